What follows belongs to an exercise in optimizing a design on an open flow for a short achievable clock period and few clock cycles; a production flow would make more cautious choices. Only simulation tests tie the RTL to the original design; equivalence was not proved. Runs are listed by start time; runs that overlapped did not see each other's results, and the first one shown may already differ from the original design. The series may have gaps, and a smaller design here may also do less where the tests do not look. Power figures rest on the tool's default switching activity, not on a simulated workload.

--- flow/design.v ---
module remi16_core (
    input  wire        clk,
    input  wire        rst,           
    input  wire        start,         
    input  wire        mode,          
    output wire        ready,
    output reg         done,
    output reg  [1:0]  outcome,       
    output reg  [2:0]  fault_code,    
    input  wire [3:0]  dbg_sel,
    output wire [15:0] dbg_rdata,
    input  wire [14:0] prog_n,        
    output wire [13:0] imem_addr,     
    input  wire [31:0] imem_rdata,
    output wire        dmem_req,
    output wire        dmem_we,
    output wire [17:0] dmem_addr,     
    output wire [7:0]  dmem_wdata,
    input  wire        dmem_gnt,
    input  wire [7:0]  dmem_rdata     
);
    localparam [1:0] OUT_CONTINUE = 2'd0, OUT_HALT = 2'd1, OUT_FAULT = 2'd2;
    localparam [2:0] F_BUS = 3'd1, F_OPCODE = 3'd2, F_REG = 3'd3, F_FETCH = 3'd4;
    localparam [7:0] OP_NOP = 8'h00, OP_HLT = 8'h01, OP_MOV_LIT_REG = 8'h02,
                     OP_MOV_REG_REG = 8'h03, OP_MOV_REG_MEM = 8'h04,
                     OP_MOV_MEM_REG = 8'h05, OP_ADD_REG_REG = 8'h06;
    localparam [2:0] S_IDLE   = 3'd0,
                     S_FETCH  = 3'd1,
                     S_DECODE = 3'd2,
                     S_EXEC   = 3'd3,
                     S_MEM0   = 3'd4,    
                     S_RD0    = 3'd5,    
                     S_MEM1   = 3'd6,    
                     S_RD1    = 3'd7;    
    reg  [2:0]  state;
    reg         run_mode;
    reg  [31:0] ir;
    reg  [15:0] maddr;
    reg  [7:0]  rd_lo;
    reg  [15:0] x [0:15];
    wire [15:0] pc = x[0];
    wire [15:0] mb = x[5];
    wire [7:0]  op   = ir[7:0];
    wire [7:0]  arg0 = ir[15:8];
    wire [7:0]  arg1 = ir[23:16];
    wire [7:0]  arg2 = ir[31:24];
    wire [15:0] w_bw = ir[31:16];    
    wire [15:0] w_wb = ir[23:8];     
    reg bad_reg;
    always @(*) begin
        case (op)
            OP_MOV_LIT_REG: bad_reg = (arg2 > 8'd15);
            OP_MOV_REG_REG: bad_reg = (arg0 > 8'd15) || (arg1 > 8'd15);
            OP_MOV_REG_MEM: bad_reg = (arg0 > 8'd15);
            OP_MOV_MEM_REG: bad_reg = (arg2 > 8'd15);
            OP_ADD_REG_REG: bad_reg = (arg0 > 8'd15) || (arg1 > 8'd15);
            default:        bad_reg = 1'b0;
        endcase
    end
    wire        is_store = (op == OP_MOV_REG_MEM);
    wire [15:0] mem_ea   = is_store ? w_bw : w_wb;
    wire [3:0]  st_rs    = arg0[3:0];
    wire [3:0]  ld_rd    = arg2[3:0];
    wire fetch_bad = (pc[1:0] != 2'b00) || ({1'b0, pc[15:2]} >= prog_n);
    wire [15:0] acc_addr = (state == S_MEM1) ? (maddr + 16'd1) : maddr;
    wire [2:0]  region   = acc_addr[15] ? ({1'b0, mb[1:0]} + 3'd1) : 3'd0;
    assign dmem_req   = (state == S_MEM0) || (state == S_MEM1);
    assign dmem_we    = is_store;
    assign dmem_addr  = {region, acc_addr[14:0]};
    assign dmem_wdata = (state == S_MEM1) ? x[st_rs][15:8] : x[st_rs][7:0];
    assign imem_addr  = pc[15:2];
    assign ready      = (state == S_IDLE);
    assign dbg_rdata  = x[dbg_sel];
    integer i;
    always @(posedge clk) begin
        if (rst) begin
            state      <= S_IDLE;
            run_mode   <= 1'b0;
            done       <= 1'b0;
            outcome    <= OUT_CONTINUE;
            fault_code <= 3'd0;
            ir         <= 32'd0;
            maddr      <= 16'd0;
            rd_lo      <= 8'd0;
            for (i = 0; i < 16; i = i + 1)
                x[i] <= 16'd0;
        end else begin
            done <= 1'b0;
            case (state)
                S_IDLE: begin
                    if (start) begin
                        run_mode <= mode;
                        state    <= S_FETCH;
                    end
                end
                S_FETCH: begin
                    if (fetch_bad) begin
                        state      <= S_IDLE;
                        done       <= 1'b1;
                        outcome    <= OUT_FAULT;
                        fault_code <= F_FETCH;
                    end else begin
                        state <= S_DECODE;
                    end
                end
                S_DECODE: begin
                    ir    <= imem_rdata;
                    state <= S_EXEC;
                end
                S_EXEC: begin
                    if (op > OP_ADD_REG_REG) begin
                        state      <= S_IDLE;
                        done       <= 1'b1;
                        outcome    <= OUT_FAULT;
                        fault_code <= F_OPCODE;
                    end else if (bad_reg) begin
                        state      <= S_IDLE;
                        done       <= 1'b1;
                        outcome    <= OUT_FAULT;
                        fault_code <= F_REG;
                    end else begin
                        case (op)
                            OP_HLT: begin
                                state      <= S_IDLE;
                                done       <= 1'b1;
                                outcome    <= OUT_HALT;
                                fault_code <= 3'd0;
                            end
                            OP_MOV_REG_MEM, OP_MOV_MEM_REG: begin
                                if (mem_ea == 16'hFFFF) begin
                                    state      <= S_IDLE;
                                    done       <= 1'b1;
                                    outcome    <= OUT_FAULT;
                                    fault_code <= F_BUS;
                                end else begin
                                    maddr <= mem_ea;
                                    state <= S_MEM0;
                                end
                            end
                            OP_MOV_LIT_REG: begin
                                x[arg2[3:0]] <= w_wb;
                                x[0] <= ((arg2[3:0] == 4'd0) ? w_wb : pc) + 16'd4;
                                retire();
                            end
                            OP_MOV_REG_REG: begin
                                x[arg1[3:0]] <= x[arg0[3:0]];
                                x[0] <= ((arg1[3:0] == 4'd0) ? x[arg0[3:0]] : pc) + 16'd4;
                                retire();
                            end
                            OP_ADD_REG_REG: begin
                                x[1] <= x[arg0[3:0]] + x[arg1[3:0]];
                                x[0] <= pc + 16'd4;
                                retire();
                            end
                            default: begin  
                                x[0] <= pc + 16'd4;
                                retire();
                            end
                        endcase
                    end
                end
                S_MEM0: begin
                    if (dmem_gnt)
                        state <= is_store ? S_MEM1 : S_RD0;
                end
                S_RD0: begin
                    rd_lo <= dmem_rdata;
                    state <= S_MEM1;
                end
                S_MEM1: begin
                    if (dmem_gnt) begin
                        if (is_store) begin
                            x[0] <= pc + 16'd4;
                            retire();
                        end else begin
                            state <= S_RD1;
                        end
                    end
                end
                S_RD1: begin
                    x[ld_rd] <= {dmem_rdata, rd_lo};
                    x[0] <= ((ld_rd == 4'd0) ? {dmem_rdata, rd_lo} : pc) + 16'd4;
                    retire();
                end
                default: state <= S_IDLE;
            endcase
        end
    end
    task retire;
        begin
            if (run_mode) begin
                state <= S_FETCH;
            end else begin
                state      <= S_IDLE;
                done       <= 1'b1;
                outcome    <= OUT_CONTINUE;
                fault_code <= 3'd0;
            end
        end
    endtask
endmodule
--- flow/run.sh ---
#!/bin/bash
# synth_recipe.tcl (not shown) runs the flow's synth.tcl, then flattens the netlist and writes it again
# the make line also repeats each setting of config.mk as NAME=value (left out here)
make -C /OpenROAD-flow-scripts/flow DESIGN_CONFIG=/design/flow/config.mk WORK_HOME=/design/flow/orfs CLKGATE_MAP_FILE= SYNTH_SCRIPT=/design/flow/synth_recipe.tcl finish
--- flow/config.mk ---
export PLATFORM = sky130hd
export DESIGN_NAME = remi16_core
export DESIGN_NICKNAME = remi16_core
export VERILOG_FILES = /design/flow/design.v
export SDC_FILE = /design/flow/constraint.sdc
export NUM_CORES = 4
export LEC_CHECK = 0
export CAP_MARGIN = 20
export CORE_MARGIN = 2
export CORE_UTILIZATION = 40
export PLACE_DENSITY = 0.6
export SLEW_MARGIN = 20
--- flow/constraint.sdc ---
create_clock -name core_clock -period 6.0 [get_ports {clk}]
set_input_delay 1.2000 -clock core_clock [delete_from_list [all_inputs] [get_ports {clk}]]
set_output_delay 1.2000 -clock core_clock [all_outputs]
set_load 0.01 [all_outputs]
==> reports/qor.yml, run 1 <==
flow_run:
  maxCapViolCount: 0
global_route:
  first_pass_grt_wire_length_um: 115800
  antenna_found_initial: 2
  grt_util_all_layers_pct: 27.51
  pin_count_of_the_biggest_net_entering_global_routing: 50
  number_of_global_route_vias_before_repair: 17213
  grt-ovfl-total: 0
sta:
  worst_slew_slack_as_a_fraction_of_its_limit_pct: 29.39
  worst_slack_ps: 745.0
  fin_worst_skew_ps: 41.73
  max_freq_ghz: 0.1903
  report.final.setup_viol: 0
  rsz_0062_raised_after_global_routing: "false"
  finalCriticalPeriod_ps: 5255
  slew_of_the_pin_with_the_lowest_slew_margin_ps: 1050
  final-hold-violation-count: 0
  finalMaxSlewViolations: 0
  fin_crit_sh_pct: 87.58
  setup_total_negative_slack_ps: 0
hold_path:
  holdPathEnd: "ir[6]"
  worstHoldStart: "ir[6]"
  min_path_type: "flop to flop"
  cell_depth_of_the_worst_hold_path: 2
cts:
  clock_tree.root_cell: "clkbuf_16"
  worst_setup_hold_path_clk_slew_ps: 60
  cts_tree: "built"
  cts-hold-fix-buffers: 0
  numCtsBuffers: 40
  clk-insertion-delay-late_ps: 580
  cts.sink_count: 330
  ctsLongestPathBuffers: 3
  total_of_cells_resized_after_clock_tree_synthesis: 0
  post_cts_setup_inserts: 0
  clock_tree.htree_level_count: 2
critical_path:
  path_cells: "nor2b_1 > and2_1 > and3_1 > nand2_1 > nor2_1 > nand3_1 > xor2_1 > nor2b_1 > clkdlybuf4s50_1"
  timing.critical_path.mode_cell: "nor2b_1"
  critPathLaunchType: "flop"
  worst_ep_arrival_time_ps: 4060
  cpMaxStageDelayCell: "dfxtp_1"
  reg2reg_depth: 14
  worst-path-buf-inv: 1
  r2r_slack_ps: 1280
  critical_path.endpoint_type: "output pin"
  required_worst_endpoint_ps: 4800
  critical_path.max_stage_delay_ps: 690
  critPathMaxFanout: 19
  path_delay_family: "simple AND/OR/NAND/NOR gates"
  reg2reg_to: "x[1][14]"
  timing.setup.critical_path_class: "flop to output pin"
pwr:
  power_density_nw_per_um2: 250.0
  power.ir.vdd_worst_uv: 207.3
  leakage_nw: 8.543
die:
  standard_cell_rows: 86
  chipWidth_um: 240.1
  design.die.area_um2: 57660
  floorplan.core_area_um2: 55090
  initial_utilization_pct: 40.48
  die_y_um: 240.1
  design.portCount: 129
synth:
  netlist_instances: 1947
  ys_dominant_reg_cell: "edfxtp_1"
  synth-seq-cells: 330
  synthDistinctLibCells: 81
  netlist_area_um2: 22300
  synth.net_count: 2047
  synth_enable_flop_cells: 256
  synth_seq_area_share_pct: 41.11
  synth.yosys.warnings: 1
  synthArstFlopShare_pct: 0
  synth.avg_cell_area_um2: 11.46
drt:
  wirelength_um: 79030
  ant_nets: 0
  wire_per_inst_um: 28.38
  vias: 17851
  detailedRoute.firstPassIterationCount: 6
  first_iter_violations: 2548
  detail_route.vias_per_cell: 6.410
  detail_route.drc_violations: 0
placed_design:
  final_hpwl_dp_um: 55430
  routabilityCongestion: 0.9533
  io_buffer_count: 128
  dpl_worst_slack_ps: 1244
run_status:
  result_of_the_run: "complete, no violations"
layout:
  layout-drive-gt1-share_pct: 20.37
  syn_to_final_growth_pct: 14.14
  mostFrequentLayoutCell: "nor2_1"
  most-common-layout-cells: "315 x nor2_1, 256 x edfxtp_1, 215 x nand2_1, 208 x mux4_2, 125 x clkdlybuf4s50_1"
  diodes: 0
  finalNetCount: 2108
-- flip-flops by register name, summed over array words and instances, names as in the netlist, named ones only --
name and flops:
done 1, state 3, fault_code 3, run_mode 1, rd_lo 8, maddr 16, ir 32, x 256
outcome 2
-- synthesized netlist by cell type, types with 4 or more instances --
master	n	share of area (%)
a31oi_1	11	0.31
o21ai_4	8	0.58
nand3b_1	7	0.24
buf_6	10	0.50
nand2_1	215	3.6
mux4_2	208	21
edfxtp_1	256	34
a211oi_1	13	0.44
a2111oi_0	4	0.16
o21a_1	6	0.20
mux2i_1	39	1.8
dfxtp_1	74	6.6
buf_1	20	0.34
o211ai_1	7	0.24
o22ai_1	23	0.65
a22oi_1	9	0.30
nor2_1	315	5.3
mux2_2	22	1.1
nand3_1	47	1.1
or3_1	8	0.22
nand2_2	14	0.39
inv_1	28	0.47
nor2b_1	5	0.14
xnor2_1	40	1.6
nand4_1	13	0.36
ha_1	35	2.0
a21o_1	8	0.27
and3_1	15	0.42
a21oi_1	116	2.6
buf_2	20	0.45
buf_4	36	1.2
clkbuf_1	85	1.4
xor2_1	36	1.4
nor3_1	26	0.58
nor4_1	7	0.20
and2_1	12	0.34
o21ai_0	36	0.81
mux4_1	22	2.6
nand2b_1	24	0.67
-- through the flow --
stage	total power, W	area [um^2]	std cells	utilization, %	hold WS, ps
floorplan	0.003500	22300	1947	-	435.6
global placement	0.003934	24140	2712	43.82	447.3
detailed placement	0.003948	24180	2714	43.88	455.2
CTS	0.006359	25460	2785	46.21	464.0
global route	0.006553	25460	2785	46.21	487.7
finish	0.006364	25460	2785	46.21	461.3
-- tightest hold or removal path, stage by stage, from the launching register on --
cell     delay [ps]
dfxtp_1         310
nand2_1          50
a21oi_1          50
-- area by class of cell --
class / count / area [um^2]
Clock buffer: 50 / 1071
Clock inverter: 21 / 207.7
Fill cell: 5071 / 29640
Inverter: 29 / 108.9
Multi-Input combinational cell: 1413 / 12140
Sequential cell: 330 / 9180
Tap cell: 748 / 935.9
Timing Repair Buffer: 194 / 1809
-- logic make-up after synthesis --
kind of cell | after synthesis | synth area share, %
simple gates | 736 | 14.71
flops | 330 | 41.11
mux | 292 | 26.56
compound gates | 273 | 7.944
buf+inv | 204 | 4.639
xor+xnor | 76 | 2.984
fa+ha+maj | 36 | 2.053
-- where the power goes --
part | internal (W) | leakage (nW) | total [W] | switching [W]
Clock | 0.00140 | 0.623 | 0.00243 | 0.00103
Combinational | 0.000559 | 4.67 | 0.00125 | 0.000695
Sequential | 0.00254 | 3.25 | 0.00267 | 0.000136
-- routing by layer --
metal	global-route usage, %	share of wire, %	vias to the layer above
met5	0	0.023	-
met4	11.01	4.3	2
met3	5.855	11	196
met2	43.57	46	1253
met1	36.94	39	8924
li1	-	-	7476
-- worst max path at each step --
stage          startpoint             to  depth (start not counted)
6_report         state[2]  dmem_addr[16]                          9
5_1_grt          state[2]  dmem_addr[16]                          9
4_1_cts          state[2]  dmem_addr[16]                          9
3_5_place_dp   dbg_sel[0]   dbg_rdata[6]                          5
3_3_place_gp         flop       x[1][14]                         14
2_1_floorplan        flop       x[1][14]                         15
Testbench counts, summed over its fixed seeds: cycles 26,671.
==> inputs of run 2 (changes only) <==
==> flow/design.v (replaced) <==
module remi16_core (
    input  wire        clk,
    input  wire        rst,           
    input  wire        start,         
    input  wire        mode,          
    output wire        ready,
    output reg         done,
    output reg  [1:0]  outcome,       
    output reg  [2:0]  fault_code,    
    input  wire [3:0]  dbg_sel,
    output wire [15:0] dbg_rdata,
    input  wire [14:0] prog_n,        
    output wire [13:0] imem_addr,     
    input  wire [31:0] imem_rdata,
    output wire        dmem_req,
    output wire        dmem_we,
    output wire [17:0] dmem_addr,     
    output wire [7:0]  dmem_wdata,
    input  wire        dmem_gnt,
    input  wire [7:0]  dmem_rdata     
);
    localparam [1:0] OUT_CONTINUE = 2'd0, OUT_HALT = 2'd1, OUT_FAULT = 2'd2;
    localparam [2:0] F_BUS = 3'd1, F_OPCODE = 3'd2, F_REG = 3'd3, F_FETCH = 3'd4;
    reg         run;             
    reg         mode_r;          
    reg  [14:0] pn;              
    reg         d_once;          
    reg         wait_ldpc;       
    reg         pcfix;           
    reg         sfin;            
    reg  [15:0] sfin_pc;
    reg  [15:0] x [0:15];
    reg  [15:0] dbg_q;
    reg  [15:0] fpc;             
    reg         fly;             
    reg  [15:0] ipc;             
    reg  [1:0]  cnt;
    reg  [15:0] q_pc   [0:2];
    reg         q_end  [0:2];    
    reg  [3:0]  q_ff   [0:2];    
    reg         q_mem  [0:2];
    reg         q_st   [0:2];
    reg         q_lit  [0:2];
    reg         q_add  [0:2];
    reg         q_b4   [0:2];    
    reg  [3:0]  q_sA   [0:2];
    reg  [3:0]  q_sB   [0:2];
    reg  [15:0] q_smask[0:2];    
    reg  [3:0]  q_dest [0:2];
    reg  [15:0] q_dmask[0:2];    
    reg         q_wr   [0:2];    
    reg         q_movpc[0:2];
    reg         q_ldpc [0:2];
    reg  [15:0] q_val  [0:2];    
    reg         ev;
    reg  [15:0] e_a, e_b;
    reg         e_we;
    reg  [3:0]  e_dest;
    reg         e_pcres;         
    reg         e_movpc;         
    reg  [15:0] e_npc;
    reg         m_v, m_ph, m_we, m_lw;
    reg  [17:0] m_cur, m_a1;
    reg  [7:0]  m_wd, m_hi;
    reg  [3:0]  m_dest;
    reg  [15:0] m_dm;            
    localparam NB = 3;
    reg  [1:0]  bcnt;
    reg         b_we [0:NB-1];
    reg         b_lw [0:NB-1];
    reg  [17:0] b_a0 [0:NB-1];
    reg  [17:0] b_a1 [0:NB-1];
    reg  [15:0] b_d  [0:NB-1];
    reg  [3:0]  b_dest [0:NB-1];
    reg  [15:0] b_dm [0:NB-1];
    reg         rd0, wbv;
    reg  [3:0]  wb_dest;
    reg  [7:0]  lo;
    wire        m_acc    = m_v && dmem_gnt;
    wire        m_last   = m_acc && m_ph;
    wire        m_free   = !m_v || m_last;
    wire        b_any    = (bcnt != 2'd0);
    wire        ho_ok    = !m_v || (bcnt < NB);
    wire [15:0] ldval    = {dmem_rdata, lo};
    wire        drain_ok = !b_any && (!m_v || (m_last && m_we));
    reg  [15:0] pend;
    reg  [15:0] b_live;          
    integer j;
    always @(*) begin
        b_live = 16'd0;
        for (j = 0; j < NB; j = j + 1)
            if (j < bcnt) b_live = b_live | b_dm[j];
    end
    assign dmem_req   = m_v && !rst;
    assign dmem_we    = m_we;
    assign dmem_addr  = m_cur;
    assign dmem_wdata = m_wd;
    function [17:0] phys;
        input [15:0] a;
        input [1:0]  mb;
        phys = a[15] ? {({1'b0, mb} + 3'd1), a[14:0]} : {3'd0, a[14:0]};
    endfunction
    wire [31:0] iw  = imem_rdata;
    wire [7:0]  iop = iw[7:0];
    wire [7:0]  ia0 = iw[15:8];
    wire [7:0]  ia1 = iw[23:16];
    wire [7:0]  ia2 = iw[31:24];
    wire i_fb   = (ipc[1:0] != 2'b00) || ({1'b0, ipc[15:2]} >= pn);
    wire i_bop  = (iop > 8'd6);
    reg  i_breg;
    always @(*) begin
        case (iop)
            8'h02, 8'h05: i_breg = (ia2[7:4] != 4'd0);
            8'h03, 8'h06: i_breg = (ia0[7:4] != 4'd0) || (ia1[7:4] != 4'd0);
            8'h04:        i_breg = (ia0[7:4] != 4'd0);
            default:      i_breg = 1'b0;
        endcase
    end
    wire        i_st   = (iop == 8'h04);
    wire        i_ld   = (iop == 8'h05);
    wire        i_lit  = (iop == 8'h02);
    wire        i_mov  = (iop == 8'h03);
    wire        i_add  = (iop == 8'h06);
    wire [15:0] i_val  = i_st ? iw[31:16] : iw[23:8];
    wire        i_bbus = (i_st && iw[31:16] == 16'hFFFF) || (i_ld && iw[23:8] == 16'hFFFF);
    wire        i_end  = i_fb || i_bop || i_breg || i_bbus || (iop == 8'h01);
    wire [3:0]  i_sA   = ia0[3:0];
    wire [3:0]  i_sB   = ia1[3:0];
    wire [3:0]  i_dest = i_lit ? ia2[3:0] : i_mov ? ia1[3:0] : i_add ? 4'd1 : ia2[3:0];
    wire        i_d0   = (i_dest == 4'd0);
    wire        i_wr   = ((i_lit || i_mov) && !i_d0) || i_add;
    wire        i_useM = (i_st || i_ld) && (i_val[15] || i_val == 16'h7FFF);
    wire        i_useA = i_mov || i_add || i_st;
    wire [15:0] i_smask = ((i_useA && i_sA != 4'd0) ? (16'd1 << i_sA) : 16'd0) |
                          ((i_add && i_sB != 4'd0) ? (16'd1 << i_sB) : 16'd0) |
                          (i_useM ? 16'h0020 : 16'd0);
    wire [15:0] i_dmask = ((i_wr || i_ld) && !i_d0) ? (16'd1 << i_dest) : 16'd0;
    wire [15:0] i_tgt  = iw[23:8] + 16'd4;
    wire        i_jmp  = fly && i_lit && (ia2 == 8'h00) && (iw[23:8] != ipc);
    wire [15:0] e_res   = e_a + e_b;
    wire        e_redir = ev && e_movpc && mode_r;
    wire        e_wr    = ev && e_we;
    wire        q0v  = (cnt != 2'd0);
    wire [15:0] hpc  = q_pc[0];
    wire [3:0]  sA   = q_sA[0];
    wire [3:0]  sB   = q_sB[0];
    function [15:0] rd;
        input [3:0] r;
        if (r == 4'd0)                     rd = hpc;
        else if (e_wr && e_dest == r)      rd = e_res;
        else if (wbv && wb_dest == r)      rd = ldval;
        else                               rd = x[r];
    endfunction
    wire [15:0] vA = rd(sA);
    wire [15:0] vB = rd(sB);
    wire [1:0]  vM = (e_wr && e_dest == 4'd5) ? (e_a[1:0] + e_b[1:0]) :
                     (wbv && wb_dest == 4'd5) ? lo[1:0] : x[5][1:0];
    wire d_hz    = |(pend & q_smask[0]);
    wire [3:0] c_oh = {cnt == 2'd3, cnt == 2'd2, cnt == 2'd1, cnt == 2'd0};
    wire d_block = (!mode_r && d_once) || wait_ldpc || pcfix || e_redir;
    wire d_ok    = run && q0v && !d_block;
    wire d_go    = d_ok && !q_end[0] && !d_hz && (!q_mem[0] || ho_ok);
    wire d_alu   = d_go && !q_mem[0];
    wire d_disp  = d_go && q_mem[0];
    wire [15:0] kmask = (d_alu && q_wr[0]) ? q_dmask[0] : 16'd0;
    wire        killB0 = |(b_dm[0] & kmask);
    wire        killM = |(m_dm & kmask);
    wire [17:0] d_p0 = phys(q_val[0], vM);
    wire [15:0] d_ea1 = q_val[0] + 16'd1;
    wire [17:0] d_p1 = phys(d_ea1, vM);
    wire [3:0]  qff  = q_ff[0];
    wire [2:0]  d_fc = qff[3] ? F_FETCH : qff[2] ? F_OPCODE : qff[1] ? F_REG :
                       qff[0] ? F_BUS : 3'd0;
    wire f_d   = d_ok && q_end[0] && drain_ok;
    wire f_sm  = sfin && drain_ok;
    wire f_pf  = pcfix && !mode_r;
    wire fin   = run && (f_d || f_sm || f_pf);
    wire [15:0] x0p4 = x[0] + 16'd4;
    reg  [15:0] fin_pc;
    always @(*) begin
        if (f_d)       fin_pc = hpc;
        else if (f_sm) fin_pc = sfin_pc;
        else           fin_pc = x0p4;
    end
    wire [1:0] fin_oc = !f_d ? OUT_CONTINUE : (qff != 4'd0) ? OUT_FAULT : OUT_HALT;
    assign imem_addr = fpc[15:2];
    assign ready     = !run;
    assign dbg_rdata = dbg_q;
    wire redir_ld = pcfix && mode_r;                     
    wire ldpc_go  = d_disp && q_ldpc[0] && mode_r;
    wire issue    = !wait_ldpc && ({1'b0, cnt} + {2'b0, fly} <= 3'd2);
    reg  [15:0] xn0;
    always @(*) begin
        if (rst)                              xn0 = 16'd0;
        else if (fin)                         xn0 = fin_pc;
        else if (wbv && wb_dest == 4'd0)      xn0 = ldval;
        else                                  xn0 = x[0];
    end
    integer i;
    always @(posedge clk) begin
        x[0] <= xn0;
        for (i = 1; i < 16; i = i + 1) begin
            if (rst)                              x[i] <= 16'd0;
            else if (e_wr && e_dest == i)         x[i] <= e_res;
            else if (wbv && wb_dest == i)         x[i] <= ldval;
        end
        if (rst)                                  dbg_q <= 16'd0;
        else if (dbg_sel == 4'd0)                 dbg_q <= xn0;
        else if (e_wr && e_dest == dbg_sel)       dbg_q <= e_res;
        else if (wbv && wb_dest == dbg_sel)       dbg_q <= ldval;
        else                                      dbg_q <= x[dbg_sel];
    end
    reg [1:0] cnt_p, b_cp;
    reg       b_pop, b_push;
    integer k;
    always @(posedge clk) begin
        rd0 <= 1'b0;
        wbv <= 1'b0;
        done <= 1'b0;
        if (rd0) lo <= dmem_rdata;
        e_a     <= q_lit[0] ? q_val[0] : vA;
        e_b     <= q_add[0] ? vB : q_b4[0] ? 16'd4 : 16'd0;
        e_we    <= q_wr[0];
        e_dest  <= q_dest[0];
        e_pcres <= q_b4[0];
        e_movpc <= q_movpc[0];
        e_npc   <= hpc + 16'd4;
        if (rst) begin
            run       <= 1'b0;
            mode_r    <= 1'b0;
            d_once    <= 1'b0;
            wait_ldpc <= 1'b0;
            pcfix     <= 1'b0;
            sfin      <= 1'b0;
            pend      <= 16'd0;
            fpc       <= 16'd0;
            fly       <= 1'b0;
            cnt       <= 2'd0;
            ev        <= 1'b0;
            m_v       <= 1'b0;
            bcnt      <= 2'd0;
            outcome   <= OUT_CONTINUE;
            fault_code <= 3'd0;
        end else if (!run) begin
            if (start) begin
                run    <= 1'b1;
                mode_r <= mode;
                pn     <= prog_n;
                d_once <= 1'b0;
                fly    <= 1'b1;
                ipc    <= fpc;
                fpc    <= fpc + 16'd4;
                cnt    <= 2'd0;
            end
        end else begin
            pend <= (pend & ~kmask &
                     ((m_last && m_lw) ? ~(m_dm & ~b_live) : 16'hFFFF)) |
                    ((d_disp && !q_st[0]) ? q_dmask[0] : 16'd0);
            for (j = 0; j < NB; j = j + 1)
                if (|(b_dm[j] & kmask)) begin b_lw[j] <= 1'b0; b_dm[j] <= 16'd0; end
            if (killM) begin m_lw <= 1'b0; m_dm <= 16'd0; end
            if (m_acc && !m_ph) begin
                m_ph  <= 1'b1;
                m_cur <= m_a1;
                m_wd  <= m_hi;
                rd0   <= !m_we;
            end
            if (m_last && m_lw && !killM) begin
                wbv     <= 1'b1;
                wb_dest <= m_dest;
            end
            if (m_free) begin
                if (b_any) begin
                    m_v <= 1'b1; m_ph <= 1'b0; m_we <= b_we[0];
                    m_lw <= b_lw[0] && !killB0; m_dm <= killB0 ? 16'd0 : b_dm[0];
                    m_cur <= b_a0[0]; m_a1 <= b_a1[0];
                    m_wd <= b_d[0][7:0]; m_hi <= b_d[0][15:8]; m_dest <= b_dest[0];
                end else if (d_disp) begin
                    m_v <= 1'b1; m_ph <= 1'b0; m_we <= q_st[0];
                    m_lw <= !q_st[0]; m_dm <= q_st[0] ? 16'd0 : q_dmask[0];
                    m_cur <= d_p0; m_a1 <= d_p1;
                    m_wd <= vA[7:0]; m_hi <= vA[15:8]; m_dest <= q_dest[0];
                end else begin
                    m_v <= 1'b0;
                end
            end
            b_pop  = m_free && b_any;
            b_push = d_disp && !(m_free && !b_any);
            b_cp   = bcnt - {1'b0, b_pop};
            bcnt  <= b_cp + {1'b0, b_push};
            for (j = 0; j < NB; j = j + 1) begin
                if (b_push && b_cp == j) begin
                    b_we[j] <= q_st[0];
                    b_lw[j] <= !q_st[0]; b_dm[j] <= q_st[0] ? 16'd0 : q_dmask[0];
                    b_a0[j] <= d_p0; b_a1[j] <= d_p1; b_d[j] <= vA; b_dest[j] <= q_dest[0];
                end else if (b_pop && j < NB - 1) begin
                    b_we[j] <= b_we[j+1];
                    b_lw[j] <= b_lw[j+1] && !(|(b_dm[j+1] & kmask));
                    b_dm[j] <= (|(b_dm[j+1] & kmask)) ? 16'd0 : b_dm[j+1];
                    b_a0[j] <= b_a0[j+1]; b_a1[j] <= b_a1[j+1]; b_d[j] <= b_d[j+1];
                    b_dest[j] <= b_dest[j+1];
                end
            end
            if (d_go) d_once <= 1'b1;
            ev <= d_alu;
            if (d_disp && !mode_r && !q_ldpc[0]) begin
                sfin    <= 1'b1;
                sfin_pc <= hpc + 16'd4;
            end
            if (ev && !mode_r) begin
                sfin    <= 1'b1;
                sfin_pc <= e_pcres ? e_res : e_npc;
            end
            if (ldpc_go)
                wait_ldpc <= 1'b1;
            if (wbv && wb_dest == 4'd0)
                pcfix <= 1'b1;
            if (i_jmp) begin
                fly <= 1'b0;
                fpc <= i_tgt;
            end else begin
                fly <= issue;
                if (issue) begin
                    ipc <= fpc;
                    fpc <= fpc + 16'd4;
                end
            end
            cnt_p = cnt - {1'b0, d_go};
            cnt <= cnt_p + {1'b0, fly};
            for (k = 0; k < 3; k = k + 1) begin
                if (fly && (d_go ? c_oh[k+1] : c_oh[k])) begin
                    q_pc[k]    <= ipc;
                    q_end[k]   <= i_end;
                    q_ff[k]    <= {i_fb, i_bop, i_breg, i_bbus};
                    q_mem[k]   <= i_st || i_ld;
                    q_st[k]    <= i_st;
                    q_lit[k]   <= i_lit;
                    q_add[k]   <= i_add;
                    q_b4[k]    <= (i_lit || i_mov) && i_d0;
                    q_sA[k]    <= i_sA;
                    q_sB[k]    <= i_sB;
                    q_smask[k] <= i_smask;
                    q_dest[k]  <= i_dest;
                    q_dmask[k] <= i_dmask;
                    q_wr[k]    <= i_wr;
                    q_movpc[k] <= i_mov && i_d0;
                    q_ldpc[k]  <= i_ld && i_d0;
                    q_val[k]   <= i_val;
                end else if (d_go && k < 2) begin
                    q_pc[k]    <= q_pc[k+1];
                    q_end[k]   <= q_end[k+1];
                    q_ff[k]    <= q_ff[k+1];
                    q_mem[k]   <= q_mem[k+1];
                    q_st[k]    <= q_st[k+1];
                    q_lit[k]   <= q_lit[k+1];
                    q_add[k]   <= q_add[k+1];
                    q_b4[k]    <= q_b4[k+1];
                    q_sA[k]    <= q_sA[k+1];
                    q_sB[k]    <= q_sB[k+1];
                    q_smask[k] <= q_smask[k+1];
                    q_dest[k]  <= q_dest[k+1];
                    q_dmask[k] <= q_dmask[k+1];
                    q_wr[k]    <= q_wr[k+1];
                    q_movpc[k] <= q_movpc[k+1];
                    q_ldpc[k]  <= q_ldpc[k+1];
                    q_val[k]   <= q_val[k+1];
                end
            end
            if (e_redir) begin
                cnt <= 2'd0;
                fly <= 1'b0;
                fpc <= e_res;
            end
            if (ldpc_go) begin
                cnt <= 2'd0;
                fly <= 1'b0;
            end
            if (redir_ld) begin
                pcfix     <= 1'b0;
                wait_ldpc <= 1'b0;
                cnt <= 2'd0;
                fly <= 1'b0;
                fpc <= x0p4;
            end
            if (fin) begin
                run        <= 1'b0;
                done       <= 1'b1;
                outcome    <= fin_oc;
                fault_code <= f_d ? d_fc : 3'd0;
                ev         <= 1'b0;
                cnt        <= 2'd0;
                fly        <= 1'b0;
                fpc        <= fin_pc;
                sfin       <= 1'b0;
                pend       <= 16'd0;
                pcfix      <= 1'b0;
                wait_ldpc  <= 1'b0;
            end
        end
    end
endmodule
--- a/flow/config.mk
+++ b/flow/config.mk
@@ -5,8 +5,10 @@
 export SDC_FILE = /design/flow/constraint.sdc
 export NUM_CORES = 4
 export LEC_CHECK = 0
+export ABC_CLOCK_PERIOD_IN_PS = 2500
 export CAP_MARGIN = 20
 export CORE_MARGIN = 2
 export CORE_UTILIZATION = 40
 export PLACE_DENSITY = 0.6
+export SETUP_SLACK_MARGIN = 3.3
 export SLEW_MARGIN = 20
==> reports/qor.yml, run 2 <==
run_status:
  result_of_the_run: "complete, no violations"
critical_path:
  timing.setup.critical_path_class: "flop to flop"
  crit_path_end: "b_d[1][4]"
  worst_ep_arrival_time_ps: 3640
  reg2reg_depth: 12
  cp-startpoint: "q_sA[0][2]"
  critPathMaxFanout: 6
  critical_path.endpoint_type: "flop"
  r2r_slack_ps: 2870
  critPathLaunchType: "flop"
  reg2reg_to: "b_d[1][4]"
  required_worst_endpoint_ps: 6510
  worst_r2r_startpoint: "q_sA[0][2]"
die:
  design.die.area_um2: 136000
  chipWidth_um: 368.8
  die_y_um: 368.8
  design.portCount: 129
  floorplan.core_area_um2: 131800
  standard_cell_rows: 133
  initial_utilization_pct: 40.39
synth:
  synthDistinctLibCells: 103
  synth_enable_flop_cells: 623
  synth.top_cells.by_area: "edfxtp_1 35%, dfxtp_1 14%, nand2_1 4.9%, mux2i_1 4.3%, a211oi_1 3.7%"
  synthArstFlopShare_pct: 0
  synth.net_count: 5521
  netlist_instances: 5413
  yosys.cell_count.top_type: "nand2_1"
  synth.avg_cell_area_um2: 9.834
  synth-seq-cells: 1003
  ys_dominant_reg_cell: "edfxtp_1"
  netlist_top_cells_count: "694 x nand2_1, 623 x edfxtp_1, 418 x nor2_1"
  synthDominantCellAreaShare_pct: 35.14
  synth.yosys.warnings: 26
  synth_seq_area_share_pct: 49.43
  netlist_area_um2: 53230
  synth.largest_area_cell: "edfxtp_1"
drt:
  detail_route.vias_per_cell: 6.757
  wirelength_um: 246500
  detailedRoute.firstPassIterationCount: 12
  vias: 51856
  wire_per_inst_um: 32.12
  ant_nets: 0
  detail_route.drc_violations: 0
  first_iter_violations: 9062
cts:
  cts.sink_count: 1003
  cts_tree: "built"
  worst_setup_hold_path_clk_slew_ps: 70
  clk-insertion-delay-late_ps: 770
  numCtsBuffers: 107
  clock_tree.root_cell: "clkbuf_16"
  cts-hold-fix-buffers: 0
  clock_tree.htree_level_count: 3
  ctsLongestPathBuffers: 3
pwr:
  power_density_nw_per_um2: 224.7
  power.ir.vdd_worst_uv: 236.7
  leakage_nw: 25.38
  power.total_w: 0.01579
flow_run:
  maxCapViolCount: 0
global_route:
  first_pass_grt_wire_length_um: 338100
  pin_count_of_the_biggest_net_entering_global_routing: 84
  grt-ovfl-total: 0
  number_of_global_route_vias_before_repair: 46464
  antenna_found_initial: 15
  grt_util_all_layers_pct: 33.77
sta:
  finalCriticalPeriod_ps: 3131
  worst_slew_slack_as_a_fraction_of_its_limit_pct: 18.11
  fin_worst_skew_ps: 77.91
  report.final.setup_viol: 0
  finalMaxSlewViolations: 0
  fin_crit_sh_pct: 52.19
  final-hold-violation-count: 0
  worst_hold_slack_ps: 362.6
  max_freq_ghz: 0.3194
  slew_of_the_pin_with_the_lowest_slew_margin_ps: 1225
  rsz_0062_raised_after_global_routing: "true"
  setup_total_negative_slack_ps: 0
layout:
  most-common-layout-cells: "623 x edfxtp_1, 598 x nand2_1, 387 x buf_4, 376 x nor2_1, 344 x dfxtp_1"
  fin_cells: 7674
  registers.top_by_ff_count: "x"
  layout-drive-gt1-share_pct: 28.37
  mostFrequentLayoutCell: "edfxtp_1"
  finalNetCount: 5930
  syn_to_final_growth_pct: 31.94
  number_of_flip_flops_under_the_largest_register_name: 256
  fill_cells: 11308
  finish.utilization_pct: 53.29
  biggestRegsByFlops: "x (256), b_a0 (54), b_a1 (54)"
placed_design:
  io_buffer_count: 128
  routabilityCongestion: 0.9933
  final_hpwl_dp_um: 144300
  placed_cells_incl_taps: 6962
hold_path:
  min_path_type: "flop to flop"
[run 2: stage by stage]
stage / area, um^2 / setup slack (ps)
global placement: 56680 / 1085
global route: 70220 / 2897
CTS: 65940 / 3075
finish: 70240 / 2869
detailed placement: 56720 / 958.7
floorplan: 53560 / 1275
[run 2: final cells by class]
cell class	count	area, um^2	share of cell area, %
Antenna cell	5	12.51	0.01781
Timing Repair Buffer	776	8698	12.38
Inverter	135	545.5	0.7767
Multi-Input combinational cell	3799	28800	41.00
Tap cell	1755	2196	3.126
Clock inverter	47	525.5	0.7482
Sequential cell	1003	26400	37.59
Clock buffer	154	3058	4.354
[run 2: cell families (layout without fill, tap and decap cells)]
group | count (synthesis) | count (layout) | synth area share (%)
xor+xnor | 108 | 108 | 1.777
other cells | 1 | 6 | 0.007044
compound gates | 1529 | 1535 | 20.10
fa+ha+maj | 44 | 44 | 1.048
mux | 375 | 375 | 7.399
simple gates | 1721 | 1736 | 15.37
buf+inv | 632 | 1112 | 4.861
flops | 1003 | 1003 | 49.43
[run 2: worst max-delay path, stage by stage (launching register included)]
cell	delay [ps]
edfxtp_1	400
buf_8	160
buf_12	140
buf_6	110
nor4bb_4	150
buf_12	160
buf_12	150
a222oi_1	380
and3_1	280
a31oi_4	150
mux2i_4	320
a21oi_4	160
mux2_4	300
[run 2: layer usage]
layer  GRT usage [%]  up-vias  part of all wire, %
met4           17.78       24                  6.9
met1           46.48    24892                   38
li1                -    21368                    -
met3           11.54     1143                   15
met5               0        -                0.068
met2           46.38     4429                   40
[run 2: repair_timing]
action                                  in CTS  in global routing
pin swaps                                  153                238
resized for setup                          812                598
endpoints found under the setup margin    1386                862
setup buffers                              269                156
gates cloned                                44                 35
[run 2: worst min path at each step]
stage / start / end / slack [ps] / cells past startpoint
2_1_floorplan: q_movpc[0] / e_movpc / 320 / 0
3_3_place_gp: q_movpc[0] / e_movpc / 340 / 0
3_5_place_dp: q_movpc[0] / e_movpc / 350 / 0
4_1_cts: q_movpc[0] / e_movpc / 360 / 0
5_1_grt: q_movpc[0] / e_movpc / 380 / 0
6_report: q_movpc[0] / e_movpc / 360 / 0
[run 2: report_power, final]
group	internal [W]	leakage [nW]	total (W)	switching, W
combinational	0.000522	14.8	0.00139	0.000865
clock	0.00383	1.75	0.00689	0.00306
sequential	0.00738	8.81	0.00751	0.000132
Testbench counts for the RTL of run 2, summed over its fixed seeds: cycles 7,821.
==> inputs of run 3 (changes only) <==
==> flow/design.v (replaced) <==
module remi16_core (
    input  wire        clk,
    input  wire        rst,           
    input  wire        start,         
    input  wire        mode,          
    output wire        ready,
    output reg         done,
    output reg  [1:0]  outcome,       
    output reg  [2:0]  fault_code,    
    input  wire [3:0]  dbg_sel,
    output wire [15:0] dbg_rdata,
    input  wire [14:0] prog_n,        
    output wire [13:0] imem_addr,     
    input  wire [31:0] imem_rdata,
    output wire        dmem_req,
    output wire        dmem_we,
    output wire [17:0] dmem_addr,     
    output wire [7:0]  dmem_wdata,
    input  wire        dmem_gnt,
    input  wire [7:0]  dmem_rdata     
);
    localparam [1:0] OUT_CONTINUE = 2'd0, OUT_HALT = 2'd1, OUT_FAULT = 2'd2;
    localparam [2:0] F_BUS = 3'd1, F_OPCODE = 3'd2, F_REG = 3'd3, F_FETCH = 3'd4;
    reg         run;             
    reg         idle;            
    reg         mode_r;          
    reg  [14:0] pn;              
    reg         d_once;          
    reg         wait_ldpc;       
    reg         pcfix;           
    reg         sfin;            
    reg  [15:0] sfin_pc;
    reg  [15:0] x [0:15];
    reg  [15:0] dbg_q;
    reg  [15:0] fpc;             
    reg         fly;             
    reg  [15:0] ipc;             
    reg  [1:0]  cnt;
    reg  [15:0] q_pc   [0:2];
    reg         q_end  [0:2];    
    reg  [3:0]  q_ff   [0:2];    
    reg         q_mem  [0:2];
    reg         q_st   [0:2];
    reg         q_ld   [0:2];
    reg         q_lit  [0:2];
    reg         q_mov  [0:2];
    reg         q_add  [0:2];
    reg         q_hi7  [0:2];    
    reg         q_mid7 [0:2];    
    reg  [23:0] q_w    [0:2];    
    reg  [15:0] h_ohA, h_ohB;    
    reg  [15:0] h_smask;         
    reg         h_fEA, h_fWA;    
    reg         h_fEB, h_fWB;
    reg         ev;
    reg  [15:0] e_a, e_b;
    reg         e_we;
    reg  [3:0]  e_dest;
    reg         e_pcres;         
    reg         e_movpc;         
    reg  [15:0] e_npc;
    reg         m_v, m_ph, m_we, m_lw;
    reg  [17:0] m_cur, m_a1;
    reg  [7:0]  m_wd, m_hi;
    reg  [3:0]  m_dest;
    localparam NB = 3;
    reg  [1:0]  bcnt;
    reg         b_we [0:NB-1];
    reg         b_lw [0:NB-1];   
    reg  [15:0] b_ea [0:NB-1];
    reg  [1:0]  b_mb [0:NB-1];
    reg  [15:0] b_d  [0:NB-1];
    reg  [3:0]  b_dest [0:NB-1];
    reg         rd0, wbv;
    reg  [3:0]  wb_dest;
    reg  [7:0]  lo;
    reg  [15:0] pend;            
    function [15:0] oh;
        input [3:0] r;
        oh = 16'd1 << r;
    endfunction
    function [15:0] smask_of;
        input       useA;
        input [3:0] sA;
        input       useB;
        input [3:0] sB;
        input       useM;
        smask_of = ((useA && sA != 4'd0) ? oh(sA) : 16'd0) |
                   ((useB && sB != 4'd0) ? oh(sB) : 16'd0) |
                   (useM ? 16'h0020 : 16'd0);
    endfunction
    function [17:0] phys;
        input [15:0] a;
        input [1:0]  mb;
        phys = a[15] ? {({1'b0, mb} + 3'd1), a[14:0]} : {3'd0, a[14:0]};
    endfunction
    wire        m_acc    = m_v && dmem_gnt;
    wire        m_last   = m_acc && m_ph;
    wire        m_free   = !m_v || m_last;
    wire        b_any    = (bcnt != 2'd0);
    wire        ho_ok    = !m_v || (bcnt < NB);
    wire [15:0] ldval    = {dmem_rdata, lo};
    wire        drain_ok = !b_any && (!m_v || (m_last && m_we));
    reg  [15:0] b_live;          
    integer j;
    always @(*) begin
        b_live = 16'd0;
        for (j = 0; j < NB; j = j + 1)
            if (j < bcnt && b_lw[j]) b_live = b_live | oh(b_dest[j]);
    end
    assign dmem_req   = m_v && !rst;
    assign dmem_we    = m_we;
    assign dmem_addr  = m_cur;
    assign dmem_wdata = m_wd;
    wire [31:0] iw  = imem_rdata;
    wire [7:0]  iop = iw[7:0];
    wire [7:0]  ia0 = iw[15:8];
    wire [7:0]  ia1 = iw[23:16];
    wire [7:0]  ia2 = iw[31:24];
    wire i_fb   = (ipc[1:0] != 2'b00) || ({1'b0, ipc[15:2]} >= pn);
    wire i_bop  = (iop > 8'd6);
    reg  i_breg;
    always @(*) begin
        case (iop)
            8'h02, 8'h05: i_breg = (ia2[7:4] != 4'd0);
            8'h03, 8'h06: i_breg = (ia0[7:4] != 4'd0) || (ia1[7:4] != 4'd0);
            8'h04:        i_breg = (ia0[7:4] != 4'd0);
            default:      i_breg = 1'b0;
        endcase
    end
    wire        i_st   = (iop == 8'h04);
    wire        i_ld   = (iop == 8'h05);
    wire        i_lit  = (iop == 8'h02);
    wire        i_mov  = (iop == 8'h03);
    wire        i_add  = (iop == 8'h06);
    wire        i_bbus = (i_st && iw[31:16] == 16'hFFFF) || (i_ld && iw[23:8] == 16'hFFFF);
    wire        i_end  = i_fb || i_bop || i_breg || i_bbus || (iop == 8'h01);
    wire [3:0]  i_sA   = ia0[3:0];
    wire [3:0]  i_sB   = ia1[3:0];
    wire        i_hi7  = iw[31] || iw[31:16] == 16'h7FFF;
    wire        i_mid7 = iw[23] || iw[23:8] == 16'h7FFF;
    wire [15:0] i_tgt  = iw[23:8] + 16'd4;
    wire        i_jmp  = fly && i_lit && (ia2 == 8'h00) && (iw[23:8] != ipc);
    wire [15:0] e_res   = e_a + e_b;
    wire        e_redir = ev && e_movpc && mode_r;
    wire        e_wr    = ev && e_we;
    wire        q0v  = (cnt != 2'd0);
    wire [15:0] hpc  = q_pc[0];
    wire [23:0] hw   = q_w[0];
    wire [3:0]  sA   = hw[3:0];
    wire [3:0]  sB   = hw[11:8];
    wire [3:0]  a2n  = hw[19:16];
    wire        d_lit = q_lit[0], d_mov = q_mov[0], d_add = q_add[0];
    wire        d_st  = q_st[0],  d_ld  = q_ld[0];
    wire        a1z  = (sB == 4'd0);
    wire        a2z  = (a2n == 4'd0);
    wire [3:0]  d_dest = d_mov ? sB : d_add ? 4'd1 : a2n;
    wire        d_d0  = d_mov ? a1z : (!d_add && a2z);
    wire        d_wr  = ((d_lit || d_mov) && !d_d0) || d_add;
    wire        d_b4  = (d_lit || d_mov) && d_d0;
    wire        d_movpc = d_mov && a1z;
    wire        d_ldpc  = d_ld && a2z;
    wire [15:0] d_val = d_st ? hw[23:8] : hw[15:0];
    wire        useA  = d_mov || d_add || d_st;
    wire        useM  = (d_st && q_hi7[0]) || (d_ld && q_mid7[0]);
    function [15:0] rdoh;
        input [15:0] sel;
        input [15:0] v0;
        integer n;
        begin
            rdoh = sel[0] ? v0 : 16'd0;
            for (n = 1; n < 16; n = n + 1)
                rdoh = rdoh | (sel[n] ? x[n] : 16'd0);
        end
    endfunction
    wire [15:0] vA = h_fEA ? e_res : h_fWA ? ldval : rdoh(h_ohA, hpc);
    wire        use_dbg = idle || !q0v || q_end[0] || (!mode_r && d_once) || wait_ldpc || pcfix;
    wire        fEB = use_dbg ? (e_wr && e_dest == dbg_sel) : h_fEB;
    wire        fWB = use_dbg ? (wbv && wb_dest == dbg_sel && wb_dest != 4'd0) : h_fWB;
    wire [15:0] vB  = fEB ? e_res : fWB ? ldval : rdoh(use_dbg ? oh(dbg_sel) : h_ohB, hpc);
    wire [1:0]  vM = (e_wr && e_dest == 4'd5) ? (e_a[1:0] + e_b[1:0]) :
                     (wbv && wb_dest == 4'd5) ? lo[1:0] : x[5][1:0];
    wire d_hz    = |(pend & h_smask);
    wire [3:0] c_oh = {cnt == 2'd3, cnt == 2'd2, cnt == 2'd1, cnt == 2'd0};
    wire d_block = (!mode_r && d_once) || wait_ldpc || pcfix || e_redir;
    wire d_ok    = run && q0v && !d_block;
    wire d_go    = d_ok && !q_end[0] && !d_hz && (!q_mem[0] || ho_ok);
    wire d_alu   = d_go && !q_mem[0];
    wire d_disp  = d_go && q_mem[0];
    wire arr0    = fly && (d_go ? c_oh[1] : c_oh[0]);    
    wire kill    = d_alu && d_wr;         
    wire [3:0] kd = d_dest;
    wire killM   = kill && m_lw && (m_dest == kd);
    wire wbn     = m_last && m_lw && !killM && (m_dest != 4'd0);
    wire [17:0] d_p0 = phys(d_val, vM);
    wire [17:0] d_p1 = phys(d_val + 16'd1, vM);
    wire [17:0] b_p0 = phys(b_ea[0], b_mb[0]);
    wire [17:0] b_p1 = phys(b_ea[0] + 16'd1, b_mb[0]);
    wire [3:0]  qff  = q_ff[0];
    wire [2:0]  d_fc = qff[3] ? F_FETCH : qff[2] ? F_OPCODE : qff[1] ? F_REG :
                       qff[0] ? F_BUS : 3'd0;
    wire f_d   = d_ok && q_end[0] && drain_ok;
    wire f_sm  = sfin && drain_ok;
    wire f_pf  = pcfix && !mode_r;
    wire fin   = run && (f_d || f_sm || f_pf);
    wire [15:0] x0p4 = x[0] + 16'd4;
    reg  [15:0] fin_pc;
    always @(*) begin
        if (f_d)       fin_pc = hpc;
        else if (f_sm) fin_pc = sfin_pc;
        else           fin_pc = x0p4;
    end
    wire [1:0] fin_oc = !f_d ? OUT_CONTINUE : (qff != 4'd0) ? OUT_FAULT : OUT_HALT;
    assign imem_addr = fpc[15:2];
    assign ready     = idle;
    assign dbg_rdata = dbg_q;
    wire redir_ld = pcfix && mode_r;                     
    wire ldpc_go  = d_disp && d_ldpc && mode_r;
    wire issue    = !wait_ldpc && ({1'b0, cnt} + {2'b0, fly} <= 3'd2);
    reg  [15:0] xn0;
    always @(*) begin
        if (rst)                              xn0 = 16'd0;
        else if (fin)                         xn0 = fin_pc;
        else if (wbv && wb_dest == 4'd0)      xn0 = ldval;
        else                                  xn0 = x[0];
    end
    integer i;
    always @(posedge clk) begin
        x[0] <= xn0;
        for (i = 1; i < 16; i = i + 1) begin
            if (rst)                              x[i] <= 16'd0;
            else if (e_wr && e_dest == i)         x[i] <= e_res;
            else if (wbv && wb_dest == i)         x[i] <= ldval;
        end
        if (rst)                                  dbg_q <= 16'd0;
        else if (dbg_sel == 4'd0)                 dbg_q <= xn0;
        else                                      dbg_q <= vB;
    end
    reg [1:0] b_cp;
    reg       b_pop, b_push;
    integer k;
    always @(posedge clk) begin
        rd0 <= 1'b0;
        wbv <= 1'b0;
        done <= 1'b0;
        if (rd0) lo <= dmem_rdata;
        e_a     <= d_lit ? hw[15:0] : vA;
        e_b     <= d_add ? vB : d_b4 ? 16'd4 : 16'd0;
        e_we    <= d_wr;
        e_dest  <= d_dest;
        e_pcres <= d_b4;
        e_movpc <= d_movpc;
        e_npc   <= hpc + 16'd4;
        if (rst) begin
            run       <= 1'b0;
            idle      <= 1'b1;
            mode_r    <= 1'b0;
            d_once    <= 1'b0;
            wait_ldpc <= 1'b0;
            pcfix     <= 1'b0;
            sfin      <= 1'b0;
            pend      <= 16'd0;
            fpc       <= 16'd0;
            fly       <= 1'b0;
            cnt       <= 2'd0;
            ev        <= 1'b0;
            m_v       <= 1'b0;
            bcnt      <= 2'd0;
            outcome   <= OUT_CONTINUE;
            fault_code <= 3'd0;
        end else if (!run) begin
            if (start) begin
                run    <= 1'b1;
                idle   <= 1'b0;
                mode_r <= mode;
                pn     <= prog_n;
                d_once <= 1'b0;
                fly    <= 1'b1;
                ipc    <= fpc;
                fpc    <= fpc + 16'd4;
                cnt    <= 2'd0;
            end
        end else begin
            pend <= (pend & ~(kill ? oh(kd) : 16'd0) &
                     ((m_last && m_lw) ? ~(oh(m_dest) & ~b_live) : 16'hFFFF)) |
                    ((d_disp && d_ld && !a2z) ? oh(a2n) : 16'd0);
            for (j = 0; j < NB; j = j + 1)
                if (kill && b_dest[j] == kd) b_lw[j] <= 1'b0;
            if (killM) m_lw <= 1'b0;
            if (m_acc && !m_ph) begin
                m_ph  <= 1'b1;
                m_cur <= m_a1;
                m_wd  <= m_hi;
                rd0   <= !m_we;
            end
            if (m_last && m_lw && !killM) begin
                wbv     <= 1'b1;
                wb_dest <= m_dest;
            end
            if (m_free) begin
                if (b_any) begin
                    m_v <= 1'b1; m_ph <= 1'b0; m_we <= b_we[0];
                    m_lw <= b_lw[0] && !(kill && b_dest[0] == kd);
                    m_cur <= b_p0; m_a1 <= b_p1;
                    m_wd <= b_d[0][7:0]; m_hi <= b_d[0][15:8]; m_dest <= b_dest[0];
                end else if (d_disp) begin
                    m_v <= 1'b1; m_ph <= 1'b0; m_we <= d_st;
                    m_lw <= !d_st;
                    m_cur <= d_p0; m_a1 <= d_p1;
                    m_wd <= vA[7:0]; m_hi <= vA[15:8]; m_dest <= a2n;
                end else begin
                    m_v <= 1'b0;
                end
            end
            b_pop  = m_free && b_any;
            b_push = d_disp && !(m_free && !b_any);
            b_cp   = bcnt - {1'b0, b_pop};
            bcnt  <= b_cp + {1'b0, b_push};
            for (j = 0; j < NB; j = j + 1) begin
                if (b_push && b_cp == j) begin
                    b_we[j] <= d_st; b_lw[j] <= !d_st;
                    b_ea[j] <= d_val; b_mb[j] <= vM;
                    b_d[j] <= vA; b_dest[j] <= a2n;
                end else if (b_pop && j < NB - 1) begin
                    b_we[j] <= b_we[j+1];
                    b_lw[j] <= b_lw[j+1] && !(kill && b_dest[j+1] == kd);
                    b_ea[j] <= b_ea[j+1]; b_mb[j] <= b_mb[j+1];
                    b_d[j] <= b_d[j+1]; b_dest[j] <= b_dest[j+1];
                end
            end
            if (d_go) d_once <= 1'b1;
            ev <= d_alu;
            if (d_disp && !mode_r && !d_ldpc) begin
                sfin    <= 1'b1;
                sfin_pc <= hpc + 16'd4;
            end
            if (ev && !mode_r) begin
                sfin    <= 1'b1;
                sfin_pc <= e_pcres ? e_res : e_npc;
            end
            if (ldpc_go)
                wait_ldpc <= 1'b1;
            if (wbv && wb_dest == 4'd0)
                pcfix <= 1'b1;
            h_fEA <= kill && (arr0 ? (i_sA == kd) : (q_w[1][3:0] == kd));
            h_fEB <= kill && (arr0 ? (i_sB == kd) : (q_w[1][11:8] == kd));
            h_fWA <= wbn && (arr0 ? (i_sA == m_dest) : d_go ? (q_w[1][3:0] == m_dest) : (sA == m_dest));
            h_fWB <= wbn && (arr0 ? (i_sB == m_dest) : d_go ? (q_w[1][11:8] == m_dest) : (sB == m_dest));
            if (arr0) begin
                h_ohA   <= oh(i_sA);
                h_ohB   <= oh(i_sB);
                h_smask <= smask_of(i_mov || i_add || i_st, i_sA, i_add, i_sB,
                                    (i_st && i_hi7) || (i_ld && i_mid7));
            end else if (d_go) begin
                h_ohA   <= oh(q_w[1][3:0]);
                h_ohB   <= oh(q_w[1][11:8]);
                h_smask <= smask_of(q_mov[1] || q_add[1] || q_st[1], q_w[1][3:0],
                                    q_add[1], q_w[1][11:8],
                                    (q_st[1] && q_hi7[1]) || (q_ld[1] && q_mid7[1]));
            end
            if (i_jmp) begin
                fly <= 1'b0;
                fpc <= i_tgt;
            end else begin
                fly <= issue;
                if (issue) begin
                    ipc <= fpc;
                    fpc <= fpc + 16'd4;
                end
            end
            cnt <= cnt - {1'b0, d_go} + {1'b0, fly};
            for (k = 0; k < 3; k = k + 1) begin
                if (fly && (d_go ? c_oh[k+1] : c_oh[k])) begin
                    q_pc[k]    <= ipc;
                    q_end[k]   <= i_end;
                    q_ff[k]    <= {i_fb, i_bop, i_breg, i_bbus};
                    q_mem[k]   <= i_st || i_ld;
                    q_st[k]    <= i_st;
                    q_ld[k]    <= i_ld;
                    q_lit[k]   <= i_lit;
                    q_mov[k]   <= i_mov;
                    q_add[k]   <= i_add;
                    q_hi7[k]   <= i_hi7;
                    q_mid7[k]  <= i_mid7;
                    q_w[k]     <= iw[31:8];
                end else if (d_go && k < 2) begin
                    q_pc[k]    <= q_pc[k+1];
                    q_end[k]   <= q_end[k+1];
                    q_ff[k]    <= q_ff[k+1];
                    q_mem[k]   <= q_mem[k+1];
                    q_st[k]    <= q_st[k+1];
                    q_ld[k]    <= q_ld[k+1];
                    q_lit[k]   <= q_lit[k+1];
                    q_mov[k]   <= q_mov[k+1];
                    q_add[k]   <= q_add[k+1];
                    q_hi7[k]   <= q_hi7[k+1];
                    q_mid7[k]  <= q_mid7[k+1];
                    q_w[k]     <= q_w[k+1];
                end
            end
            if (e_redir) begin
                cnt <= 2'd0;
                fly <= 1'b0;
                fpc <= e_res;
            end
            if (ldpc_go) begin
                cnt <= 2'd0;
                fly <= 1'b0;
            end
            if (redir_ld) begin
                pcfix     <= 1'b0;
                wait_ldpc <= 1'b0;
                cnt <= 2'd0;
                fly <= 1'b0;
                fpc <= x0p4;
            end
            if (fin) begin
                run        <= 1'b0;
                idle       <= 1'b1;
                done       <= 1'b1;
                outcome    <= fin_oc;
                fault_code <= f_d ? d_fc : 3'd0;
                ev         <= 1'b0;
                cnt        <= 2'd0;
                fly        <= 1'b0;
                fpc        <= fin_pc;
                sfin       <= 1'b0;
                pend       <= 16'd0;
                pcfix      <= 1'b0;
                wait_ldpc  <= 1'b0;
            end
        end
    end
endmodule
==> reports/qor.yml, run 3 <==
run_status:
  result_of_the_run: "complete, no violations"
cts:
  clk-insertion-delay-late_ps: 740
  worst_setup_hold_path_clk_slew_ps: 60
  cts_tree: "built"
  clock_tree.root_cell: "clkbuf_16"
  ctsLongestPathBuffers: 3
  numCtsBuffers: 91
  clock_tree.htree_level_count: 3
  cts.sink_count: 828
synth:
  yosys.cell_count.top_type: "nor2_1"
  netlist_instances: 4580
  synth.avg_cell_area_um2: 9.711
  synth_seq_area_share_pct: 47.33
  synth_enable_flop_cells: 447
  synthArstFlopShare_pct: 0
  synth.largest_area_cell: "edfxtp_1"
  ys_dominant_reg_cell: "edfxtp_1"
  synthDistinctLibCells: 100
  synth.net_count: 4690
  netlist_area_um2: 44480
  synth.top_cells.by_area: "edfxtp_1 30%, dfxtp_1 17%, mux2i_1 7.1%, a211oi_1 4.4%, nor2_1 4.1%"
  netlist_top_cells_count: "488 x nor2_1, 447 x edfxtp_1, 445 x nand2_1"
  synth-seq-cells: 828
  synth.yosys.warnings: 20
  synthDominantCellAreaShare_pct: 30.18
placed_design:
  routabilityCongestion: 0.9952
  final_hpwl_dp_um: 118200
  io_buffer_count: 128
  detailed_place.area_um2: 47410
critical_path:
  critical_path.max_stage_delay_ps: 500
  timing.setup.critical_path_class: "flop to flop"
  worst-path-stages: 13
  cpMaxStageDelayCell: "edfxtp_1"
  path_delay_family: "simple AND/OR/NAND/NOR gates"
  reg2reg_depth: 13
  path_cells: "nor3_2 > and4b_2 > buf_12 > buf_12 > buf_16 > mux2_4 > buf_12 > a22o_1 > a221oi_2 > and4_4 > buf_12 > a21oi_4 > o21a_1"
  required_worst_endpoint_ps: 6600
  worst-path-buf-inv: 5
  worst_ep_arrival_time_ps: 3740
  cp-startpoint: "q_end[0]"
  worst_r2r_startpoint: "q_end[0]"
  timing.critical_path.mode_cell: "buf_12"
  critical_path.endpoint_type: "flop"
  critPathLaunchType: "flop"
  critPathMaxFanout: 5
layout:
  number_of_flip_flops_under_the_largest_register_name: 256
  finalNetCount: 5092
  mostFrequentLayoutCell: "edfxtp_1"
  fill_cells: 9186
  most-common-layout-cells: "447 x edfxtp_1, 420 x nor2_1, 345 x dfxtp_1, 330 x nand2_1, 296 x mux2i_1"
  biggestRegsByFlops: "x (256), q_w (72)"
  finish.utilization_pct: 55.66
  layout-drive-gt1-share_pct: 32.19
  final_area_um2: 61510
  syn_to_final_growth_pct: 38.30
  registers.top_by_ff_count: "x"
drt:
  detailedRoute.firstPassIterationCount: 14
  detail_route.drc_violations: 0
  wire_per_inst_um: 33.39
  detail_route.vias_per_cell: 6.734
  wirelength_um: 218900
  ant_nets: 0
  vias: 44156
  first_iter_violations: 7733
hold_path:
  min_path_type: "flop to flop"
  worstHoldStart: "fpc[0]"
  cell_depth_of_the_worst_hold_path: 0
die:
  floorplan.core_area_um2: 110500
  standard_cell_rows: 122
  chipWidth_um: 337.5
  design.portCount: 129
  design.die.area_um2: 113900
  initial_utilization_pct: 40.25
  die_y_um: 337.5
global_route:
  number_of_global_route_vias_before_repair: 39033
  pin_count_of_the_biggest_net_entering_global_routing: 181
  first_pass_grt_wire_length_um: 289500
  grt-ovfl-total: 0
  grt_util_all_layers_pct: 35.20
  antenna_found_initial: 23
pwr:
  power.ir.vdd_worst_uv: 232.4
  leakage_nw: 23.11
  power_density_nw_per_um2: 225.2
sta:
  fin_worst_skew_ps: 55.30
  final-hold-violation-count: 0
  report.final.setup_viol: 0
  worst_slew_slack_as_a_fraction_of_its_limit_pct: 19.02
  finalCriticalPeriod_ps: 3140
  rsz_0062_raised_after_global_routing: "true"
  max_freq_ghz: 0.3184
  setup_total_negative_slack_ps: 0
  fin_crit_sh_pct: 52.34
  slew_of_the_pin_with_the_lowest_slew_margin_ps: 1215
  finalMaxSlewViolations: 0
flow_run:
  maxCapViolCount: 0
-- run 3: cell types whose count changed after synthesis, sizes merged, moves of 42 or more --
cell | previous run | this run
a22o | 36 | 118
a21oi | 228 | 176
a22oi | 239 | 53
buf | 128 | 86
nor2 | 423 | 492
edfxtp | 623 | 447
a222oi | 48 | 1
nand3 | 147 | 100
mux2i | 227 | 316
o21ai | 264 | 197
a221oi | 22 | 116
nand2 | 695 | 446
-- run 3: timing repair --
| action | in CTS | in global routing |
|---|---|---|
| gates resized for setup | 739 | 733 |
| setup buffers | 209 | 159 |
| gates cloned | 70 | 45 |
| setup endpoints to repair | 1000 | 826 |
| pin swaps | 159 | 255 |
| hold buffers | 0 | 0 |
-- run 3: metrics by stage --
stage / std cells / setup WS (ps) / power (W) / hold slack [ps]
detailed placement: 5893 / 1188 / 0.007231 / 432.1
global placement: 5892 / 1281 / 0.007227 / 446.1
CTS: 6343 / 3026 / 0.01338 / 460.0
finish: 6557 / 2860 / 0.01385 / 463.1
floorplan: 4580 / 2207 / 0.006782 / 409.0
global route: 6550 / 2851 / 0.01407 / 484.8
-- run 3: worst paths after layout --
kind	slack (ps)	endpoint
max reg2reg	2860	dbg_q[10]
min	460	ipc[0]
min reg2reg	460	ipc[0]
max	2860	dbg_q[10]
-- run 3: cell type report --
class / instances / area, um^2 / share of cell area, %
timing repair buffer: 702 / 8655 / 14.07
tap: 1488 / 1862 / 3.027
inverter: 94 / 380.4 / 0.6184
multi-input combinational: 3265 / 26330 / 42.80
clock inverter: 52 / 615.6 / 1.001
clock buffer: 119 / 2526 / 4.107
antenna: 9 / 22.52 / 0.03661
sequential: 828 / 21120 / 34.34
-- run 3: logic make-up (layout without fill, tap and decap cells) --
group                    Yosys count  after routing  share of synthesized area [%]
adder cells (fa/ha/maj)           46             46                          1.311
buffers and inverters            517            967                          4.661
AND/OR/NAND/NOR                 1405           1415                          14.43
XOR/XNOR                         140            146                          2.757
flip-flops                       828            828                          47.33
other                              0              9                              0
AO/OA/AOI/OAI                   1198           1199                          19.10
multiplexers                     446            459                          10.41
-- run 3: report_power, final --
part / leakage, nW / internal, W / switching, W / total, W
logic: 14.4 / 0.000633 / 0.00102 / 0.00166
registers: 7.22 / 0.00603 / 0.000107 / 0.00614
clock network: 1.54 / 0.00347 / 0.00259 / 0.00606
-- run 3: layer usage --
metal | vias to the layer above | global-route usage, % | part of all wire [%]
li1 | 18040 | - | -
met1 | 21032 | 44.96 | 36
met2 | 3833 | 51.14 | 41
met3 | 1222 | 12.79 | 14
met4 | 29 | 20.10 | 8.9
met5 | - | 0.6809 | 0.24
Testbench counts for the RTL of run 3, summed over its fixed seeds: cycles 7,821.
==> inputs of run 4 (changes only) <==
--- a/flow/design.v
+++ b/flow/design.v
@@ -64,7 +64,7 @@
     reg  [7:0]  m_wd, m_hi;
     reg  [3:0]  m_dest;
     localparam NB = 3;
-    reg  [1:0]  bcnt;
+    reg  [1:0]  bcnt, b_rp, b_wp;
     reg         b_we [0:NB-1];
     reg         b_lw [0:NB-1];   
     reg  [15:0] b_ea [0:NB-1];
@@ -89,6 +89,28 @@
                    ((useB && sB != 4'd0) ? oh(sB) : 16'd0) |
                    (useM ? 16'h0020 : 16'd0);
     endfunction
+    function [15:0] add16;
+        input [15:0] a;
+        input [15:0] b;
+        reg   [15:0] p0, g, p, gn, pn;
+        integer lv, n;
+        begin
+            p0 = a ^ b;
+            g  = a & b;
+            p  = p0;
+            for (lv = 1; lv < 16; lv = lv * 2) begin
+                gn = g;
+                pn = p;
+                for (n = lv; n < 16; n = n + 1) begin
+                    gn[n] = g[n] | (p[n] & g[n - lv]);
+                    pn[n] = p[n] & p[n - lv];
+                end
+                g = gn;
+                p = pn;
+            end
+            add16 = p0 ^ {g[14:0], 1'b0};
+        end
+    endfunction
     function [17:0] phys;
         input [15:0] a;
         input [1:0]  mb;
@@ -102,11 +124,21 @@
     wire [15:0] ldval    = {dmem_rdata, lo};
     wire        drain_ok = !b_any && (!m_v || (m_last && m_we));
     reg  [15:0] b_live;          
+    wire [2:0]  b_liv = (bcnt == 2'd0) ? 3'b000 :
+                        (bcnt == 2'd1) ? (3'b001 << b_rp) :
+                        (bcnt == 2'd2) ? ((b_rp == 2'd0) ? 3'b011 : (b_rp == 2'd1) ? 3'b110 : 3'b101) :
+                        3'b111;
+    wire        bh_we   = b_we[b_rp];
+    wire        bh_lw   = b_lw[b_rp];
+    wire [15:0] bh_ea   = b_ea[b_rp];
+    wire [1:0]  bh_mb   = b_mb[b_rp];
+    wire [15:0] bh_d    = b_d[b_rp];
+    wire [3:0]  bh_dest = b_dest[b_rp];
     integer j;
     always @(*) begin
         b_live = 16'd0;
         for (j = 0; j < NB; j = j + 1)
-            if (j < bcnt && b_lw[j]) b_live = b_live | oh(b_dest[j]);
+            if (b_liv[j] && b_lw[j]) b_live = b_live | oh(b_dest[j]);
     end
     assign dmem_req   = m_v && !rst;
     assign dmem_we    = m_we;
@@ -140,8 +172,8 @@
     wire        i_hi7  = iw[31] || iw[31:16] == 16'h7FFF;
     wire        i_mid7 = iw[23] || iw[23:8] == 16'h7FFF;
     wire [15:0] i_tgt  = iw[23:8] + 16'd4;
-    wire        i_jmp  = fly && i_lit && (ia2 == 8'h00) && (iw[23:8] != ipc);
-    wire [15:0] e_res   = e_a + e_b;
+    wire        i_jmp  = fly && ({iw[31:24], iw[7:0]} == 16'h0002) && (iw[23:8] != ipc);
+    wire [15:0] e_res   = add16(e_a, e_b);
     wire        e_redir = ev && e_movpc && mode_r;
     wire        e_wr    = ev && e_we;
     wire        q0v  = (cnt != 2'd0);
@@ -174,10 +206,7 @@
         end
     endfunction
     wire [15:0] vA = h_fEA ? e_res : h_fWA ? ldval : rdoh(h_ohA, hpc);
-    wire        use_dbg = idle || !q0v || q_end[0] || (!mode_r && d_once) || wait_ldpc || pcfix;
-    wire        fEB = use_dbg ? (e_wr && e_dest == dbg_sel) : h_fEB;
-    wire        fWB = use_dbg ? (wbv && wb_dest == dbg_sel && wb_dest != 4'd0) : h_fWB;
-    wire [15:0] vB  = fEB ? e_res : fWB ? ldval : rdoh(use_dbg ? oh(dbg_sel) : h_ohB, hpc);
+    wire [15:0] vB = h_fEB ? e_res : h_fWB ? ldval : rdoh(h_ohB, hpc);
     wire [1:0]  vM = (e_wr && e_dest == 4'd5) ? (e_a[1:0] + e_b[1:0]) :
                      (wbv && wb_dest == 4'd5) ? lo[1:0] : x[5][1:0];
     wire d_hz    = |(pend & h_smask);
@@ -194,8 +223,8 @@
     wire wbn     = m_last && m_lw && !killM && (m_dest != 4'd0);
     wire [17:0] d_p0 = phys(d_val, vM);
     wire [17:0] d_p1 = phys(d_val + 16'd1, vM);
-    wire [17:0] b_p0 = phys(b_ea[0], b_mb[0]);
-    wire [17:0] b_p1 = phys(b_ea[0] + 16'd1, b_mb[0]);
+    wire [17:0] b_p0 = phys(bh_ea, bh_mb);
+    wire [17:0] b_p1 = phys(bh_ea + 16'd1, bh_mb);
     wire [3:0]  qff  = q_ff[0];
     wire [2:0]  d_fc = qff[3] ? F_FETCH : qff[2] ? F_OPCODE : qff[1] ? F_REG :
                        qff[0] ? F_BUS : 3'd0;
@@ -217,6 +246,9 @@
     wire redir_ld = pcfix && mode_r;                     
     wire ldpc_go  = d_disp && d_ldpc && mode_r;
     wire issue    = !wait_ldpc && ({1'b0, cnt} + {2'b0, fly} <= 3'd2);
+    wire [15:0] fpc_o = idle ? (start ? x0p4 : x[0]) : fin ? fin_pc :
+                        e_redir ? e_res : redir_ld ? x0p4 : issue ? fpc + 16'd4 : fpc;
+    wire [15:0] fpc_n = (i_jmp && !idle && !fin && !e_redir && !redir_ld) ? i_tgt : fpc_o;
     reg  [15:0] xn0;
     always @(*) begin
         if (rst)                              xn0 = 16'd0;
@@ -225,6 +257,8 @@
         else                                  xn0 = x[0];
     end
     integer i;
+    always @(posedge clk)
+        fpc <= rst ? 16'd0 : fpc_n;
     always @(posedge clk) begin
         x[0] <= xn0;
         for (i = 1; i < 16; i = i + 1) begin
@@ -234,9 +268,10 @@
         end
         if (rst)                                  dbg_q <= 16'd0;
         else if (dbg_sel == 4'd0)                 dbg_q <= xn0;
-        else                                      dbg_q <= vB;
+        else if (e_wr && e_dest == dbg_sel)       dbg_q <= e_res;
+        else if (wbv && wb_dest == dbg_sel)       dbg_q <= ldval;
+        else                                      dbg_q <= x[dbg_sel];
     end
-    reg [1:0] b_cp;
     reg       b_pop, b_push;
     integer k;
     always @(posedge clk) begin
@@ -260,12 +295,13 @@
             pcfix     <= 1'b0;
             sfin      <= 1'b0;
             pend      <= 16'd0;
-            fpc       <= 16'd0;
             fly       <= 1'b0;
             cnt       <= 2'd0;
             ev        <= 1'b0;
             m_v       <= 1'b0;
             bcnt      <= 2'd0;
+            b_rp      <= 2'd0;
+            b_wp      <= 2'd0;
             outcome   <= OUT_CONTINUE;
             fault_code <= 3'd0;
         end else if (!run) begin
@@ -276,8 +312,7 @@
                 pn     <= prog_n;
                 d_once <= 1'b0;
                 fly    <= 1'b1;
-                ipc    <= fpc;
-                fpc    <= fpc + 16'd4;
+                ipc    <= x[0];
                 cnt    <= 2'd0;
             end
         end else begin
@@ -285,7 +320,7 @@
                      ((m_last && m_lw) ? ~(oh(m_dest) & ~b_live) : 16'hFFFF)) |
                     ((d_disp && d_ld && !a2z) ? oh(a2n) : 16'd0);
             for (j = 0; j < NB; j = j + 1)
-                if (kill && b_dest[j] == kd) b_lw[j] <= 1'b0;
+                if (kill && b_dest[j] == kd && b_liv[j]) b_lw[j] <= 1'b0;
             if (killM) m_lw <= 1'b0;
             if (m_acc && !m_ph) begin
                 m_ph  <= 1'b1;
@@ -298,34 +333,29 @@
                 wb_dest <= m_dest;
             end
             if (m_free) begin
+                m_ph <= 1'b0;
                 if (b_any) begin
-                    m_v <= 1'b1; m_ph <= 1'b0; m_we <= b_we[0];
-                    m_lw <= b_lw[0] && !(kill && b_dest[0] == kd);
+                    m_v <= 1'b1; m_we <= bh_we;
+                    m_lw <= bh_lw && !(kill && bh_dest == kd);
                     m_cur <= b_p0; m_a1 <= b_p1;
-                    m_wd <= b_d[0][7:0]; m_hi <= b_d[0][15:8]; m_dest <= b_dest[0];
-                end else if (d_disp) begin
-                    m_v <= 1'b1; m_ph <= 1'b0; m_we <= d_st;
+                    m_wd <= bh_d[7:0]; m_hi <= bh_d[15:8]; m_dest <= bh_dest;
+                end else begin
+                    m_v <= d_disp; m_we <= d_st;
                     m_lw <= !d_st;
                     m_cur <= d_p0; m_a1 <= d_p1;
                     m_wd <= vA[7:0]; m_hi <= vA[15:8]; m_dest <= a2n;
-                end else begin
-                    m_v <= 1'b0;
                 end
             end
             b_pop  = m_free && b_any;
             b_push = d_disp && !(m_free && !b_any);
-            b_cp   = bcnt - {1'b0, b_pop};
-            bcnt  <= b_cp + {1'b0, b_push};
+            bcnt  <= bcnt - {1'b0, b_pop} + {1'b0, b_push};
+            if (b_pop)  b_rp <= (b_rp == 2'd2) ? 2'd0 : b_rp + 2'd1;
+            if (b_push) b_wp <= (b_wp == 2'd2) ? 2'd0 : b_wp + 2'd1;
             for (j = 0; j < NB; j = j + 1) begin
-                if (b_push && b_cp == j) begin
+                if (b_wp == j && bcnt != NB) begin
                     b_we[j] <= d_st; b_lw[j] <= !d_st;
                     b_ea[j] <= d_val; b_mb[j] <= vM;
                     b_d[j] <= vA; b_dest[j] <= a2n;
-                end else if (b_pop && j < NB - 1) begin
-                    b_we[j] <= b_we[j+1];
-                    b_lw[j] <= b_lw[j+1] && !(kill && b_dest[j+1] == kd);
-                    b_ea[j] <= b_ea[j+1]; b_mb[j] <= b_mb[j+1];
-                    b_d[j] <= b_d[j+1]; b_dest[j] <= b_dest[j+1];
                 end
             end
             if (d_go) d_once <= 1'b1;
@@ -358,16 +388,8 @@
                                     q_add[1], q_w[1][11:8],
                                     (q_st[1] && q_hi7[1]) || (q_ld[1] && q_mid7[1]));
             end
-            if (i_jmp) begin
-                fly <= 1'b0;
-                fpc <= i_tgt;
-            end else begin
-                fly <= issue;
-                if (issue) begin
-                    ipc <= fpc;
-                    fpc <= fpc + 16'd4;
-                end
-            end
+            fly <= issue && !i_jmp;
+            ipc <= fpc;      
             cnt <= cnt - {1'b0, d_go} + {1'b0, fly};
             for (k = 0; k < 3; k = k + 1) begin
                 if (fly && (d_go ? c_oh[k+1] : c_oh[k])) begin
@@ -401,7 +423,6 @@
             if (e_redir) begin
                 cnt <= 2'd0;
                 fly <= 1'b0;
-                fpc <= e_res;
             end
             if (ldpc_go) begin
                 cnt <= 2'd0;
@@ -412,7 +433,6 @@
                 wait_ldpc <= 1'b0;
                 cnt <= 2'd0;
                 fly <= 1'b0;
-                fpc <= x0p4;
             end
             if (fin) begin
                 run        <= 1'b0;
@@ -423,7 +443,6 @@
                 ev         <= 1'b0;
                 cnt        <= 2'd0;
                 fly        <= 1'b0;
-                fpc        <= fin_pc;
                 sfin       <= 1'b0;
                 pend       <= 16'd0;
                 pcfix      <= 1'b0;
==> reports/qor.yml, run 4 <==
drt:
  detail_route.vias_per_cell: 6.720
  first_iter_violations: 7491
  wire_per_inst_um: 32.78
  wirelength_um: 212000
  vias: 43458
  detail_route.drc_violations: 0
  detailedRoute.firstPassIterationCount: 12
  ant_nets: 0
synth:
  synth.net_count: 4795
  synth-seq-cells: 832
  synth.yosys.warnings: 20
  netlist_area_um2: 45280
  yosys.cell_count.top_type: "nor2_1"
  synthDistinctLibCells: 87
  synth_enable_flop_cells: 447
  synth.top_cells.by_area: "edfxtp_1 30%, dfxtp_1 17%, mux2i_1 7.1%, a211oi_1 4.9%, nor2_1 3.9%"
  synthDominantCellAreaShare_pct: 29.64
  synth_seq_area_share_pct: 46.67
  ys_dominant_reg_cell: "edfxtp_1"
  synthArstFlopShare_pct: 0
  netlist_instances: 4681
  netlist_top_cells_count: "469 x nor2_1, 447 x edfxtp_1, 415 x nand2_1"
  synth.avg_cell_area_um2: 9.673
  synth.largest_area_cell: "edfxtp_1"
pwr:
  power_density_nw_per_um2: 248.0
  internal_power_w: 0.01021
  clkPwrFrac_pct: 41.2
  power.ir.vdd_worst_uv: 222.9
  switching_share_pct: 28.71
  combinationalPowerShare_pct: 15.4
  power.total_w: 0.01432
  power.net_switching_w: 0.004111
  sequentialPowerShare_pct: 43.3
  leakage_nw: 20.70
placed_design:
  dpl_worst_slack_ps: 814.2
  routabilityCongestion: 0.9957
  final_hpwl_dp_um: 126900
  placed_cells_incl_taps: 5999
  io_buffer_count: 128
critical_path:
  timing.setup.critical_path_class: "input port to flop"
  critical_path.endpoint_type: "flop"
  timing.critical_path.mode_cell: "nor4_4"
  critical_path.max_stage_delay_ps: 600
  path_cells: "clkdlybuf4s50_1 > nor4_4 > nand2_1 > nor4_4 > nor4b_4 > buf_6 > a221o_2 > nor2_1 > a22o_1"
  worst-path-buf-inv: 2
  cpMaxStageDelayCell: "clkdlybuf4s50_1"
  path_delay_family: "simple AND/OR/NAND/NOR gates"
  worst_ep_arrival_time_ps: 3600
  critPathLaunchType: "input port"
  required_worst_endpoint_ps: 6590
  r2r_slack_ps: 3000
  critPathMaxFanout: 7
hold_path:
  min_path_type: "flop to flop"
layout:
  mostFrequentLayoutCell: "edfxtp_1"
  registers.top_by_ff_count: "x"
  biggestRegsByFlops: "x (256), q_w (72)"
  layout-drive-gt1-share_pct: 23.28
  fin_cells: 6467
  most-common-layout-cells: "447 x edfxtp_1, 427 x nor2_1, 374 x nand2_1, 353 x dfxtp_1, 305 x mux2i_1"
  finalNetCount: 4997
  syn_to_final_growth_pct: 27.53
  fill_cells: 10018
  number_of_flip_flops_under_the_largest_register_name: 256
sta:
  finalCriticalPeriod_ps: 3009
  finalMaxSlewViolations: 0
  max_freq_ghz: 0.3324
  setup_total_negative_slack_ps: 0
  slew_of_the_pin_with_the_lowest_slew_margin_ps: 1230
  rsz_0062_raised_after_global_routing: "true"
  report.final.setup_viol: 0
  final-hold-violation-count: 0
  worst_slew_slack_as_a_fraction_of_its_limit_pct: 17.81
  fin_worst_skew_ps: 35.77
  fin_crit_sh_pct: 50.14
  worst_slack_ps: 2991
die:
  design.portCount: 129
  die_y_um: 340.5
  chipWidth_um: 340.5
  floorplan.core_area_um2: 112300
  standard_cell_rows: 123
  initial_utilization_pct: 40.30
  design.die.area_um2: 115900
global_route:
  number_of_global_route_vias_before_repair: 39376
  first_pass_grt_wire_length_um: 290800
  grt-ovfl-total: 0
  antenna_found_initial: 9
  pin_count_of_the_biggest_net_entering_global_routing: 105
  grt_util_all_layers_pct: 34.34
cts:
  cts_tree: "built"
  worst_setup_hold_path_clk_slew_ps: 60
  numCtsBuffers: 93
  ctsLongestPathBuffers: 3
  clock_tree.root_cell: "clkbuf_16"
  clock_tree.htree_level_count: 3
  cts-hold-fix-buffers: 0
  clk-insertion-delay-late_ps: 730
  cts.sink_count: 832
flow_run:
  maxCapViolCount: 0
run_status:
  result_of_the_run: "complete, no violations"
[run 4: worst paths after layout]
kind	from	endpoint	cells past startpoint
hold reg to reg	pend[15]	pend[15]	2
setup / recovery	imem_rdata[30]	fpc[14]	9
hold / removal	pend[15]	pend[15]	2
setup reg to reg	cnt[0]	h_smask[11]	9
[run 4: cell families (layout without fill, tap and decap cells)]
kind of cell	count (synthesis)	in the layout	synth area share, %
AND/OR/NAND/NOR	1387	1401	14.15
AO/OA/AOI/OAI	1298	1301	20.70
flip-flops	832	832	46.67
buffers and inverters	546	808	4.706
multiplexers	413	413	9.379
XOR/XNOR	155	156	2.998
adder cells (fa/ha/maj)	50	50	1.398
other	0	6	0
[run 4: area by class of cell]
| type | count | area (um^2) | share of cell area, % |
|---|---|---|---|
| Antenna cell | 6 | 15.01 | 0.02600 |
| Clock buffer | 126 | 2645 | 4.581 |
| Clock inverter | 47 | 476.7 | 0.8255 |
| Inverter | 84 | 331.6 | 0.5742 |
| Multi-Input combinational cell | 3321 | 25350 | 43.89 |
| Sequential cell | 832 | 21200 | 36.71 |
| Tap cell | 1500 | 1877 | 3.250 |
| Timing Repair Buffer | 551 | 5853 | 10.14 |
[run 4: worst min-delay path, cell delays in order (launching register included)]
cell     delay (ps)
dfxtp_1         320
inv_1            50
o22ai_1          50
[run 4: layer usage]
layer  track usage, %  wire length (um)
met3            12.77             29330
met5           0.3268               311
met4            17.22             13090
met1            44.85             81490
met2            49.63             87740
[run 4: through the flow]
step	util (%)	hold slack [ps]	cell area, um^2
after floorplan	-	407.8	45940
after global placement	43.23	436.8	48560
after global routing	51.39	486.2	57730
after CTS	48.87	468.1	54900
after detailed placement	43.23	445.4	48560
final	51.40	472.5	57750
[run 4: power groups by stage]
stage,logic (W),clock network [W],registers (W)
after floorplan,0.000782,0,0.00628
after global placement,0.00141,0,0.00633
after detailed placement,0.00142,0,0.00633
after CTS,0.00183,0.00593,0.00620
after global routing,0.00224,0.00614,0.00621
final,0.00221,0.00590,0.00620
[run 4: timing repair]
item / 4_1_cts / 5_1_grt
resized for setup: 500 / 404
endpoints found under the setup margin: 783 / 458
cloned: 23 / 23
pin swaps: 110 / 151
setup buffers: 143 / 99
Testbench counts for the RTL of run 4, summed over its fixed seeds: cycles 7,821.
==> inputs of run 5 (changes only) <==
--- a/flow/config.mk
+++ b/flow/config.mk
@@ -10,5 +10,5 @@
 export CORE_MARGIN = 2
 export CORE_UTILIZATION = 40
 export PLACE_DENSITY = 0.6
-export SETUP_SLACK_MARGIN = 3.3
+export SETUP_SLACK_MARGIN = 3.1
 export SLEW_MARGIN = 20
==> reports/qor.yml, run 5 <==
sta:
  finalCriticalPeriod_ps: 3006
  finalMaxSlewViolations: 0
  setup_total_negative_slack_ps: 0
  report.final.setup_viol: 0
  rsz_0062_raised_after_global_routing: "true"
  worst_slew_slack_as_a_fraction_of_its_limit_pct: 16.83
  fin_crit_sh_pct: 50.10
  fin_worst_skew_ps: 45.05
  max_freq_ghz: 0.3327
  final-hold-violation-count: 0
  slew_of_the_pin_with_the_lowest_slew_margin_ps: 1245
die:
  die_y_um: 340.5
  initial_utilization_pct: 40.30
  design.portCount: 129
  standard_cell_rows: 123
  floorplan.core_area_um2: 112300
  design.die.area_um2: 115900
  chipWidth_um: 340.5
synth:
  synth_enable_flop_cells: 447
  area_fraction_in_compound_gates_after_synthesis_pct: 20.70
  netlist_instances: 4681
  synth.net_count: 4795
  post_synth_and_or_nand_nor_area_fraction_pct: 14.15
  synth.yosys.warnings: 20
  yosys.cell_count.top_type: "nor2_1"
  yosys-mux-area-fraction_pct: 9.379
  netlist_area_um2: 45280
  synthDistinctLibCells: 87
  netlist_top_cells_count: "469 x nor2_1, 447 x edfxtp_1, 415 x nand2_1"
  ys_dominant_reg_cell: "edfxtp_1"
  synth.avg_cell_area_um2: 9.673
  synthXorXnorAreaFrac_pct: 2.998
  synthDominantCellAreaShare_pct: 29.64
  synth_comb_area_leader: "compound AO/OA/AOI/OAI gates"
  synth.largest_area_cell: "edfxtp_1"
  synthArstFlopShare_pct: 0
  synth-adder-area-share_pct: 1.398
  synth-seq-cells: 832
  synth_seq_area_share_pct: 46.67
  synth.top_cells.by_area: "edfxtp_1 30%, dfxtp_1 17%, mux2i_1 7.1%, a211oi_1 4.9%, nor2_1 3.9%"
critical_path:
  critical_path.endpoint_type: "flop"
  required_worst_endpoint_ps: 6570
  worst-path-buf-inv: 4
  timing.critical_path.mode_cell: "buf_6"
  critPathMaxFanout: 8
  timing.setup.critical_path_class: "input port to flop"
  cpMaxStageDelayCell: "or4_4"
  path_delay_family: "simple AND/OR/NAND/NOR gates"
  path_cells: "buf_6 > or4_4 > or2_4 > or3_4 > nor4_4 > nor4b_4 > buf_6 > buf_8 > buf_12 > a21oi_2 > o21ai_1 > a21oi_1"
  critical_path.max_stage_delay_ps: 520
  critPathLaunchType: "input port"
  worst_ep_arrival_time_ps: 3580
layout:
  layout-drive-gt1-share_pct: 17.18
  mostFrequentLayoutCell: "edfxtp_1"
  biggestRegsByFlops: "x (256), q_w (72)"
  multi_input_area_um2: 23630
  seqCellArea_um2: 21190
  finalNetCount: 4842
  most-common-layout-cells: "447 x edfxtp_1, 445 x nor2_1, 397 x nand2_1, 357 x dfxtp_1, 314 x mux2i_1"
  fill_cells: 10300
  number_of_flip_flops_under_the_largest_register_name: 256
  registers.top_by_ff_count: "x"
  syn_to_final_growth_pct: 20.12
  fin_cells: 6316
placed_design:
  placed_cells_incl_taps: 5992
  routabilityCongestion: 1.002
  io_buffer_count: 128
  final_hpwl_dp_um: 124800
cts:
  clock_tree.htree_level_count: 3
  cts-hold-fix-buffers: 0
  worst_setup_hold_path_clk_slew_ps: 60
  ctsLongestPathBuffers: 3
  numCtsBuffers: 94
  clk-insertion-delay-late_ps: 710
  cts.sink_count: 832
  cts_tree: "built"
  clock_tree.root_cell: "clkbuf_16"
pwr:
  power_density_nw_per_um2: 259.4
  leakage_nw: 19.15
  power.ir.vdd_worst_uv: 213.5
drt:
  ant_nets: 0
  detail_route.vias_per_cell: 6.696
  wire_per_inst_um: 31.97
  detailedRoute.firstPassIterationCount: 15
  vias: 42292
  detail_route.drc_violations: 0
  wirelength_um: 201900
  first_iter_violations: 7185
global_route:
  grt_most_used_layer: "met2"
  grt-ovfl-total: 0
  antenna_found_initial: 13
  groute.layer.met2.usage_pct: 47.00
  use_met1_pct: 44.81
  pin_count_of_the_biggest_net_entering_global_routing: 86
  first_pass_grt_wire_length_um: 285600
  grt_util_all_layers_pct: 33.61
  grt_util_met3_pct: 13.33
  number_of_global_route_vias_before_repair: 38877
flow_run:
  maxCapViolCount: 0
hold_path:
  min_path_type: "flop to flop"
run_status:
  result_of_the_run: "complete, no violations"
## run 5: cell counts after synthesis
No cell type changed its count.
## run 5: path summary, 6_finish.rpt
kind | end | slack, ps | startpoint | depth (start not counted)
max | fpc[15] | 2990 | imem_rdata[6] | 12
min | pend[9] | 470 | pend[9] | 2
max reg2reg | m_hi[1] | 3040 | h_ohA[6] | 7
min reg2reg | pend[9] | 470 | pend[9] | 2
## run 5: area by class of cell
cell class / instances / share of cell area [%]
sequential: 832 / 38.96
tap: 1500 / 3.451
clock inverter: 46 / 1.123
inverter: 84 / 0.6050
timing repair buffer: 409 / 7.456
multi-input combinational: 3307 / 43.45
antenna: 7 / 0.03221
clock buffer: 131 / 4.916
## run 5: worst min-delay path, cell delays in order, from the launching register on
cell and delay, ps:
dfxtp_1 320, inv_1 50, o22ai_1 50
## run 5: layer usage
layer / share of wire [%] / vias up
met5: 0.075 / -
met4: 6.3 / 14
met3: 14 / 882
met2: 40 / 3160
met1: 39 / 20430
li1: - / 17806
## run 5: stage by stage
step / total power (W) / worst slack, ps / area (um^2) / utilization, % / hold slack [ps]
2_1_floorplan: 0.007040 / 2215 / 45610 / - / 407.8
3_3_place_gp: 0.007693 / 1273 / 48340 / 43.03 / 434.0
3_5_place_dp: 0.007694 / 1247 / 48340 / 43.03 / 443.5
4_1_cts: 0.01397 / 2925 / 53420 / 47.55 / 466.0
5_1_grt: 0.01440 / 2950 / 54380 / 48.40 / 483.8
6_report: 0.01411 / 2994 / 54390 / 48.41 / 472.9
## run 5: power by group
part	internal [W]	leakage, nW	switching (W)
Clock	0.00365	1.60	0.00256
Combinational	0.000534	10.3	0.00116
Sequential	0.00611	7.24	0.000102
Total	0.0103	19.2	0.00382
## run 5: logic make-up (layout without fill, tap and decap cells)
logic type               count (synthesis)  in the layout
flip-flops                             832            832
AND/OR/NAND/NOR                       1387           1389
AO/OA/AOI/OAI                         1298           1299
XOR/XNOR                               155            156
buffers and inverters                  546            670
adder cells (fa/ha/maj)                 50             50
other                                    0              7
multiplexers                           413            413
## run 5: repair_timing
action | in CTS | in global routing
resized for setup | 287 | 154
setup endpoints to repair | 600 | 243
setup buffers | 90 | 31
pin swaps | 51 | 48
cloned | 8 | 8
hold endpoints to repair | 0 | 0
==> inputs of run 6 (changes only) <==
--- a/flow/design.v
+++ b/flow/design.v
@@ -176,7 +176,7 @@
     wire [15:0] e_res   = add16(e_a, e_b);
     wire        e_redir = ev && e_movpc && mode_r;
     wire        e_wr    = ev && e_we;
-    wire        q0v  = (cnt != 2'd0);
+    wire        q0v  = !c_oh[0];
     wire [15:0] hpc  = q_pc[0];
     wire [23:0] hw   = q_w[0];
     wire [3:0]  sA   = hw[3:0];
@@ -210,7 +210,7 @@
     wire [1:0]  vM = (e_wr && e_dest == 4'd5) ? (e_a[1:0] + e_b[1:0]) :
                      (wbv && wb_dest == 4'd5) ? lo[1:0] : x[5][1:0];
     wire d_hz    = |(pend & h_smask);
-    wire [3:0] c_oh = {cnt == 2'd3, cnt == 2'd2, cnt == 2'd1, cnt == 2'd0};
+    reg  [3:0] c_oh;             
     wire d_block = (!mode_r && d_once) || wait_ldpc || pcfix || e_redir;
     wire d_ok    = run && q0v && !d_block;
     wire d_go    = d_ok && !q_end[0] && !d_hz && (!q_mem[0] || ho_ok);
@@ -257,6 +257,13 @@
         else                                  xn0 = x[0];
     end
     integer i;
+    wire [1:0] cnt_n = idle ? 2'd0 :
+                       (e_redir || ldpc_go || redir_ld || fin) ? 2'd0 :
+                       cnt - {1'b0, d_go} + {1'b0, fly};
+    always @(posedge clk) begin
+        cnt  <= rst ? 2'd0 : cnt_n;
+        c_oh <= rst ? 4'b0001 : (4'b0001 << cnt_n);
+    end
     always @(posedge clk)
         fpc <= rst ? 16'd0 : fpc_n;
     always @(posedge clk) begin
@@ -296,7 +303,6 @@
             sfin      <= 1'b0;
             pend      <= 16'd0;
             fly       <= 1'b0;
-            cnt       <= 2'd0;
             ev        <= 1'b0;
             m_v       <= 1'b0;
             bcnt      <= 2'd0;
@@ -313,7 +319,6 @@
                 d_once <= 1'b0;
                 fly    <= 1'b1;
                 ipc    <= x[0];
-                cnt    <= 2'd0;
             end
         end else begin
             pend <= (pend & ~(kill ? oh(kd) : 16'd0) &
@@ -390,7 +395,6 @@
             end
             fly <= issue && !i_jmp;
             ipc <= fpc;      
-            cnt <= cnt - {1'b0, d_go} + {1'b0, fly};
             for (k = 0; k < 3; k = k + 1) begin
                 if (fly && (d_go ? c_oh[k+1] : c_oh[k])) begin
                     q_pc[k]    <= ipc;
@@ -421,17 +425,14 @@
                 end
             end
             if (e_redir) begin
-                cnt <= 2'd0;
                 fly <= 1'b0;
             end
             if (ldpc_go) begin
-                cnt <= 2'd0;
                 fly <= 1'b0;
             end
             if (redir_ld) begin
                 pcfix     <= 1'b0;
                 wait_ldpc <= 1'b0;
-                cnt <= 2'd0;
                 fly <= 1'b0;
             end
             if (fin) begin
@@ -441,7 +442,6 @@
                 outcome    <= fin_oc;
                 fault_code <= f_d ? d_fc : 3'd0;
                 ev         <= 1'b0;
-                cnt        <= 2'd0;
                 fly        <= 1'b0;
                 sfin       <= 1'b0;
                 pend       <= 16'd0;
==> reports/qor.yml, run 6 <==
run_status:
  result_of_the_run: "complete, no violations"
drt:
  detail_route.drc_violations: 0
  wire_per_inst_um: 33.78
  ant_nets: 0
  detailedRoute.firstPassIterationCount: 22
  vias: 44283
  first_iter_violations: 7252
  wirelength_um: 221200
  detail_route.vias_per_cell: 6.762
synth:
  synthArstFlopShare_pct: 0
  yosys-mux-area-fraction_pct: 6.245
  netlist_area_um2: 45640
  synth.top_cells.by_area: "edfxtp_1 29%, dfxtp_1 17%, nand2_1 5.3%, mux2i_1 4.9%, a22oi_1 4.6%"
  area_fraction_in_compound_gates_after_synthesis_pct: 21.12
  synth_seq_area_share_pct: 46.47
  synth-seq-cells: 836
  post_synth_and_or_nand_nor_area_fraction_pct: 16.69
  synthDominantCellAreaShare_pct: 29.41
  yosys.cell_count.top_type: "nand2_1"
  synth-adder-area-share_pct: 1.387
  synthDistinctLibCells: 100
  synth.net_count: 5016
  synth_comb_area_leader: "compound AO/OA/AOI/OAI gates"
  synthXorXnorAreaFrac_pct: 3.166
  synth.largest_area_cell: "edfxtp_1"
  synth_enable_flop_cells: 447
  netlist_top_cells_count: "645 x nand2_1, 469 x nor2_1, 447 x edfxtp_1"
  netlist_instances: 4902
  synth.yosys.warnings: 20
  ys_dominant_reg_cell: "edfxtp_1"
  synth.avg_cell_area_um2: 9.310
layout:
  most-common-layout-cells: "625 x nand2_1, 452 x nor2_1, 447 x edfxtp_1, 354 x dfxtp_1, 275 x a22oi_1"
  fin_cells: 6549
  biggestRegsByFlops: "x (256), q_w (72)"
  syn_to_final_growth_pct: 20.13
  final_area_um2: 54830
  mostFrequentLayoutCell: "nand2_1"
  layout-drive-gt1-share_pct: 16.37
  registers.top_by_ff_count: "x"
  finalNetCount: 5074
  number_of_flip_flops_under_the_largest_register_name: 256
pwr:
  combinationalPowerShare_pct: 15.3
  power.ir.vdd_worst_uv: 224.2
  switching_share_pct: 28.65
  power_density_nw_per_um2: 268.8
  internal_power_w: 0.01051
  sequentialPowerShare_pct: 42.4
  power.net_switching_w: 0.004222
  clkPwrFrac_pct: 42.3
  power.total_w: 0.01474
  leakage_nw: 19.30
critical_path:
  required_worst_endpoint_ps: 6580
  reg2reg_depth: 10
  worst_r2r_startpoint: "q_end[0]"
  critical_path.endpoint_type: "flop"
  cp-startpoint: "dbg_sel[3]"
  r2r_slack_ps: 3070
  reg2reg_to: "h_fEB"
  timing.setup.critical_path_class: "input port to flop"
  critPathMaxFanout: 18
  critPathLaunchType: "input port"
  worst_ep_arrival_time_ps: 3520
placed_design:
  routabilityCongestion: 1.031
  io_buffer_count: 128
  detailed_place.area_um2: 48560
  final_hpwl_dp_um: 139700
  placed_cells_incl_taps: 6199
sta:
  fin_crit_sh_pct: 48.96
  report.final.setup_viol: 0
  finalMaxSlewViolations: 0
  max_freq_ghz: 0.3404
  finalCriticalPeriod_ps: 2938
  fin_worst_skew_ps: 45.51
  final-hold-violation-count: 0
  slew_of_the_pin_with_the_lowest_slew_margin_ps: 1298
  worst_slew_slack_as_a_fraction_of_its_limit_pct: 12.39
  setup_total_negative_slack_ps: 0
  rsz_0062_raised_after_global_routing: "true"
global_route:
  first_pass_grt_wire_length_um: 307800
  grt_most_used_layer: "met2"
  number_of_global_route_vias_before_repair: 40819
  grt-ovfl-total: 0
  antenna_found_initial: 24
  use_met1_pct: 47.66
  grt_util_met3_pct: 13.36
  groute.layer.met2.usage_pct: 52.83
  grt_util_all_layers_pct: 36.48
  pin_count_of_the_biggest_net_entering_global_routing: 85
hold_path:
  min_path_type: "flop to flop"
  cell_depth_of_the_worst_hold_path: 2
  worstHoldStart: "pend[9]"
  holdPathEnd: "pend[9]"
die:
  die_y_um: 341.8
  standard_cell_rows: 123
  chipWidth_um: 341.8
  initial_utilization_pct: 40.46
  design.die.area_um2: 116800
  design.portCount: 129
  floorplan.core_area_um2: 112800
flow_run:
  maxCapViolCount: 0
cts:
  clock_tree.root_cell: "clkbuf_16"
  clk-insertion-delay-late_ps: 730
  numCtsBuffers: 93
  worst_setup_hold_path_clk_slew_ps: 60
  cts.sink_count: 836
  cts_tree: "built"
  clock_tree.htree_level_count: 3
  ctsLongestPathBuffers: 3
  cts-hold-fix-buffers: 0
-- run 6: cell types whose count changed in the layout (fill, tap and decap cells not counted), moves of 25 or more --
cell	before	now
nand2_1	397	625
nand3_1	111	144
a21oi_1	117	146
a22oi_1	143	275
mux2_2	85	54
o21ai_0	138	163
buf_4	206	232
mux2i_1	314	219
a221oi_1	130	64
a22o_1	128	62
a311oi_1	3	72
a211oi_1	286	213
buf_6	43	16
-- run 6: critical path, cell delays in order --
cell,delay [ps]
buf_2,430
and4b_4,360
buf_4,240
a222oi_1,310
nand3_1,110
o22ai_1,330
o211ai_1,160
o21ai_0,260
o2bb2ai_1,100
-- run 6: what timing repair did --
action                                 in CTS  in global routing
setup buffers                             100                 41
setup endpoints to repair                 754                469
resized for setup                         272                177
pin swaps                                  43                 54
cloned                                     17                  7
endpoints found under the hold margin       0                  0
-- run 6: cells by family after synthesis --
| logic type | count (synthesis) |
|---|---|
| buffers and inverters | 555 |
| multiplexers | 278 |
| flip-flops | 836 |
| AND/OR/NAND/NOR | 1665 |
| XOR/XNOR | 165 |
| AO/OA/AOI/OAI | 1353 |
| adder cells (fa/ha/maj) | 50 |
-- run 6: layout make-up --
cell class	count	area, um^2
Fill cell	10374	57980
Multi-Input combinational cell	3523	23920
Sequential cell	836	21270
Timing Repair Buffer	419	4091
Clock buffer	119	2556
Tap cell	1500	1877
Clock inverter	57	755.7
Inverter	87	341.6
Antenna cell	8	20.02
-- run 6: power by group through the flow --
stage	Clock (W)	Sequential, W	Combinational, W
6_report	0.00623	0.00624	0.00226
5_1_grt	0.00648	0.00625	0.00229
4_1_cts	0.00626	0.00624	0.00201
3_5_place_dp	0	0.00636	0.00159
3_3_place_gp	0	0.00636	0.00158
2_1_floorplan	0	0.00631	0.000858
-- run 6: worst max path at each step --
stage	endpoint	slack, ps	cells past startpoint
finish	dbg_q[9]	3060	9
global route	h_fEB	3000	10
CTS	e_a[10]	3060	12
detailed placement	dbg_q[11]	1110	10
global placement	dbg_q[11]	1190	10
floorplan	h_ohA[0]	2140	8
-- run 6: stage by stage --
stage / util [%] / setup slack [ps] / hold WS, ps
detailed placement: 43.04 / 1110 / 469.3
CTS: 47.62 / 3061 / 486.1
global route: 48.58 / 3000 / 518.0
floorplan: - / 2136 / 412.8
finish: 48.60 / 3062 / 492.2
global placement: 43.04 / 1193 / 471.3
-- run 6: per-layer routing --
metal	vias up	routed length (um)
met5	-	171
met4	26	13720
met3	988	30600
met2	3415	91100
met1	21393	85650
li1	18461	-
Testbench counts for the RTL of run 6, summed over its fixed seeds: cycles 7,821.
==> inputs of run 7 (changes only) <==
--- a/flow/config.mk
+++ b/flow/config.mk
@@ -10,5 +10,5 @@
 export CORE_MARGIN = 2
 export CORE_UTILIZATION = 40
 export PLACE_DENSITY = 0.6
-export SETUP_SLACK_MARGIN = 3.1
+export SETUP_SLACK_MARGIN = 3.3
 export SLEW_MARGIN = 20
==> reports/qor.yml, run 7 <==
run_status:
  result_of_the_run: "complete, no violations"
sta:
  final-hold-violation-count: 0
  slew_of_the_pin_with_the_lowest_slew_margin_ps: 1203
  fin_crit_sh_pct: 49.06
  max_freq_ghz: 0.3397
  setup_total_negative_slack_ps: 0
  finalMaxSlewViolations: 0
  worst_slew_slack_as_a_fraction_of_its_limit_pct: 19.64
  worst_slack_ps: 3057
  report.final.setup_viol: 0
  rsz_0062_raised_after_global_routing: "true"
  fin_worst_skew_ps: 79.56
  finalCriticalPeriod_ps: 2943
synth:
  synthDominantCellAreaShare_pct: 29.41
  synth.yosys.warnings: 20
  synth.largest_area_cell: "edfxtp_1"
  synth.avg_cell_area_um2: 9.310
  synth.net_count: 5016
  netlist_instances: 4902
  ys_dominant_reg_cell: "edfxtp_1"
  yosys.cell_count.top_type: "nand2_1"
  synth_seq_area_share_pct: 46.47
  synth_enable_flop_cells: 447
  synthDistinctLibCells: 100
  netlist_area_um2: 45640
  synthArstFlopShare_pct: 0
  netlist_top_cells_count: "645 x nand2_1, 469 x nor2_1, 447 x edfxtp_1"
  synth.top_cells.by_area: "edfxtp_1 29%, dfxtp_1 17%, nand2_1 5.3%, mux2i_1 4.9%, a22oi_1 4.6%"
  synth-seq-cells: 836
drt:
  ant_nets: 0
  detailedRoute.firstPassIterationCount: 8
  detail_route.vias_per_cell: 6.836
  vias: 46056
  wire_per_inst_um: 34.17
  detail_route.drc_violations: 0
  wirelength_um: 230200
  first_iter_violations: 7989
hold_path:
  min_path_type: "flop to flop"
pwr:
  power_density_nw_per_um2: 252.7
  power.ir.vdd_worst_uv: 235.9
  leakage_nw: 21.08
layout:
  multi_input_area_um2: 25590
  mostFrequentLayoutCell: "nand2_1"
  seqCellArea_um2: 21300
  layout-drive-gt1-share_pct: 24.53
  fill_cells: 9824
  biggestRegsByFlops: "x (256), q_w (72)"
  number_of_flip_flops_under_the_largest_register_name: 256
  finalNetCount: 5265
  syn_to_final_growth_pct: 29.69
  most-common-layout-cells: "540 x nand2_1, 447 x edfxtp_1, 425 x nor2_1, 345 x dfxtp_1, 293 x buf_4"
  registers.top_by_ff_count: "x"
placed_design:
  io_buffer_count: 128
  routabilityCongestion: 1.023
  dpl_worst_slack_ps: 1230
  final_hpwl_dp_um: 138100
die:
  die_y_um: 341.8
  floorplan.core_area_um2: 112800
  initial_utilization_pct: 40.46
  chipWidth_um: 341.8
  standard_cell_rows: 123
  design.die.area_um2: 116800
  design.portCount: 129
cts:
  numCtsBuffers: 93
  cts-hold-fix-buffers: 0
  ctsLongestPathBuffers: 3
  cts_tree: "built"
  clk-insertion-delay-late_ps: 730
  worst_setup_hold_path_clk_slew_ps: 70
  cts.sink_count: 836
  clock_tree.htree_level_count: 3
  clock_tree.root_cell: "clkbuf_16"
critical_path:
  critPathLaunchType: "flop"
  required_worst_endpoint_ps: 6420
  crit_path_end: "m_hi[6]"
  r2r_slack_ps: 3060
  worst_ep_arrival_time_ps: 3370
  critical_path.endpoint_type: "flop"
  timing.setup.critical_path_class: "flop to flop"
  worst_r2r_startpoint: "h_fWA"
  reg2reg_to: "m_hi[6]"
  critPathMaxFanout: 17
  cp-startpoint: "h_fWA"
  reg2reg_depth: 7
global_route:
  antenna_found_initial: 19
  first_pass_grt_wire_length_um: 311300
  pin_count_of_the_biggest_net_entering_global_routing: 82
  grt_util_all_layers_pct: 36.84
  grt-ovfl-total: 0
  number_of_global_route_vias_before_repair: 41524
flow_run:
  maxCapViolCount: 0
[run 7: what timing repair did]
action,4_1_cts,5_1_grt
setup endpoints to repair,912,618
resized for setup,597,456
pin swaps,109,227
cloned,46,33
setup buffers,169,99
[run 7: cell type report]
cell class | instances | area share [%]
Tap cell | 1500 | 3.171
Multi-Input combinational cell | 3528 | 43.23
Inverter | 87 | 0.6194
Clock buffer | 123 | 4.276
Sequential cell | 836 | 35.98
Antenna cell | 7 | 0.02959
Timing Repair Buffer | 605 | 11.65
Clock inverter | 51 | 1.048
[run 7: how the worst min path moves through the flow]
stage | start | to | cells after the start
2_1_floorplan | q_pc[0][1] | e_npc[1] | 0
3_3_place_gp | outcome[1] | outcome[1] | 2
3_5_place_dp | outcome[1] | outcome[1] | 2
4_1_cts | outcome[1] | outcome[1] | 2
5_1_grt | outcome[1] | outcome[1] | 2
6_report | outcome[1] | outcome[1] | 2
[run 7: cells by family after synthesis]
family / Yosys count / synth area share (%)
AND/OR/NAND/NOR: 1665 / 16.69
AO/OA/AOI/OAI: 1353 / 21.12
flip-flops: 836 / 46.47
buffers and inverters: 555 / 4.913
multiplexers: 278 / 6.245
XOR/XNOR: 165 / 3.166
adder cells (fa/ha/maj): 50 / 1.387
[run 7: worst max-delay path, cell delays in order, from the launching register on]
cell,delay [ps]
edfxtp_1,330
buf_4,390
clkinvlp_4,640
o21ai_0,810
nand2_1,150
o21a_4,190
nand2_1,70
o21ai_1,60
[run 7: routing by layer]
layer  routed length [um]  vias up  track usage [%]
met1                86330    22153            47.55
met4                17170       12            20.15
met2                95250     3876            53.94
met5                  122        -           0.1634
met3                31310     1130            12.60
li1                     -    18885                -
[run 7: where the power goes]
part           switching, W  total, W  leakage [nW]  internal (W)
clock               0.00259   0.00602          1.53       0.00343
sequential         0.000112   0.00625          7.31       0.00614
combinational       0.00167   0.00268          12.2       0.00101
[run 7: per-stage QoR]
step	hold WS, ps	instances	util, %	cell area (um^2)	total power (W)
2_1_floorplan	412.8	4902	-	46320	0.007185
3_3_place_gp	445.5	6209	43.21	48750	0.007941
3_5_place_dp	456.0	6209	43.22	48750	0.007943
4_1_cts	461.6	6598	49.51	55850	0.01446
5_1_grt	505.9	6731	52.46	59180	0.01522
6_report	465.7	6737	52.47	59190	0.01496

-- re-timing with driven ports --
The flow's constraints put no driver on any port. The routed layouts listed below were extracted and timed again, unchanged, in two steps.
Step 1, drivers: a clkbuf_16 drives clk and a buf_2 each remaining input, both assumed.
Step 2 moves the port delays by t, midway between the first and last clock arrival at a register: inputs arrive t later, outputs are due t later. That takes back most of the time a late clock gives input paths.
a / b / c = no drivers / after step 1 / after step 2; a / b = the first two.
run	t (ns)	setup WS [ns]	worst setup path after step 2	worst data-port slew with drivers (ns)
run 1	0.624	0.745 / 0.684 / 1.207	input to output	0.06
run 2	0.811	2.869 / 2.869 / 2.260	input to register	0.18
run 3	0.782	2.860 / 2.860 / 2.103	input to register	0.20
run 4	0.786	2.991 / 2.995 / 2.261	input to register	0.23
run 5	0.759	2.994 / 2.955 / 2.275	input to register	0.28
run 6	0.782	3.062 / 2.977 / 2.196	input to register	0.20
run 7	0.763	3.057 / 3.042 / 2.456	input to register	0.22
After both steps every run listed still meets setup and hold. The setup slack of run 6, which loses most, moves by -0.085 ns with the drivers and by -0.866 ns with both steps.
